Source: an optimization exercise on an open RTL-to-GDS flow (aim: small area). Production flows keep margins and buffers that such runs may drop.
At most, simulation tests tie the RTL to the original design; equivalence was not proved.
The runs stand in the order in which they began. Some may have run side by side, so a run need not build on the results above it, and the first need not be the original design.
Not every run is shown, and edits may drop behaviour that the tests do not exercise.
No functional check of the RTL was part of runs 2, 4 and 5.
No driver is modelled on the clock port, so clock power and skew are understated where the tree is cut down; a real chip needs a root buffer or a tree.
Power figures rest on the tool's default switching activity, not on a simulated workload.

==> design/flow/design.v <==
module ad57xx_ctrl (
    input  wire        clk,
    input  wire        rst,            
    input  wire        cfg_dual,       
    input  wire        cfg_readback,   
    input  wire        req_valid,
    output wire        req_ready,
    input  wire [3:0]  req_op,
    input  wire [1:0]  req_kind,
    input  wire [2:0]  req_sel,
    input  wire [2:0]  req_tag,
    input  wire [15:0] req_val,
    input  wire [2:0]  req_ch,
    input  wire        req_on,
    input  wire [15:0] req_value,
    input  wire [3:0]  req_cfg,
    input  wire [2:0]  req_range,
    input  wire [15:0] req_raw,
    output wire        rsp_valid,
    output wire [1:0]  rsp_result,
    output wire [2:0]  rsp_tag,
    output wire [23:0] rsp_data,
    output wire [7:0]  rsp_terr,
    output wire        tx_valid,
    output wire        tx_xfer,
    output wire [23:0] tx_frame,
    input  wire        tx_done,
    input  wire        tx_err,
    input  wire [7:0]  tx_ecode,
    input  wire [23:0] tx_rx
);
    localparam [3:0] S_IDLE = 4'd0;    
    localparam [3:0] S_RINV = 4'd1;    
    localparam [3:0] S_RENC = 4'd2;    
    localparam [3:0] S_RDEC = 4'd3;    
    localparam [3:0] S_RERR = 4'd4;    
    localparam [3:0] S_ROK  = 4'd5;    
    localparam [3:0] S_TXR  = 4'd6;    
    localparam [3:0] S_TXX  = 4'd7;    
    localparam [3:0] S_TXW  = 4'd8;    
    reg [3:0]  state;
    reg        pw;           
    reg        on_q;         
    reg        released;
    reg [3:0]  cfg_shadow;
    reg [15:0] pwr_shadow;
    reg [1:0]  dk;
    reg [2:0]  ds;
    reg [15:0] dp;
    function legal_ch;
        input       dual;
        input [2:0] a;
        begin
            if (dual)
                legal_ch = (a == 3'd0) || (a == 3'd2) || (a == 3'd4);
            else
                legal_ch = (a <= 3'd4);
        end
    endfunction
    function [3:0] pumask;
        input       dual;
        input [2:0] a;
        begin
            if (a == 3'd4)
                pumask = dual ? 4'h5 : 4'hF;
            else
                pumask = 4'h1 << a;
        end
    endfunction
    function [15:0] pwr_apply;
        input [15:0] base;
        input        on;
        input [3:0]  m;
        begin
            pwr_apply = {base[15:4], on ? (base[3:0] | m) : (base[3:0] & ~m)};
        end
    endfunction
    function cmd_ok;
        input       dual;
        input [1:0] kind;
        input [2:0] sel;
        begin
            case (kind)
                2'd0, 2'd1: cmd_ok = legal_ch(dual, sel);
                2'd2:       cmd_ok = 1'b1;
                default:    cmd_ok = !sel[1];
            endcase
        end
    endfunction
    function dec_err;
        input [1:0] kind;
        input [2:0] sel;
        begin
            dec_err = (kind == 2'd3) && (sel != 3'd1);
        end
    endfunction
    function [15:0] decode;
        input [1:0]  kind;
        input [15:0] raw;
        begin
            case (kind)
                2'd1:    decode = (raw[2:0] <= 3'd5) ? {13'd0, raw[2:0]} : 16'hFFFF;
                2'd3:    decode = {12'd0, raw[3:0]};
                default: decode = raw;
            endcase
        end
    endfunction
    assign req_ready = (state == S_IDLE);
    wire accept = req_valid && req_ready;
    reg        enc_ok;
    reg [15:0] enc_payload;
    always @* begin
        enc_ok      = 1'b0;
        enc_payload = req_val;
        case (req_kind)
            2'd0: enc_ok = legal_ch(cfg_dual, req_sel) && (req_tag == 3'd1);
            2'd1: begin
                enc_ok = legal_ch(cfg_dual, req_sel) && (req_tag == 3'd2) &&
                         (req_val[15:3] == 13'd0) && (req_val[2:0] <= 3'd5);
                enc_payload = {13'd0, req_val[2:0]};
            end
            2'd2: enc_ok = (req_tag == 3'd3);
            default: begin
                if (req_sel == 3'd1) begin
                    enc_ok      = (req_tag == 3'd4) && (req_val[15:4] == 12'd0);
                    enc_payload = {12'd0, req_val[3:0]};
                end else begin
                    enc_ok      = !req_sel[1] && (req_tag == 3'd0);
                    enc_payload = 16'd0;
                end
            end
        endcase
    end
    reg [3:0]  n_state;
    reg [1:0]  n_dk;
    reg [2:0]  n_ds;
    reg [15:0] n_dp;
    reg        n_pw;
    always @* begin
        n_dk    = req_kind;
        n_ds    = req_sel;
        n_dp    = 16'd0;
        n_pw    = 1'b0;
        n_state = S_IDLE;
        case (req_op)
            4'h0, 4'h1: begin   
                n_dp    = enc_payload;
                n_state = !enc_ok ? S_RINV : (req_op[0] ? S_TXW : S_RENC);
            end
            4'h2: begin         
                n_state = cmd_ok(cfg_dual, req_kind, req_sel) ? S_TXR : S_RINV;
            end
            4'h3: begin         
                n_dk = 2'd2;
                n_ds = req_ch;
                n_pw = cfg_readback;
                if (!cfg_readback)
                    n_dp = pwr_apply(pwr_shadow, req_on, pumask(cfg_dual, req_ch));
                n_state = !legal_ch(cfg_dual, req_ch) ? S_RINV :
                          (cfg_readback ? S_TXR : S_TXW);
            end
            4'h4: begin         
                n_dk    = 2'd0;
                n_ds    = req_ch;
                n_dp    = req_value;
                n_state = legal_ch(cfg_dual, req_ch) ? S_TXW : S_RINV;
            end
            4'h5: begin         
                n_dk    = 2'd3;
                n_ds    = 3'd1;
                n_dp    = {12'd0, req_cfg};
                n_state = S_TXW;
            end
            4'h6: begin         
                n_dk = 2'd3;
                n_ds = 3'd1;
                if (!cfg_readback)
                    n_dp = {12'd0, cfg_shadow};
                n_state = cfg_readback ? S_TXR : S_RDEC;
            end
            4'h7: begin         
                n_dk    = 2'd1;
                n_ds    = req_ch;
                n_dp    = {13'd0, req_range};
                n_state = (legal_ch(cfg_dual, req_ch) && req_range <= 3'd5) ? S_TXW : S_RINV;
            end
            4'h8, 4'h9: begin   
                n_dk    = 2'd3;
                n_ds    = {2'b10, req_op[0]};
                n_state = S_TXW;
            end
            4'hA: n_state = S_ROK;   
            4'hB: begin         
                n_dp    = decode(req_kind, req_raw);
                n_state = !cmd_ok(cfg_dual, req_kind, req_sel) ? S_RINV :
                          (dec_err(req_kind, req_sel) ? S_RERR : S_RDEC);
            end
            default: n_state = S_IDLE;   
        endcase
        if (released)
            n_state = S_IDLE;
    end
    wire in_tx   = (state == S_TXR) || (state == S_TXX) || (state == S_TXW);
    wire xchg    = (state == S_TXX);
    wire [2:0] addr = (dk == 2'd2) ? 3'd0 : ds;
    assign tx_valid = in_tx;
    assign tx_xfer  = xchg;
    assign tx_frame = xchg ? 24'h180000 : {state == S_TXR, 2'b00, dk, addr, dp};
    wire tx_fail = tx_done && tx_err;
    assign rsp_valid  = (state == S_RINV) || (state == S_RENC) || (state == S_RDEC) ||
                        (state == S_RERR) || (state == S_ROK) || tx_fail ||
                        (tx_done && state == S_TXW);
    assign rsp_result = {(state == S_RERR) || tx_fail, (state == S_RINV) || tx_fail};
    assign rsp_tag    = (state == S_RDEC) ? {1'b0, dk} + 3'd1 : 3'd0;
    assign rsp_data   = (state == S_RENC) ? {3'b000, dk, addr, dp} :
                        (state == S_RDEC) ? {8'd0, dp} : 24'd0;
    assign rsp_terr   = tx_fail ? tx_ecode : 8'd0;
    always @(posedge clk) begin
        if (rst) begin
            state      <= S_IDLE;
            released   <= 1'b0;
            cfg_shadow <= 4'b0100;
            pwr_shadow <= 16'h0000;
        end else begin
            case (state)
                S_IDLE: begin
                    if (accept) begin
                        state <= n_state;
                        dk    <= n_dk;
                        ds    <= n_ds;
                        dp    <= n_dp;
                        pw    <= n_pw;
                        on_q  <= req_on;
                        if (req_op == 4'hA)
                            released <= 1'b1;
                    end
                end
                S_TXR: begin
                    if (tx_done)
                        state <= tx_err ? S_IDLE : S_TXX;
                end
                S_TXX: begin
                    if (tx_done) begin
                        if (tx_err) begin
                            state <= S_IDLE;
                        end else if (pw) begin
                            dp    <= pwr_apply(tx_rx[15:0], on_q, pumask(cfg_dual, ds));
                            state <= S_TXW;
                        end else begin
                            dp    <= decode(dk, tx_rx[15:0]);
                            state <= dec_err(dk, ds) ? S_RERR : S_RDEC;
                        end
                    end
                end
                S_TXW: begin
                    if (tx_done) begin
                        if (!tx_err) begin
                            if (dk == 2'd3 && ds == 3'd1)
                                cfg_shadow <= dp[3:0];
                            if (dk == 2'd2)
                                pwr_shadow <= dp;
                        end
                        state <= S_IDLE;
                    end
                end
                default: state <= S_IDLE;   
            endcase
        end
    end
endmodule
==> design/flow/run.sh <==
#!/bin/bash
# synth_recipe.tcl (not shown) runs the flow's synth.tcl, then flattens the netlist and writes it again
# the make line also repeats each setting of config.mk as NAME=value (left out here)
make -C /OpenROAD-flow-scripts/flow DESIGN_CONFIG=/design/flow/config.mk WORK_HOME=/design/flow/orfs CLKGATE_MAP_FILE= SYNTH_SCRIPT=/design/flow/synth_recipe.tcl finish
==> design/flow/config.mk <==
export PLATFORM = sky130hd
export DESIGN_NAME = ad57xx_ctrl
export DESIGN_NICKNAME = ad57xx_ctrl
export VERILOG_FILES = /design/flow/design.v
export SDC_FILE = /design/flow/constraint.sdc
export NUM_CORES = 4
export LEC_CHECK = 0
export CAP_MARGIN = 20
export CORE_MARGIN = 2
export CORE_UTILIZATION = 40
export PLACE_DENSITY = 0.6
export SLEW_MARGIN = 20
==> design/flow/constraint.sdc <==
create_clock -name core_clock -period 6.0 [get_ports {clk}]
set_input_delay 1.2000 -clock core_clock [delete_from_list [all_inputs] [get_ports {clk}]]
set_output_delay 1.2000 -clock core_clock [all_outputs]
set_load 0.01 [all_outputs]
==> impl_metrics.toml, run 1 <==
[timing]
slew-limit-headroom_pct = 35.20
fin_crit_ns = 4.123
fin_skew_ns = 0.01059
whs_ns = 0.4812
slew_viol_final = 0
setup_tns_ns = 0
finalSetupViolations = 0
fmax_ghz = 0.2426
worst-slew-pin-transition_ns = 0.9689
finalHoldViolations = 0
min_period_over_period_pct = 68.71
rsz0062_at_grt = "false"

[drt]
post_drt_wl_per_cell_um = 18.27
finalWirelength_um = 14270
vias = 4591
drtPass1Iterations = 5
drc = 0
ant_nets = 0
avgViaCountPerCell = 5.878
drt_iter0_drc = 375

[floorplan]
die_x_um = 103.4
die_y_um = 103.4
io_pins = 175
core_area_um2 = 9684
die-area_um2 = 10690
start_util_pct = 40.79
rows = 36

[pwr]
ir_drop_mv = 0.1060
power_density_nw_per_um2 = 148.3
p_leak_nw = 2.067
p_total_mw = 0.8497

[clock_network]
tritoncts = "done"
cts_setup_buffers = 0
cts-resized-gates = 0
postCtsHoldBufs = 0
cts_buffers = 5
clock-sinks = 48
path_clk_slew_ns = 0.10
cts-root-buf = "clkbuf_8"
cts_max_path_buffers = 2
cts_max_level = 2
insertion_delay_ns = 0.30

[grt]
grt_pass1_wl_um = 21710
grt_pass1_vias = 4069
grt_max_degree = 37
grt.overflow.total = 0
antenna_found_initial = 0
track_usage_pct = 26.20

[final_layout]
diodes = 0
final_nets = 760
areaGrowthSynthToFinish_pct = 45.11
drive_gt1_share_pct = 3.549
finalInstanceArea_um2 = 5732

[synthesis]
synth_flop_cell = "dfxtp_1"
netlist_area_um2 = 3950
yosysWarnings = 1
synth_top_area_share_pct = 17.48
netlist_instances = 520
synth_common_cells = "nand2_1 (54), a21oi_1 (49), clkbuf_1 (38), nor2_1 (38), o21ai_0 (29)"
ys_seq_elements = 48
ys_top_cells_by_area = "edfxtp_1 (17%), dfxtp_1 (13%), a21oi_1 (6.2%)"
ys_types = 64
syn_avg_cell_area_um2 = 7.596
synthArstFlopShare_pct = 0
synth-edff-count = 23
post-synth-top-count-cell = "nand2_1"
yosysTopAreaCell = "edfxtp_1"
ys_seq_area_share_pct = 30.16

[placed_design]
gp_congestion = 0.9357
port_buffers = 161
place_area_um2 = 5568
dpl.hpwl_um = 11200

[worst_setup_path]
crit_arrival_ns = 2.92
start_kind = "primary input"
path_class = "in -> out"
cp_max_fo = 18
critPathCaptureType = "primary output"
required_ns = 4.80

[run_status]
run_status = "complete, no violations"

[run]
drv_cap = 0

[min_path]
holdCritPathClass = "reg -> reg"
## placed cells by master (no fill, tap or decap), types with 3 or more instances in the layout
master,instances
clkdlybuf4s50_1,161
nand2_1,54
a21oi_1,49
nor2_1,38
o21ai_0,29
nand3_1,26
dfxtp_1,25
and3_1,24
edfxtp_1,23
nor2b_1,19
a31oi_1,19
a221oi_1,16
inv_1,15
mux2i_1,11
nor3b_1,9
and2_1,8
o211ai_1,7
nor4_1,5
a211oi_1,5
conb_1,5
clkbuf_8,5
nand2b_1,4
a22oi_1,4
a22o_1,4
nand4_1,4
buf_4,4
and4b_1,3
or4_1,3
nand3b_1,3
o2bb2ai_1,3
a211o_1,3
a21o_1,3
o31ai_1,3
nor3_1,3
ha_1,3
## state kept, by name, summed over array words and instances (netlist names)
register / cells
dp: 16
pw: 1
cfg_shadow: 4
state: 4
pwr_shadow: 16
dk: 2
ds: 3
on_q: 1
released: 1
## path summary, 6_finish.rpt
kind / slack (ns) / startpoint / to / depth (start not counted)
max: 1.88 / tx_done / rsp_valid / 4
min: 0.48 / pwr_shadow[12] / pwr_shadow[12] / 2
max reg2reg: 3.38 / state[0] / pwr_shadow[15] / 5
min reg2reg: 0.48 / pwr_shadow[12] / pwr_shadow[12] / 2
## worst max-delay path: stages
cell	delay (ns)
clkdlybuf4s50_1	0.80
a31oi_1	0.17
o211ai_1	0.18
clkdlybuf4s50_1	0.57
## power breakdown
group / internal [mW] / switching (mW) / leakage (nW) / total, mW
clock: 0.134 / 0.111 / 0.0651 / 0.246
sequential: 0.356 / 0.0126 / 0.416 / 0.368
combinational: 0.125 / 0.111 / 1.59 / 0.236
## per-stage QoR
step | utilization, % | worst slack, ns | std cells
floorplan | - | 2.892 | 524
detailed placement | 57.49 | 1.898 | 772
global placement | 57.49 | 1.930 | 772
finish | 59.19 | 1.877 | 781
CTS | 58.81 | 1.591 | 780
global route | 59.19 | 1.788 | 781
## area by class of cell
class,instances,area (µm²)
well taps,133,166.4
flip-flops and latches,48,1191
fillers,886,3953
clock inverters,1,8.758
repair buffers,166,1669
inverters,16,60.06
multi-input cells,410,2517
clock buffers,7,118.9
## kinds of logic after synthesis
family	count (synthesis)	synth area share (%)
flops	48	30.16
other cells	1	0.09494
compound gates	167	27.78
simple gates	221	30.47
buf+inv	66	7.032
xor+xnor	2	0.4435
mux	12	3.073
fa+ha+maj	3	0.9504
## routing by layer
| metal | GRT usage, % | vias up | wire length, µm |
|---|---|---|---|
| li1 | - | 2191 | - |
| met1 | 40.83 | 2176 | 6314 |
| met2 | 39.55 | 211 | 6588 |
| met3 | 2.218 | 13 | 1173 |
| met4 | 4.960 | 0 | 188 |
| met5 | 0 | - | 0 |
==> inputs of run 2 (changes only) <==
==> design/flow/design.v (replaced) <==
module ad57xx_ctrl (
    input  wire        clk,
    input  wire        rst,            
    input  wire        cfg_dual,       
    input  wire        cfg_readback,   
    input  wire        req_valid,
    output wire        req_ready,
    input  wire [3:0]  req_op,
    input  wire [1:0]  req_kind,
    input  wire [2:0]  req_sel,
    input  wire [2:0]  req_tag,
    input  wire [15:0] req_val,
    input  wire [2:0]  req_ch,
    input  wire        req_on,
    input  wire [15:0] req_value,
    input  wire [3:0]  req_cfg,
    input  wire [2:0]  req_range,
    input  wire [15:0] req_raw,
    output wire        rsp_valid,
    output wire [1:0]  rsp_result,
    output wire [2:0]  rsp_tag,
    output wire [23:0] rsp_data,
    output wire [7:0]  rsp_terr,
    output wire        tx_valid,
    output wire        tx_xfer,
    output wire [23:0] tx_frame,
    input  wire        tx_done,
    input  wire        tx_err,
    input  wire [7:0]  tx_ecode,
    input  wire [23:0] tx_rx
);
    localparam [3:0] S_IDLE = 4'd0;    
    localparam [3:0] S_RINV = 4'd1;    
    localparam [3:0] S_RENC = 4'd2;    
    localparam [3:0] S_RDEC = 4'd3;    
    localparam [3:0] S_RERR = 4'd4;    
    localparam [3:0] S_ROK  = 4'd5;    
    localparam [3:0] S_TXR  = 4'd6;    
    localparam [3:0] S_TXX  = 4'd7;    
    localparam [3:0] S_TXW  = 4'd8;    
    reg [3:0]  state;
    reg        pw;           
    reg        on_q;         
    reg        released;
    reg [3:0]  cfg_shadow;
    reg [15:0] pwr_shadow;   
    reg        pwr_set;      
    reg [1:0]  dk;
    reg [2:0]  ds;
    reg [15:0] dp;
    function legal_ch;
        input       dual;
        input [2:0] a;
        begin
            if (dual)
                legal_ch = (a == 3'd0) || (a == 3'd2) || (a == 3'd4);
            else
                legal_ch = (a <= 3'd4);
        end
    endfunction
    function [3:0] pumask;
        input       dual;
        input [2:0] a;
        begin
            if (a == 3'd4)
                pumask = dual ? 4'h5 : 4'hF;
            else
                pumask = 4'h1 << a;
        end
    endfunction
    function cmd_ok;
        input       dual;
        input [1:0] kind;
        input [2:0] sel;
        begin
            case (kind)
                2'd0, 2'd1: cmd_ok = legal_ch(dual, sel);
                2'd2:       cmd_ok = 1'b1;
                default:    cmd_ok = !sel[1];
            endcase
        end
    endfunction
    wire idle = (state == S_IDLE);
    assign req_ready = idle;
    wire accept = req_valid && idle;
    wire [3:0] op = req_op;
    wire op_enc  = (op == 4'h0);
    wire op_wr   = (op == 4'h1);
    wire op_rd   = (op == 4'h2);
    wire op_pwr  = (op == 4'h3);
    wire op_dac  = (op == 4'h4);
    wire op_scfg = (op == 4'h5);
    wire op_gcfg = (op == 4'h6);
    wire op_rng  = (op == 4'h7);
    wire op_clr  = (op == 4'h8) || (op == 4'h9);
    wire op_dstr = (op == 4'hA);
    wire op_dec  = (op == 4'hB);
    wire uses_ch = op_pwr || op_dac || op_rng;
    wire fixed_cfg = op_scfg || op_gcfg;
    reg [1:0] n_dk;
    reg [2:0] n_ds;
    always @* begin
        n_dk = req_kind;
        n_ds = req_sel;
        if (uses_ch) begin
            n_dk = {op_pwr, op_rng};
            n_ds = req_ch;
        end
        if (fixed_cfg) begin
            n_dk = 2'd3;
            n_ds = 3'd1;
        end
        if (op_clr) begin
            n_dk = 2'd3;
            n_ds = {2'b10, op[0]};
        end
    end
    wire ch_ok  = legal_ch(cfg_dual, req_ch);
    wire cmd_v  = cmd_ok(cfg_dual, req_kind, req_sel);
    reg  tag_v;
    always @* begin
        case (req_kind)
            2'd0: tag_v = (req_tag == 3'd1);
            2'd1: tag_v = (req_tag == 3'd2) && (req_val[15:3] == 13'd0) && (req_val[2:0] <= 3'd5);
            2'd2: tag_v = (req_tag == 3'd3);
            default: tag_v = (req_sel == 3'd1) ? ((req_tag == 3'd4) && (req_val[15:4] == 12'd0))
                                               : (req_tag == 3'd0);
        endcase
    end
    wire dec_err_in = (req_kind == 2'd3) && (req_sel != 3'd1);
    wire invalid = ((op_enc || op_wr) && !(cmd_v && tag_v)) ||
                   ((op_rd || op_dec) && !cmd_v) ||
                   (uses_ch && !ch_ok) ||
                   (op_rng && (req_range > 3'd5));
    reg [3:0] n_state;
    always @* begin
        n_state = S_TXW;
        if (op_enc) n_state = S_RENC;
        if (op_rd || (cfg_readback && (op_pwr || op_gcfg))) n_state = S_TXR;
        if (op_gcfg && !cfg_readback) n_state = S_RDEC;
        if (op_dstr) n_state = S_ROK;
        if (op_dec) n_state = dec_err_in ? S_RERR : S_RDEC;
        if (invalid) n_state = S_RINV;
        if (released || op[3:2] == 2'b11) n_state = S_IDLE;
    end
    wire xchg = (state == S_TXX);
    wire [1:0] tk = idle ? n_dk : dk;
    wire [2:0] ts = idle ? n_ds : ds;
    wire       pw_mode = idle ? (op_pwr && !cfg_readback) : pw;
    wire       t_on    = idle ? req_on : on_q;
    wire s_val = idle && (op_enc || op_wr);
    wire s_vdc = idle && op_dac;
    wire s_raw = idle && op_dec;
    wire s_pwr = idle && op_pwr && !cfg_readback && pwr_set;
    wire s_rx  = !idle;
    wire [15:0] src = ({16{s_val}} & req_val) |
                      ({16{s_vdc}} & req_value) |
                      ({16{s_raw}} & req_raw) |
                      ({16{s_pwr}} & pwr_shadow) |
                      ({16{s_rx}}  & tx_rx[15:0]) |
                      ({16{idle && op_scfg}} & {12'd0, req_cfg}) |
                      ({16{idle && op_gcfg && !cfg_readback}} & {12'd0, cfg_shadow}) |
                      ({16{idle && op_rng}} & {13'd0, req_range});
    wire keep_hi = !tk[0];
    wire keep_lo = !(tk == 2'd3 && ts != 3'd1);
    wire keep_3  = keep_lo && tk != 2'd1;
    wire fill    = (tk == 2'd1) && src[2] && src[1];
    wire [15:0] tw = ({16{fill}}) |
                     (src & {{12{keep_hi}}, keep_3, {3{keep_lo}}});
    wire [3:0]  m  = pumask(cfg_dual, ts);
    wire [15:0] n_dp = pw_mode ? {tw[15:4], (tw[3:0] & ~m) | (m & {4{t_on}})} : tw;
    wire in_tx  = (state == S_TXR) || xchg || (state == S_TXW);
    wire [2:0] addr = (dk == 2'd2) ? 3'd0 : ds;
    assign tx_valid = in_tx;
    assign tx_xfer  = xchg;
    assign tx_frame = xchg ? 24'h180000 : {state == S_TXR, 2'b00, dk, addr, dp};
    wire tx_fail = tx_done && tx_err;
    assign rsp_valid  = (state == S_RINV) || (state == S_RENC) || (state == S_RDEC) ||
                        (state == S_RERR) || (state == S_ROK) || tx_fail ||
                        (tx_done && state == S_TXW);
    assign rsp_result = {(state == S_RERR) || tx_fail, (state == S_RINV) || tx_fail};
    assign rsp_tag    = (state == S_RDEC) ? {1'b0, dk} + 3'd1 : 3'd0;
    assign rsp_data   = (state == S_RENC) ? {3'b000, dk, addr, dp} :
                        (state == S_RDEC) ? {8'd0, dp} : 24'd0;
    assign rsp_terr   = tx_fail ? tx_ecode : 8'd0;
    always @(posedge clk) begin
        if (idle || (xchg && tx_done))
            dp <= n_dp;
        if (idle) begin
            dk   <= n_dk;
            ds   <= n_ds;
            pw   <= op_pwr;
            on_q <= req_on;
        end
        if (rst) begin
            state      <= S_IDLE;
            released   <= 1'b0;
            cfg_shadow <= 4'b0100;
            pwr_set    <= 1'b0;
        end else begin
            case (state)
                S_IDLE: begin
                    if (accept) begin
                        state <= n_state;
                        if (op_dstr)
                            released <= 1'b1;
                    end
                end
                S_TXR: begin
                    if (tx_done)
                        state <= tx_err ? S_IDLE : S_TXX;
                end
                S_TXX: begin
                    if (tx_done)
                        state <= tx_err ? S_IDLE : pw ? S_TXW :
                                 (dk == 2'd3 && ds != 3'd1) ? S_RERR : S_RDEC;
                end
                S_TXW: begin
                    if (tx_done) begin
                        if (!tx_err) begin
                            if (dk == 2'd3 && ds == 3'd1)
                                cfg_shadow <= dp[3:0];
                            if (dk == 2'd2) begin
                                pwr_shadow <= dp;
                                pwr_set    <= 1'b1;
                            end
                        end
                        state <= S_IDLE;
                    end
                end
                default: state <= S_IDLE;   
            endcase
        end
    end
endmodule
==> design/flow/flow/run.sh (new file) <==
#!/bin/bash
# Standard ORFS layout, with the port buffers made as single-drive buffers.
set -euo pipefail
bash standard.sh BUFFER_PORTS_ARGS="-buffer_cell sky130_fd_sc_hd__buf_1" finish > standard_flow.log 2>&1
==> design/flow/standard.sh (new file) <==
#!/bin/bash
# synth_recipe.tcl (not shown) runs the flow's synth.tcl, then flattens the netlist and writes it again
# the make line also repeats each setting of config.mk as NAME=value (left out here)
make -C /OpenROAD-flow-scripts/flow DESIGN_CONFIG=/design/flow/config.mk WORK_HOME=/design/flow/orfs CLKGATE_MAP_FILE= SYNTH_SCRIPT=/design/flow/synth_recipe.tcl "${@:-finish}"
--- a/design/flow/config.mk
+++ b/design/flow/config.mk
@@ -5,6 +5,7 @@
 export SDC_FILE = /design/flow/constraint.sdc
 export NUM_CORES = 4
 export LEC_CHECK = 0
+export ABC_AREA = 1
 export CAP_MARGIN = 20
 export CORE_MARGIN = 2
 export CORE_UTILIZATION = 40
removed: design/flow/run.sh
==> impl_metrics.toml, run 2 <==
[synthesis]
synth-edff-count = 33
yosysWarnings = 1
yosysTopAreaCell = "edfxtp_1"
netlist_area_um2 = 3732
synth_flop_cell = "edfxtp_1"
synth_top_area_share_pct = 26.55
ys_seq_elements = 49
syn_avg_cell_area_um2 = 6.594
ys_types = 39
netlist_instances = 566
post-synth-top-count-cell = "nand2_1"
ys_top_cells_by_area = "edfxtp_1 (27%), nand2_1 (15%), nor2_1 (11%)"
ys_seq_area_share_pct = 35.13
synth_common_cells = "nand2_1 (147), nor2_1 (105), inv_1 (79)"
synthArstFlopShare_pct = 0

[final_layout]
drive_gt1_share_pct = 7.351
largestRegisters = "dp (16), pwr_shadow (16)"
areaGrowthSynthToFinish_pct = 20.55
layout_common_cells = "buf_1 (161), nand2_1 (147), nor2_1 (104), inv_1 (79), edfxtp_1 (33)"
finalInstanceArea_um2 = 4499
diodes = 0
final_common_cell = "buf_1"
postLayoutCoreUtil_pct = 49.16
final_nets = 832
final_cells = 832

[timing]
min_period_over_period_pct = 54.92
rsz0062_at_grt = "false"
fin_skew_ns = 0.01323
fmax_ghz = 0.3035
slew-limit-headroom_pct = 41.56
finalHoldViolations = 0
slew_viol_final = 0
setup_tns_ns = 0
fin_crit_ns = 3.295
finalSetupViolations = 0
worst-slew-pin-transition_ns = 0.8757

[floorplan]
rows = 35
io_pins = 175
start_util_pct = 40.78
die-area_um2 = 10120
die_x_um = 100.6
core_area_um2 = 9153
die_y_um = 100.6

[clock_network]
tritoncts = "done"
cts_max_level = 2
clock-sinks = 49
postCtsHoldBufs = 0
insertion_delay_ns = 0.32
path_clk_slew_ns = 0.11
cts_buffers = 5
cts-resized-gates = 0
cts_max_path_buffers = 2
cts-root-buf = "clkbuf_8"
cts_setup_buffers = 0

[pwr]
power_density_nw_per_um2 = 262.3
ir_drop_mv = 0.1377
p_total_mw = 1.180
p_leak_nw = 1.980

[drt]
ant_nets = 0
drtPass1Iterations = 4
drt_iter0_drc = 192
post_drt_wl_per_cell_um = 14.24
finalWirelength_um = 11850
drc = 0
vias = 4128
avgViaCountPerCell = 4.962

[placed_design]
dpl.hpwl_um = 9411
gp_congestion = 0.9400
place_area_um2 = 4383
placed_cells = 824
port_buffers = 161

[grt]
grt_max_degree = 31
met1_usage_pct = 30.30
busiest_layer = "met2"
grt.overflow.total = 0
grt_use_met2_pct = 41.69
track_usage_pct = 23.66
antenna_found_initial = 0
use_met3_pct = 2.843
grt_pass1_vias = 3842
grt_pass1_wl_um = 18770

[worst_setup_path]
start_kind = "flip-flop"
critical_path_buf_inv_count = 2
path_class = "reg -> out"
crit_family = "buffers and inverters"
slowest_delay_ns = 0.59
critPathCaptureType = "primary output"
cp_max_fo = 30
ff2ff_setup_slack_ns = 2.91
critPathSlowestCell = "inv_2"
path_cells = "nor2_1 > nand2_2 > inv_2 > buf_1"
crit_arrival_ns = 2.09
required_ns = 4.80

[min_path]
holdCritPathClass = "reg -> reg"

[run]
drv_cap = 0

[run_status]
run_status = "complete, no violations"
==> run 2: changes by cell type in the layout (fill, tap and decap cells not counted), sizes merged, moves of 19 or more <==
cell / previous run / this run
nor2: 38 / 116
inv: 16 / 87
clkdlybuf4s50: 161 / 0
buf: 5 / 163
nand2: 55 / 158
and3: 24 / 0
nor2b: 19 / 0
==> run 2: final timing paths <==
check | depth (start not counted) | startpoint | end
max reg2reg | 13 | state[0] | dp[3]
max | 4 | state[0] | req_ready
min reg2reg | 0 | dp[9] | pwr_shadow[9]
min | 0 | dp[9] | pwr_shadow[9]
==> run 2: logic make-up after synthesis <==
kind of cell	synth area share, %
AO/OA/AOI/OAI	14.85
adder cells (fa/ha/maj)	0.6704
buffers and inverters	11.90
flip-flops	35.13
other	0.1005
AND/OR/NAND/NOR	37.35
==> run 2: stage by stage <==
step	hold WS [ns]	setup slack (ns)
after global routing	0.4672	2.525
after CTS	0.4601	2.675
after detailed placement	0.4365	2.570
after global placement	0.4324	2.532
final	0.4531	2.705
after floorplan	0.4264	3.067
==> run 2: layout make-up <==
class	instances	area (µm²)
clock buffers	5	68.82
multi-input cells	416	1994
flip-flops and latches	49	1311
inverters	85	319.1
repair buffers	163	619.3
clock inverters	3	47.55
well taps	111	138.9
fillers	976	4653
==> run 2: report_power, final <==
group	switching (mW)	internal [mW]
Sequential	0.0353	0.440
Clock	0.125	0.127
Combinational	0.311	0.141
==> run 2: layer usage <==
layer,up-vias,wire length [µm]
li1,2109,-
met1,1841,5345
met2,164,5656
met3,14,630
met4,0,218
met5,-,0
==> inputs of run 3 (changes only) <==
==> design/flow/design.v (replaced) <==
module ad57xx_ctrl (
    input  wire        clk,
    input  wire        rst,            
    input  wire        cfg_dual,       
    input  wire        cfg_readback,   
    input  wire        req_valid,
    output wire        req_ready,
    input  wire [3:0]  req_op,
    input  wire [1:0]  req_kind,
    input  wire [2:0]  req_sel,
    input  wire [2:0]  req_tag,
    input  wire [15:0] req_val,
    input  wire [2:0]  req_ch,
    input  wire        req_on,
    input  wire [15:0] req_value,
    input  wire [3:0]  req_cfg,
    input  wire [2:0]  req_range,
    input  wire [15:0] req_raw,
    output wire        rsp_valid,
    output wire [1:0]  rsp_result,
    output wire [2:0]  rsp_tag,
    output wire [23:0] rsp_data,
    output wire [7:0]  rsp_terr,
    output wire        tx_valid,
    output wire        tx_xfer,
    output wire [23:0] tx_frame,
    input  wire        tx_done,
    input  wire        tx_err,
    input  wire [7:0]  tx_ecode,
    input  wire [23:0] tx_rx
);
    localparam [3:0] S_IDLE = 4'b0000;   
    localparam [3:0] S_TXR  = 4'b0001;   
    localparam [3:0] S_TXX  = 4'b0011;   
    localparam [3:0] S_TXW  = 4'b0010;   
    localparam [3:0] S_ROK  = 4'b1000;   
    localparam [3:0] S_RINV = 4'b1001;   
    localparam [3:0] S_RERR = 4'b1010;   
    localparam [3:0] S_RENC = 4'b1100;   
    localparam [3:0] S_RDEC = 4'b1110;   
    reg [3:0]  state;
    reg        pw;           
    reg        on_q;         
    reg        released;
    reg [3:0]  cfg_shadow;
    reg [15:0] pwr_shadow;   
    reg        pwr_set;      
    reg [1:0]  dk;
    reg [2:0]  ds;
    reg [15:0] dp;
    function legal_ch;
        input       dual;
        input [2:0] a;
        begin
            if (dual)
                legal_ch = (a == 3'd0) || (a == 3'd2) || (a == 3'd4);
            else
                legal_ch = (a <= 3'd4);
        end
    endfunction
    function [3:0] pumask;
        input       dual;
        input [2:0] a;
        begin
            if (a == 3'd4)
                pumask = dual ? 4'h5 : 4'hF;
            else
                pumask = 4'h1 << a;
        end
    endfunction
    function cmd_ok;
        input       dual;
        input [1:0] kind;
        input [2:0] sel;
        begin
            case (kind)
                2'd0, 2'd1: cmd_ok = legal_ch(dual, sel);
                2'd2:       cmd_ok = 1'b1;
                default:    cmd_ok = !sel[1];
            endcase
        end
    endfunction
    wire idle    = (state == S_IDLE);
    wire st_txr  = (state == S_TXR);
    wire xchg    = (state == S_TXX);
    wire st_txw  = (state == S_TXW);
    wire in_tx   = !state[3] && (state[1:0] != 2'b00);
    wire rsp_st  = state[3];
    wire st_renc = (state == S_RENC);
    wire st_rdec = (state == S_RDEC);
    assign req_ready = idle;
    wire accept = req_valid && idle;
    wire [3:0] op = req_op;
    wire op_enc  = (op == 4'h0);
    wire op_wr   = (op == 4'h1);
    wire op_rd   = (op == 4'h2);
    wire op_pwr  = (op == 4'h3);
    wire op_dac  = (op == 4'h4);
    wire op_scfg = (op == 4'h5);
    wire op_gcfg = (op == 4'h6);
    wire op_rng  = (op == 4'h7);
    wire op_clr  = (op == 4'h8) || (op == 4'h9);
    wire op_dstr = (op == 4'hA);
    wire op_dec  = (op == 4'hB);
    wire uses_ch = op_pwr || op_dac || op_rng;
    wire fixed_cfg = op_scfg || op_gcfg;
    wire rb = cfg_readback;
    reg [1:0] n_dk;
    reg [2:0] n_ds;
    always @* begin
        n_dk = req_kind;
        n_ds = req_sel;
        if (uses_ch) begin
            n_dk = {op_pwr, op_rng};
            n_ds = req_ch;
        end
        if (fixed_cfg) begin
            n_dk = 2'd3;
            n_ds = 3'd1;
        end
        if (op_clr) begin
            n_dk = 2'd3;
            n_ds = {2'b10, op[0]};
        end
    end
    wire ch_ok  = legal_ch(cfg_dual, req_ch);
    wire cmd_v  = cmd_ok(cfg_dual, req_kind, req_sel);
    wire k_cfg  = (req_kind == 2'd3) && (req_sel == 3'd1);    
    reg  tag_v;
    always @* begin
        case (req_kind)
            2'd0: tag_v = (req_tag == 3'd1);
            2'd1: tag_v = (req_tag == 3'd2) && (req_val[15:3] == 13'd0) && !(req_val[2] && req_val[1]);
            2'd2: tag_v = (req_tag == 3'd3);
            default: tag_v = k_cfg ? ((req_tag == 3'd4) && (req_val[15:4] == 12'd0))
                                   : (req_tag == 3'd0);
        endcase
    end
    wire dec_err_in = (req_kind == 2'd3) && !k_cfg;
    wire invalid = ((op_enc || op_wr) && !(cmd_v && tag_v)) ||
                   ((op_rd || op_dec) && !cmd_v) ||
                   (uses_ch && !ch_ok) ||
                   (op_rng && req_range[2] && req_range[1]);
    reg [3:0] n_state;
    always @* begin
        n_state = S_TXW;
        if (op_enc) n_state = S_RENC;
        if (op_rd || (rb && (op_pwr || op_gcfg))) n_state = S_TXR;
        if (op_gcfg && !rb) n_state = S_RDEC;
        if (op_dstr) n_state = S_ROK;
        if (op_dec) n_state = dec_err_in ? S_RERR : S_RDEC;
        if (invalid) n_state = S_RINV;
        if (released || op[3:2] == 2'b11) n_state = S_IDLE;
    end
    wire dk_cfg  = (dk == 2'd3) && (ds == 3'd1);
    wire rq_hi   = !req_kind[0];
    wire rq_3    = !req_kind[0] || k_cfg;
    wire rq_lo   = (req_kind != 2'd3) || k_cfg;
    wire dq_hi   = !dk[0];
    wire dq_3    = !dk[0] || dk_cfg;
    wire dq_lo   = (dk != 2'd3) || dk_cfg;
    wire s_val  = idle && (op_enc || op_wr);
    wire s_vdc  = idle && op_dac;
    wire s_raw  = idle && op_dec;
    wire s_pwr  = idle && op_pwr && !rb;
    wire s_rx   = xchg && !pw;
    wire s_rxp  = xchg && pw;
    wire [2:0] m_ch = idle ? req_ch : ds;
    wire       m_on = idle ? req_on : on_q;
    wire [3:0] m    = pumask(cfg_dual, m_ch);
    wire       m_en = s_pwr || s_rxp;
    wire       pset = s_pwr && pwr_set;
    wire fill = (s_raw && req_kind == 2'd1 && req_raw[2] && req_raw[1]) ||
                (s_rx  && dk == 2'd1 && tx_rx[2] && tx_rx[1]);
    wire [15:0] k_val = {{12{s_val && rq_hi}}, s_val && rq_3, {3{s_val && rq_lo}}};
    wire [15:0] k_raw = {{12{s_raw && rq_hi}}, s_raw && rq_3, {3{s_raw && rq_lo}}};
    wire [15:0] k_rx  = {{12{s_rx && dq_hi}},  s_rx && dq_3,  {3{s_rx && dq_lo}}} |
                        {{12{s_rxp}}, {4{s_rxp}} & ~m};
    wire [15:0] k_pwr = {{12{pset}}, {4{pset}} & ~m};
    wire [15:0] n_dp = (k_val & req_val) |
                       ({16{s_vdc}} & req_value) |
                       (k_raw & req_raw) |
                       (k_pwr & pwr_shadow) |
                       (k_rx  & tx_rx[15:0]) |
                       ({12'd0, {4{idle && op_scfg}} & req_cfg}) |
                       ({12'd0, {4{idle && op_gcfg && !rb}} & cfg_shadow}) |
                       ({13'd0, {3{idle && op_rng}} & req_range}) |
                       ({12'd0, {4{m_en && m_on}} & m}) |
                       {16{fill}};
    wire [2:0] addr = (dk == 2'd2) ? 3'd0 : ds;
    assign tx_valid = in_tx;
    assign tx_xfer  = xchg;
    assign tx_frame = {st_txr, 2'b00, dk | {2{xchg}}, addr & {3{!xchg}}, dp};
    wire tx_fail = tx_done && tx_err;
    assign rsp_valid  = rsp_st || tx_fail || (tx_done && st_txw);
    assign rsp_result = {(state == S_RERR) || tx_fail, (state == S_RINV) || tx_fail};
    assign rsp_tag    = st_rdec ? {1'b0, dk} + 3'd1 : 3'd0;
    assign rsp_data   = {3'b000, {5{st_renc}} & {dk, addr}, {16{st_renc || st_rdec}} & dp};
    assign rsp_terr   = {8{tx_fail}} & tx_ecode;
    always @(posedge clk) begin
        if (idle || (xchg && tx_done))
            dp <= n_dp;
        if (idle) begin
            dk   <= n_dk;
            ds   <= n_ds;
            pw   <= op_pwr;
            on_q <= req_on;
        end
        if (rst) begin
            state      <= S_IDLE;
            released   <= 1'b0;
            cfg_shadow <= 4'b0100;
            pwr_set    <= 1'b0;
        end else begin
            if (accept) begin
                state <= n_state;
                if (op_dstr)
                    released <= 1'b1;
            end
            if (st_txr && tx_done)
                state <= tx_err ? S_IDLE : S_TXX;
            if (xchg && tx_done)
                state <= tx_err ? S_IDLE : pw ? S_TXW :
                         (dk == 2'd3 && !dk_cfg) ? S_RERR : S_RDEC;
            if (st_txw && tx_done) begin
                if (!tx_err) begin
                    if (dk_cfg)
                        cfg_shadow <= dp[3:0];
                    if (dk == 2'd2) begin
                        pwr_shadow <= dp;
                        pwr_set    <= 1'b1;
                    end
                end
                state <= S_IDLE;
            end
            if (rsp_st)
                state <= S_IDLE;
        end
    end
endmodule
==> design/flow/flow/run.sh (replaced) <==
#!/bin/bash
# The standard ORFS layout (standard.sh), with two changes:
#  - synthesis maps the logic with ABC's &nf area mapper (flow/synth.tcl,
#    flow/area.abc); the registers are the standard synthesis's;
#  - the port buffers are single-drive buffers (sky130_fd_sc_hd__buf_1).
# make's output goes to standard_flow.log; ORFS keeps each step's log under orfs/logs.
set -euo pipefail
here=$(pwd)
export FLOW_WORK=$here
export FLOW_ABC_SCRIPT=$here/flow/area.abc
bash standard.sh SYNTH_SCRIPT=$here/flow/synth.tcl \
  BUFFER_PORTS_ARGS="-buffer_cell sky130_fd_sc_hd__buf_1" finish > standard_flow.log 2>&1
==> design/flow/flow/area.abc (new file) <==
strash
&get -n
&st
&dch -f
&nf -R 1000
&put
==> design/flow/flow/synth.tcl (new file) <==
# The standard flow's synthesis (synth_recipe.tcl) with one change: Yosys's abc pass runs
# the area script flow/area.abc (ABC's &nf mapper) instead of ORFS's.
proc abc {args} {
  set i [lsearch -exact $args -script]
  if { $i >= 0 } {
    lset args [expr { $i + 1 }] $::env(FLOW_ABC_SCRIPT)
  }
  yosys abc {*}$args
}
source $::env(FLOW_WORK)/synth_recipe.tcl
==> impl_metrics.toml, run 3 <==
[drt]
ant_nets = 0
avgViaCountPerCell = 5.513
post_drt_wl_per_cell_um = 16.25
drtPass1Iterations = 9
drt_iter0_drc = 343
finalWirelength_um = 10320
vias = 3501
drc = 0

[grt]
grt_pass1_wl_um = 15700
grt_max_degree = 19
grt_pass1_vias = 3148
grt.overflow.total = 0
track_usage_pct = 23.52
antenna_found_initial = 0

[worst_setup_path]
critPathSlowestCell = "buf_1"
required_ns = 4.80
critPathCaptureType = "primary output"
path_class = "in -> out"
cp_max_fo = 12
crit_arrival_ns = 2.16
slowest_delay_ns = 0.32
start_kind = "primary input"
path_cells = "buf_1 > nand2_1 > nor2_1 > nor2_1 > nand2_1 > buf_1"
critical_path_buf_inv_count = 2
crit_family = "simple AND/OR/NAND/NOR gates"

[clock_network]
clock-sinks = 49
path_clk_slew_ns = 0.09
cts_setup_buffers = 0
cts_buffers = 5
cts_max_path_buffers = 2
cts_max_level = 2
cts-root-buf = "clkbuf_8"
cts-resized-gates = 0
tritoncts = "done"
insertion_delay_ns = 0.30
postCtsHoldBufs = 0

[timing]
setup_tns_ns = 0
setup_slack_ns = 2.642
fmax_ghz = 0.2978
fin_crit_ns = 3.358
finalSetupViolations = 0
fin_skew_ns = 0.008436
rsz0062_at_grt = "false"
min_period_over_period_pct = 55.96
worst-slew-pin-transition_ns = 1.104
finalHoldViolations = 0
slew_viol_final = 0
slew-limit-headroom_pct = 26.24

[placed_design]
gp_congestion = 0.8732
place_area_um2 = 3862
port_buffers = 161
pre_cts_ws_ns = 2.645
dpl.hpwl_um = 8231

[min_path]
holdCritPathClass = "reg -> reg"

[synthesis]
ys_types = 39
yosysTopAreaCell = "edfxtp_1"
synth_flop_cell = "edfxtp_1"
yosysWarnings = 1
synth_top_area_share_pct = 36.67
post-synth-top-count-cell = "nand2_1"
ys_top_cells_by_area = "edfxtp_1 (37%), dfxtp_1 (7.1%), nand2_1 (6.2%)"
ys_seq_elements = 49
ys_seq_area_share_pct = 43.75
synth-edff-count = 38
netlist_area_um2 = 3112
synthArstFlopShare_pct = 0
syn_avg_cell_area_um2 = 8.620
netlist_instances = 361
synth_common_cells = "nand2_1 (51), nor2_1 (46), edfxtp_1 (38)"

[pwr]
power_frac_clock_pct = 25.1
p_comb_share_pct = 25.4
power_density_nw_per_um2 = 238.7
p_total_mw = 0.9492
ir_drop_mv = 0.1044
switching_power_mw = 0.3128
pwr-share-seq_pct = 49.5
netSwitchingFraction_pct = 32.95
p_leak_nw = 1.455
p_int_mw = 0.6364

[final_layout]
regArea_um2 = 1361
diodes = 0
finalInstanceArea_um2 = 3976
drive_gt1_share_pct = 2.814
final_nets = 645
postLayoutCoreUtil_pct = 52.00
areaGrowthSynthToFinish_pct = 27.78
multi_input_area_um2 = 1697
layout_common_cells = "buf_1 (161), nand2_1 (51), nor2_1 (45), edfxtp_1 (38), nand3_1 (21)"
largestRegisters = "dp (16), pwr_shadow (16)"
final_common_cell = "buf_1"
fillers = 758

[floorplan]
rows = 32
start_util_pct = 40.69
die_x_um = 92.20
die_y_um = 92.20
die-area_um2 = 8501
core_area_um2 = 7647
io_pins = 175

[run_status]
run_status = "complete, no violations"

[run]
drv_cap = 0
-- run 3: per-layer routing --
layer  routed length (µm)  part of all wire [%]  global-route usage [%]  vias to the layer above
met5                    0                     0                       0                        -
met4                  152                   1.5                   6.095                        0
met3                  800                   7.8                   4.766                       15
met2                 4631                    45                   36.52                      174
met1                 4731                    46                   33.61                     1605
li1                     -                     -                       -                     1707
-- run 3: final timing paths --
| kind | from | to | slack, ns | cells after the start |
|---|---|---|---|---|
| max | tx_done | rsp_valid | 2.64 | 6 |
| min | dp[4] | pwr_shadow[4] | 0.48 | 0 |
| max reg2reg | state[1] | dp[3] | 2.66 | 10 |
| min reg2reg | dp[4] | pwr_shadow[4] | 0.48 | 0 |
-- run 3: logic make-up (layout without fill, tap and decap cells) --
kind of cell               count (synthesis)  in the layout  synth area share [%]
DFF                                       49             49                 43.75
adders and majority gates                  3              3                 1.206
muxes                                      6              6                 1.930
buffers and inverters                     16            184                 2.654
AOI/OAI and AO/OA                         81             81                 18.18
other                                      1              5                0.1205
and+or+nand+nor                          205            205                 32.17
-- run 3: metrics by stage --
step           hold WS [ns]  std cells
4_1_cts              0.4837        635
3_5_place_dp         0.4560        627
2_1_floorplan        0.4163        365
6_report             0.4795        635
5_1_grt              0.5058        635
3_3_place_gp         0.4520        627
-- run 3: area by class of cell --
cell class	count	area share (%)
multi-input combinational	300	42.67
sequential	49	34.24
timing repair buffer	166	16.14
tap	102	3.210
clock buffer	6	1.825
clock inverter	2	0.9755
inverter	10	0.9440
-- run 3: power by group through the flow --
| stage | Clock [mW] | Combinational (mW) | Sequential (mW) |
|---|---|---|---|
| detailed placement | 0 | 0.238 | 0.477 |
| finish | 0.239 | 0.241 | 0.470 |
| floorplan | 0 | 0.126 | 0.479 |
| CTS | 0.238 | 0.240 | 0.470 |
| global route | 0.249 | 0.268 | 0.478 |
| global placement | 0 | 0.236 | 0.475 |
==> inputs of run 4 (changes only) <==
--- a/design/flow/design.v
+++ b/design/flow/design.v
@@ -163,8 +163,8 @@
     wire s_vdc  = idle && op_dac;
     wire s_raw  = idle && op_dec;
     wire s_pwr  = idle && op_pwr && !rb;
-    wire s_rx   = xchg && !pw;
-    wire s_rxp  = xchg && pw;
+    wire s_rx   = xchg && tx_done && !pw;
+    wire s_rxp  = xchg && tx_done && pw;
     wire [2:0] m_ch = idle ? req_ch : ds;
     wire       m_on = idle ? req_on : on_q;
     wire [3:0] m    = pumask(cfg_dual, m_ch);
@@ -172,6 +172,7 @@
     wire       pset = s_pwr && pwr_set;
     wire fill = (s_raw && req_kind == 2'd1 && req_raw[2] && req_raw[1]) ||
                 (s_rx  && dk == 2'd1 && tx_rx[2] && tx_rx[1]);
+    wire dp_hold = !(idle || (xchg && tx_done));
     wire [15:0] k_val = {{12{s_val && rq_hi}}, s_val && rq_3, {3{s_val && rq_lo}}};
     wire [15:0] k_raw = {{12{s_raw && rq_hi}}, s_raw && rq_3, {3{s_raw && rq_lo}}};
     wire [15:0] k_rx  = {{12{s_rx && dq_hi}},  s_rx && dq_3,  {3{s_rx && dq_lo}}} |
@@ -186,7 +187,8 @@
                        ({12'd0, {4{idle && op_gcfg && !rb}} & cfg_shadow}) |
                        ({13'd0, {3{idle && op_rng}} & req_range}) |
                        ({12'd0, {4{m_en && m_on}} & m}) |
-                       {16{fill}};
+                       {16{fill}} |
+                       ({16{dp_hold}} & dp);
     wire [2:0] addr = (dk == 2'd2) ? 3'd0 : ds;
     assign tx_valid = in_tx;
     assign tx_xfer  = xchg;
@@ -198,8 +200,7 @@
     assign rsp_data   = {3'b000, {5{st_renc}} & {dk, addr}, {16{st_renc || st_rdec}} & dp};
     assign rsp_terr   = {8{tx_fail}} & tx_ecode;
     always @(posedge clk) begin
-        if (idle || (xchg && tx_done))
-            dp <= n_dp;
+        dp <= n_dp;
         if (idle) begin
             dk   <= n_dk;
             ds   <= n_ds;
==> design/flow/flow/run.sh (replaced) <==
#!/bin/bash
# The standard ORFS layout (standard.sh), with these changes:
#  - synthesis maps the logic with ABC's &nf area mapper (flow/synth.tcl,
#    flow/area.abc); the registers are the standard synthesis's;
#  - the port buffers are single-drive buffers (sky130_fd_sc_hd__buf_1);
#  - clock tree synthesis inserts no dummy loads.
# make's output goes to standard_flow.log; ORFS keeps each step's log under orfs/logs.
set -euo pipefail
here=$(pwd)
export FLOW_WORK=$here
export FLOW_ABC_SCRIPT=$here/flow/area.abc
bash standard.sh SYNTH_SCRIPT=$here/flow/synth.tcl \
  BUFFER_PORTS_ARGS="-buffer_cell sky130_fd_sc_hd__buf_1" \
  CTS_ARGS="-sink_clustering_enable -repair_clock_nets -dont_use_dummy_load" \
  finish > standard_flow.log 2>&1
--- a/design/flow/config.mk
+++ b/design/flow/config.mk
@@ -8,6 +8,7 @@
 export ABC_AREA = 1
 export CAP_MARGIN = 20
 export CORE_MARGIN = 2
-export CORE_UTILIZATION = 40
-export PLACE_DENSITY = 0.6
+export CORE_UTILIZATION = 45
+export GPL_TIMING_DRIVEN = 0
+export PLACE_DENSITY = 0.65
 export SLEW_MARGIN = 20
==> impl_metrics.toml, run 4 <==
[run_status]
run_status = "complete, no violations"

[clock_network]
path_clk_slew_ns = 0.08
postCtsHoldBufs = 0
cts_buffers = 5
cts_setup_buffers = 0
clock-sinks = 49
cts_max_level = 2
cts_max_path_buffers = 2
insertion_delay_ns = 0.30
tritoncts = "done"
cts-root-buf = "clkbuf_8"
cts-resized-gates = 0

[final_layout]
largestRegisters = "dp (16), pwr_shadow (16)"
finalInstanceArea_um2 = 3901
fillers = 656
diodes = 0
final_common_cell = "buf_1"
areaGrowthSynthToFinish_pct = 27.79
final_nets = 660
final_cells = 625
postLayoutCoreUtil_pct = 58.39
layout_common_cells = "buf_1 (161), nor2_1 (46), nand2_1 (36), a21oi_1 (29), dfxtp_1 (27)"
drive_gt1_share_pct = 3.853

[synthesis]
synthArstFlopShare_pct = 0
yosysWarnings = 1
ys_types = 44
netlist_area_um2 = 3053
ys_seq_area_share_pct = 39.34
synth-edff-count = 22
ys_top_cells_by_area = "edfxtp_1 (22%), dfxtp_1 (18%), nor2_1 (5.9%)"
synth_flop_cell = "dfxtp_1"
syn_avg_cell_area_um2 = 8.229
synth_top_area_share_pct = 21.64
yosysTopAreaCell = "edfxtp_1"
post-synth-top-count-cell = "nor2_1"
ys_seq_elements = 49
netlist_instances = 371
synth_common_cells = "nor2_1 (48), nand2_1 (36), a21oi_1 (30)"

[timing]
setup_slack_ns = 2.313
worst-slew-pin-transition_ns = 1.075
slew-limit-headroom_pct = 28.30
fin_skew_ns = 0.02090
fmax_ghz = 0.2712
finalHoldViolations = 0
whs_ns = 0.4462
rsz0062_at_grt = "false"
finalSetupViolations = 0
setup_tns_ns = 0
slew_viol_final = 0
min_period_over_period_pct = 61.45
fin_crit_ns = 3.687

[pwr]
p_leak_nw = 1.446
netSwitchingFraction_pct = 34.68
p_total_mw = 0.8337
switching_power_mw = 0.2892
p_comb_share_pct = 28.8
pwr-share-seq_pct = 49.9
ir_drop_mv = 0.1118
power_density_nw_per_um2 = 213.7
power_frac_clock_pct = 21.4
p_int_mw = 0.5446

[floorplan]
die_x_um = 86.37
io_pins = 175
start_util_pct = 45.69
core_area_um2 = 6681
die_y_um = 86.37
rows = 30
die-area_um2 = 7459

[placed_design]
port_buffers = 161
dpl.hpwl_um = 8212
pre_cts_ws_ns = 2.049
placed_cells = 620
place_area_um2 = 3830
gp_congestion = 0.9760

[grt]
antenna_found_initial = 0
grt_pass1_vias = 3063
grt_max_degree = 18
grt_pass1_wl_um = 15820
track_usage_pct = 27.11
grt.overflow.total = 0

[drt]
vias = 3645
drtPass1Iterations = 5
finalWirelength_um = 10490
avgViaCountPerCell = 5.832
post_drt_wl_per_cell_um = 16.79
ant_nets = 0
drc = 0
drt_iter0_drc = 236

[worst_setup_path]
slowest_delay_ns = 0.54
critPathCaptureType = "flip-flop"
path_cells = "buf_1 > or4_1 > nor4_1 > nand4b_1 > a21oi_1 > o221ai_1 > a21oi_1 > nor4_1 > nor3_1 > a31oi_1 > nor2_1 > a21oi_1 > a21oi_1 > nor2_1"
crit_arrival_ns = 3.87
required_ns = 6.19
critPathSlowestCell = "or4_1"
start_kind = "primary input"
crit_top_cell = "a21oi_1"
ff2ff_setup_slack_ns = 2.80
cp_max_fo = 4
path_class = "in -> reg"

[run]
drv_cap = 0

[min_path]
holdCritPathClass = "reg -> reg"
-- run 4: cell types whose count changed after synthesis, moves of 4 or more --
| cell | change |
|---|---|
| edfxtp_1 | -16 |
| a222oi_1 | -12 |
| a22oi_1 | +4 |
| a22o_1 | +10 |
| dfxtp_1 | +16 |
| nand3_1 | -5 |
| a21oi_1 | +13 |
| nand2_1 | -15 |
| nand4_1 | +8 |
| or2_0 | +5 |
-- run 4: power by group through the flow --
stage / Clock [mW] / Sequential, mW / Combinational, mW
2_1_floorplan: 0 / 0.419 / 0.138
3_3_place_gp: 0 / 0.421 / 0.232
3_5_place_dp: 0 / 0.423 / 0.236
4_1_cts: 0.182 / 0.415 / 0.237
5_1_grt: 0.196 / 0.421 / 0.267
6_report: 0.178 / 0.416 / 0.240
-- run 4: area by class of cell --
cell class,instances,area [µm²],share of cell area (%)
timing repair buffer,165,638.1,16.36
tap,80,100.1,2.566
sequential,49,1201,30.79
inverter,13,48.80,1.251
buffer,6,45.04,1.155
multi-input combinational,307,1799,46.12
clock buffer,5,68.82,1.764
-- run 4: path summary, 6_finish.rpt --
kind	start	end	cells past startpoint
min reg2reg	on_q	on_q	2
max	req_val[5]	state[0]	14
min	on_q	on_q	2
max reg2reg	state[1]	dp[3]	10
-- run 4: cells by family after synthesis --
kind of cell / Yosys count / synth area share, %
flip-flops: 49 / 39.34
other: 1 / 0.1228
AND/OR/NAND/NOR: 192 / 31.64
AO/OA/AOI/OAI: 102 / 22.95
multiplexers: 5 / 1.639
buffers and inverters: 19 / 3.074
adder cells (fa/ha/maj): 3 / 1.230
-- run 4: per-layer routing --
metal	GRT usage [%]	wire length, µm	vias to the layer above
li1	-	-	1749
met1	37.85	4542	1692
met2	43.64	5048	194
met3	5.333	840	10
met4	6.108	63	0
met5	0	0	-
-- run 4: worst max-delay path: cells and delay by family --
family,cells,cell delay (ns)
compound gates,6,0.84
buf+inv,1,0.09
simple gates,7,1.74
==> inputs of run 5 (changes only) <==
--- a/design/flow/design.v
+++ b/design/flow/design.v
@@ -153,12 +153,11 @@
         if (released || op[3:2] == 2'b11) n_state = S_IDLE;
     end
     wire dk_cfg  = (dk == 2'd3) && (ds == 3'd1);
+    wire rv_all  = !((req_kind == 2'd3) && !k_cfg);
     wire rq_hi   = !req_kind[0];
-    wire rq_3    = !req_kind[0] || k_cfg;
-    wire rq_lo   = (req_kind != 2'd3) || k_cfg;
+    wire rq_3    = (req_kind != 2'd1);
     wire dq_hi   = !dk[0];
-    wire dq_3    = !dk[0] || dk_cfg;
-    wire dq_lo   = (dk != 2'd3) || dk_cfg;
+    wire dq_3    = (dk != 2'd1);
     wire s_val  = idle && (op_enc || op_wr);
     wire s_vdc  = idle && op_dac;
     wire s_raw  = idle && op_dec;
@@ -173,9 +172,9 @@
     wire fill = (s_raw && req_kind == 2'd1 && req_raw[2] && req_raw[1]) ||
                 (s_rx  && dk == 2'd1 && tx_rx[2] && tx_rx[1]);
     wire dp_hold = !(idle || (xchg && tx_done));
-    wire [15:0] k_val = {{12{s_val && rq_hi}}, s_val && rq_3, {3{s_val && rq_lo}}};
-    wire [15:0] k_raw = {{12{s_raw && rq_hi}}, s_raw && rq_3, {3{s_raw && rq_lo}}};
-    wire [15:0] k_rx  = {{12{s_rx && dq_hi}},  s_rx && dq_3,  {3{s_rx && dq_lo}}} |
+    wire [15:0] k_val = {16{s_val && rv_all}};
+    wire [15:0] k_raw = {{12{s_raw && rq_hi}}, s_raw && rq_3, {3{s_raw}}};
+    wire [15:0] k_rx  = {{12{s_rx && dq_hi}},  s_rx && dq_3,  {3{s_rx}}} |
                         {{12{s_rxp}}, {4{s_rxp}} & ~m};
     wire [15:0] k_pwr = {{12{pset}}, {4{pset}} & ~m};
     wire [15:0] n_dp = (k_val & req_val) |
@@ -196,7 +195,7 @@
     wire tx_fail = tx_done && tx_err;
     assign rsp_valid  = rsp_st || tx_fail || (tx_done && st_txw);
     assign rsp_result = {(state == S_RERR) || tx_fail, (state == S_RINV) || tx_fail};
-    assign rsp_tag    = st_rdec ? {1'b0, dk} + 3'd1 : 3'd0;
+    assign rsp_tag    = {3{st_rdec}} & {dk[1] & dk[0], dk[1] ^ dk[0], !dk[0]};
     assign rsp_data   = {3'b000, {5{st_renc}} & {dk, addr}, {16{st_renc || st_rdec}} & dp};
     assign rsp_terr   = {8{tx_fail}} & tx_ecode;
     always @(posedge clk) begin
--- a/design/flow/flow/run.sh
+++ b/design/flow/flow/run.sh
@@ -1,6 +1,6 @@
 #!/bin/bash
 # The standard ORFS layout (standard.sh), with these changes:
-#  - synthesis maps the logic with ABC's &nf area mapper (flow/synth.tcl,
+#  - synthesis maps the logic with ABC's &nf area mapper, run twice (flow/synth.tcl,
 #    flow/area.abc); the registers are the standard synthesis's;
 #  - the port buffers are single-drive buffers (sky130_fd_sc_hd__buf_1);
 #  - clock tree synthesis inserts no dummy loads.
==> design/flow/flow/area.abc (replaced) <==
strash
&get -n
&st
&dch -f
&nf -R 1000
&put
strash
&get -n
&dch -f
&nf -R 1000
&put
==> design/flow/flow/synth.tcl (replaced) <==
# The standard flow's synthesis (synth_recipe.tcl) with one change: Yosys's abc pass runs
# the area script flow/area.abc (ABC's &nf mapper, run twice) instead of ORFS's.
proc abc {args} {
  set i [lsearch -exact $args -script]
  if { $i >= 0 } {
    lset args [expr { $i + 1 }] $::env(FLOW_ABC_SCRIPT)
  }
  yosys abc {*}$args
}
source $::env(FLOW_WORK)/synth_recipe.tcl
--- a/design/flow/config.mk
+++ b/design/flow/config.mk
@@ -6,9 +6,10 @@
 export NUM_CORES = 4
 export LEC_CHECK = 0
 export ABC_AREA = 1
-export CAP_MARGIN = 20
+export CAP_MARGIN = 10
 export CORE_MARGIN = 2
 export CORE_UTILIZATION = 45
+export CTS_CLUSTER_SIZE = 25
 export GPL_TIMING_DRIVEN = 0
 export PLACE_DENSITY = 0.65
-export SLEW_MARGIN = 20
+export SLEW_MARGIN = 10
==> impl_metrics.toml, run 5 <==
[clock_network]
cts-root-buf = "clkbuf_8"
tritoncts = "done"
path_clk_slew_ns = 0.07
cts_setup_buffers = 0
postCtsHoldBufs = 0
cts_max_level = 2
cts-resized-gates = 0
cts_buffers = 5
clock-sinks = 49
cts_max_path_buffers = 2
insertion_delay_ns = 0.31

[floorplan]
core_area_um2 = 6314
start_util_pct = 46.25
die_x_um = 84.56
rows = 29
die-area_um2 = 7150
die_y_um = 84.56
io_pins = 175

[worst_setup_path]
required_ns = 6.23
cp_max_fo = 3
crit_arrival_ns = 3.86
ff2ff_setup_slack_ns = 2.73
critPathCaptureType = "flip-flop"
start_kind = "primary input"
path_class = "in -> reg"

[synthesis]
synth_mux_area_share_pct = 2.399
ys_types = 40
synth_comb_area_leader = "simple AND/OR/NAND/NOR gates"
synth_compound_area_share_pct = 23.05
synthArstFlopShare_pct = 0
synth_flop_cell = "dfxtp_1"
ys_top_cells_by_area = "edfxtp_1 (23%), dfxtp_1 (19%), a222oi_1 (9.3%)"
netlist_area_um2 = 2920
post-synth-top-count-cell = "nor2_1"
syn_avg_cell_area_um2 = 8.691
yosysTopAreaCell = "edfxtp_1"
synth_common_cells = "nor2_1 (43), nand2_1 (28), a222oi_1 (27), dfxtp_1 (27), nand3_1 (26)"
netlist_instances = 336
yosysWarnings = 1
synth_top_area_share_pct = 22.62
ys_seq_elements = 49
yosys.area_share.adder_pct = 1.285
synth-simple-area-share_pct = 29.18
synth-edff-count = 22
ys_seq_area_share_pct = 41.13
synth_xor_area_share_pct = 0

[drt]
drt_iter0_drc = 360
avgViaCountPerCell = 5.891
met1_length_um = 4092
vias = 3446
dr.max_layer_used = "met4"
post_drt_wl_per_cell_um = 17.45
ant_nets = 0
finalWirelength_um = 10210
drtPass1Iterations = 8
met2_length_um = 4844
drc = 0
route.met3.wl_um = 1061

[grt]
grt.overflow.total = 0
grt_pass1_vias = 3066
antenna_found_initial = 0
grt_max_degree = 18
grt_pass1_wl_um = 15620
track_usage_pct = 27.77

[pwr]
p_comb_share_pct = 31.1
p_int_mw = 0.5730
ir_drop_mv = 0.1324
p_leak_nw = 1.376
pwr-share-seq_pct = 49.0
switching_power_mw = 0.3299
power_frac_clock_pct = 19.9
power_density_nw_per_um2 = 241.7
netSwitchingFraction_pct = 36.54

[timing]
min_period_over_period_pct = 60.44
whs_ns = 0.4574
setup_tns_ns = 0
slew-limit-headroom_pct = 11.83
worst-slew-pin-transition_ns = 1.318
fin_skew_ns = 0.02005
slew_viol_final = 0
fmax_ghz = 0.2758
finalHoldViolations = 0
fin_crit_ns = 3.626
rsz0062_at_grt = "false"
finalSetupViolations = 0

[final_layout]
largestRegisters = "dp (16), pwr_shadow (16)"
diodes = 0
final_nets = 623
layout_common_cells = "buf_1 (161), nor2_1 (42), nand2_1 (28), a222oi_1 (27), dfxtp_1 (27)"
fillers = 626
areaGrowthSynthToFinish_pct = 27.93
drive_gt1_share_pct = 3.150
final_common_cell = "buf_1"

[min_path]
holdCritPathClass = "reg -> reg"

[placed_design]
gp_congestion = 0.9046
port_buffers = 161
dpl.hpwl_um = 7773

[run]
drv_cap = 0

[run_status]
run_status = "complete, no violations"
==> run 5: changes by cell type in the layout (fill, tap and decap cells not counted), sizes merged, moves of 4 or more <==
cell    change
nand2       -8
nor2        -5
nand3      +10
a22oi       -6
nor2b       -4
a21oi      -16
a222oi     +23
nand4      -13
a22o       -10
nand2b      +5
==> run 5: layout make-up <==
cell class / instances / area [µm²] / area share, %
multi-input combinational: 275 / 1664 / 44.54
sequential: 49 / 1201 / 32.15
timing repair buffer: 163 / 623.1 / 16.68
tap: 77 / 96.34 / 2.579
clock buffer: 5 / 68.82 / 1.842
buffer: 6 / 45.04 / 1.206
inverter: 10 / 37.54 / 1.005
==> run 5: worst paths after layout <==
| kind | startpoint | endpoint | depth (start not counted) |
|---|---|---|---|
| max reg2reg | state[1] | dp[1] | 9 |
| min | pwr_set | pwr_set | 1 |
| min reg2reg | pwr_set | pwr_set | 1 |
| max | req_val[12] | state[1] | 13 |
==> run 5: power groups by stage <==
stage	Sequential, mW	Clock, mW	Combinational, mW
final	0.443	0.180	0.281
after global routing	0.449	0.197	0.313
after CTS	0.441	0.181	0.278
after detailed placement	0.449	0	0.276
after global placement	0.447	0	0.273
after floorplan	0.442	0	0.163
==> run 5: kinds of logic (layout without fill, tap and decap cells) <==
kind of cell / after synthesis / in the layout
buffers and inverters: 16 / 184
adders and majority gates: 3 / 3
DFF: 49 / 49
muxes: 7 / 7
and+or+nand+nor: 171 / 171
AOI/OAI and AO/OA: 89 / 89
other: 1 / 5
==> run 5: through the flow <==
step / utilization (%) / std cells / total power, mW / setup slack, ns / cell area [µm²]
after floorplan: - / 340 / 0.6050 / 2.674 / 2935
after global placement: 57.59 / 578 / 0.7202 / 1.753 / 3636
after detailed placement: 58.05 / 580 / 0.7250 / 2.121 / 3665
after CTS: 59.14 / 585 / 0.9008 / 2.406 / 3734
after global routing: 59.18 / 585 / 0.9582 / 2.038 / 3736
final: 59.18 / 585 / 0.9029 / 2.374 / 3736
==> run 5: critical path, stage by stage <==
cell	delay, ns
buf_1	0.09
or4_1	0.54
nor2_1	0.17
nand3_1	0.09
a2111oi_0	0.44
nor2_1	0.07
nor4_1	0.38
o21ai_0	0.24
nor3_1	0.28
nand3b_1	0.12
nand2_1	0.08
a22oi_1	0.06
nor2_1	0.10
==> run 5: per-layer routing <==
layer / vias to the layer above / track usage [%]
met5: - / 0
met4: 0 / 9.380
met3: 18 / 5.605
met2: 206 / 46.24
met1: 1571 / 36.13
li1: 1651 / -
==> inputs of run 6 (changes only) <==
--- a/design/flow/design.v
+++ b/design/flow/design.v
@@ -154,10 +154,6 @@
     end
     wire dk_cfg  = (dk == 2'd3) && (ds == 3'd1);
     wire rv_all  = !((req_kind == 2'd3) && !k_cfg);
-    wire rq_hi   = !req_kind[0];
-    wire rq_3    = (req_kind != 2'd1);
-    wire dq_hi   = !dk[0];
-    wire dq_3    = (dk != 2'd1);
     wire s_val  = idle && (op_enc || op_wr);
     wire s_vdc  = idle && op_dac;
     wire s_raw  = idle && op_dec;
@@ -169,12 +165,10 @@
     wire [3:0] m    = pumask(cfg_dual, m_ch);
     wire       m_en = s_pwr || s_rxp;
     wire       pset = s_pwr && pwr_set;
-    wire fill = (s_raw && req_kind == 2'd1 && req_raw[2] && req_raw[1]) ||
-                (s_rx  && dk == 2'd1 && tx_rx[2] && tx_rx[1]);
     wire dp_hold = !(idle || (xchg && tx_done));
     wire [15:0] k_val = {16{s_val && rv_all}};
-    wire [15:0] k_raw = {{12{s_raw && rq_hi}}, s_raw && rq_3, {3{s_raw}}};
-    wire [15:0] k_rx  = {{12{s_rx && dq_hi}},  s_rx && dq_3,  {3{s_rx}}} |
+    wire [15:0] k_raw = {16{s_raw}};
+    wire [15:0] k_rx  = {16{s_rx}} |
                         {{12{s_rxp}}, {4{s_rxp}} & ~m};
     wire [15:0] k_pwr = {{12{pset}}, {4{pset}} & ~m};
     wire [15:0] n_dp = (k_val & req_val) |
@@ -186,7 +180,6 @@
                        ({12'd0, {4{idle && op_gcfg && !rb}} & cfg_shadow}) |
                        ({13'd0, {3{idle && op_rng}} & req_range}) |
                        ({12'd0, {4{m_en && m_on}} & m}) |
-                       {16{fill}} |
                        ({16{dp_hold}} & dp);
     wire [2:0] addr = (dk == 2'd2) ? 3'd0 : ds;
     assign tx_valid = in_tx;
@@ -196,7 +189,15 @@
     assign rsp_valid  = rsp_st || tx_fail || (tx_done && st_txw);
     assign rsp_result = {(state == S_RERR) || tx_fail, (state == S_RINV) || tx_fail};
     assign rsp_tag    = {3{st_rdec}} & {dk[1] & dk[0], dk[1] ^ dk[0], !dk[0]};
-    assign rsp_data   = {3'b000, {5{st_renc}} & {dk, addr}, {16{st_renc || st_rdec}} & dp};
+    wire rd_fill = st_rdec && (dk == 2'd1) && dp[2] && dp[1];
+    wire rd_hi   = st_renc || (st_rdec && !dk[0]);
+    wire rd_3    = st_renc || (st_rdec && (dk != 2'd1));
+    wire rd_lo   = st_renc || st_rdec;
+    assign rsp_data   = {3'b000, {5{st_renc}} & {dk, addr},
+                         ({12{rd_hi}} & dp[15:4]) | {12{rd_fill}},
+                         (rd_3 & dp[3]) | rd_fill,
+                         {2{rd_lo}} & dp[2:1],
+                         (rd_lo & dp[0]) | rd_fill};
     assign rsp_terr   = {8{tx_fail}} & tx_ecode;
     always @(posedge clk) begin
         dp <= n_dp;
==> design/flow/flow/run.sh (replaced) <==
#!/bin/bash
# The standard ORFS layout (standard.sh), with these changes:
#  - synthesis optimises the logic with ABC's &deepsyn and maps it with the
#    &nf area mapper, run twice (flow/synth.tcl, flow/area.abc); the
#    registers are the standard synthesis's;
#  - the port buffers are single-drive buffers (sky130_fd_sc_hd__buf_1);
#  - clock tree synthesis clusters up to 25 sinks per leaf buffer and
#    inserts no dummy loads.
# make's output goes to standard_flow.log; ORFS keeps each step's log under orfs/logs.
set -euo pipefail
here=$(pwd)
export FLOW_WORK=$here
export FLOW_ABC_SCRIPT=$here/flow/area.abc
bash standard.sh SYNTH_SCRIPT=$here/flow/synth.tcl \
  BUFFER_PORTS_ARGS="-buffer_cell sky130_fd_sc_hd__buf_1" \
  CTS_ARGS="-sink_clustering_enable -sink_clustering_size 25 -repair_clock_nets -dont_use_dummy_load" \
  finish > standard_flow.log 2>&1
==> design/flow/flow/area.abc (replaced) <==
strash
&get -n
&deepsyn -J 300 -T 900
&put
&get -n
&st
&dch -f
&nf -R 1000
&put
strash
&get -n
&st
&dch -f
&nf -R 1000
&put
==> design/flow/flow/synth.tcl (replaced) <==
# The standard flow's synthesis (synth_recipe.tcl) with one change: Yosys's abc pass runs
# the area script flow/area.abc (ABC's &deepsyn, then the &nf mapper run twice)
# instead of ORFS's.
proc abc {args} {
  set i [lsearch -exact $args -script]
  if { $i >= 0 } {
    lset args [expr { $i + 1 }] $::env(FLOW_ABC_SCRIPT)
  }
  yosys abc {*}$args
}
source $::env(FLOW_WORK)/synth_recipe.tcl
--- a/design/flow/config.mk
+++ b/design/flow/config.mk
@@ -9,7 +9,6 @@
 export CAP_MARGIN = 10
 export CORE_MARGIN = 2
 export CORE_UTILIZATION = 45
-export CTS_CLUSTER_SIZE = 25
 export GPL_TIMING_DRIVEN = 0
 export PLACE_DENSITY = 0.65
 export SLEW_MARGIN = 10
==> impl_metrics.toml, run 6 <==
[grt]
grt_pass1_vias = 3106
grt_max_degree = 21
track_usage_pct = 26.66
grt.overflow.total = 0
grt_pass1_wl_um = 15100
antenna_found_initial = 0

[synthesis]
ys_top_cells_by_area = "edfxtp_1 (23%), dfxtp_1 (19%), a222oi_1 (9.1%)"
synth_common_cells = "nand2_1 (42), nor2_1 (40), dfxtp_1 (27)"
yosysTopAreaCell = "edfxtp_1"
netlist_instances = 325
synth_top_area_share_pct = 23.18
netlist_area_um2 = 2850
synth_flop_cell = "dfxtp_1"
ys_seq_area_share_pct = 42.14
ys_seq_elements = 49
post-synth-top-count-cell = "nand2_1"
yosysWarnings = 1
ys_types = 44
synthArstFlopShare_pct = 0
syn_avg_cell_area_um2 = 8.770
synth-edff-count = 22

[worst_setup_path]
critical_path_buf_inv_count = 1
cp_max_fo = 20
crit_arrival_ns = 4.36
r2r-start = "state[1]"
required_ns = 6.17
critPathCaptureType = "flip-flop"
crit_top_cell = "nand2_1"
critPathSlowestCell = "and2_0"
rr_endpoint = "dp[2]"
crit_family = "simple AND/OR/NAND/NOR gates"
ff2ff_setup_slack_ns = 1.95
path_cells = "buf_1 > and2_0 > nor2_1 > a222oi_1 > nand2_1 > a221oi_1 > o21ai_0 > a21oi_1 > nand2_1"
slowest_delay_ns = 0.99
start_kind = "primary input"
reg2reg_depth = 9
setup.worst_path.start = "tx_done"
path_class = "in -> reg"

[drt]
ant_nets = 0
finalWirelength_um = 9703
drtPass1Iterations = 6
avgViaCountPerCell = 5.830
vias = 3323
drc = 0
drt_iter0_drc = 298
post_drt_wl_per_cell_um = 17.02

[final_layout]
diodes = 0
postLayoutCoreUtil_pct = 60.36
final_common_cell = "buf_1"
final_nets = 610
drive_gt1_share_pct = 2.626
largestRegisters = "dp (16), pwr_shadow (16)"
finalInstanceArea_um2 = 3637
layout_common_cells = "buf_1 (161), nand2_1 (42), nor2_1 (38), dfxtp_1 (27), a222oi_1 (26)"
areaGrowthSynthToFinish_pct = 27.61

[clock_network]
cts_setup_buffers = 0
cts_buffers = 5
tritoncts = "done"
clock-sinks = 49
insertion_delay_ns = 0.30
cts_max_level = 2
cts_max_path_buffers = 2
postCtsHoldBufs = 0
cts-root-buf = "clkbuf_8"
path_clk_slew_ns = 0.08
cts-resized-gates = 0

[pwr]
p_total_mw = 0.8646
p_leak_nw = 1.425
ir_drop_mv = 0.09832
power_density_nw_per_um2 = 237.7

[min_path]
min_from = "pwr_shadow[15]"
whs_endpoint = "dp[15]"
hold_depth = 2
holdCritPathClass = "reg -> reg"

[placed_design]
port_buffers = 161
place_area_um2 = 3566
pre_cts_ws_ns = 1.569
dpl.hpwl_um = 7430
gp_congestion = 0.9446

[timing]
setup_tns_ns = 0
slew_viol_final = 0
rsz0062_at_grt = "false"
setup_slack_ns = 1.802
worst-slew-pin-transition_ns = 1.271
slew-limit-headroom_pct = 14.95
fin_crit_ns = 4.198
finalSetupViolations = 0
fin_skew_ns = 0.02844
fmax_ghz = 0.2382
min_period_over_period_pct = 69.96
finalHoldViolations = 0

[floorplan]
rows = 28
die_x_um = 83.59
die_y_um = 83.59
die-area_um2 = 6986
start_util_pct = 47.30
io_pins = 175
core_area_um2 = 6026

[run_status]
run_status = "complete, no violations"

[run]
drv_cap = 0
[run 6: area by class of cell]
type | instances | area, µm²
fillers | 593 | 2389
multi-input cells | 263 | 1583
flip-flops and latches | 49 | 1201
repair buffers | 161 | 604.3
well taps | 75 | 93.84
clock buffers | 5 | 68.82
plain buffers | 6 | 45.04
inverters | 11 | 41.29
[run 6: worst reg2reg max path: stages, from the launching register on]
cell      delay [ns]
dfxtp_1         0.61
nor3b_1         0.47
and2_0          0.99
nor2_1          0.62
a222oi_1        0.57
nand2_1         0.10
a221oi_1        0.21
o21ai_0         0.12
a21oi_1         0.14
nand2_1         0.07
[run 6: kinds of logic after synthesis]
group / synth area share [%]
xor+xnor: 0.6147
flops: 42.14
other cells: 0.1316
simple gates: 24.63
fa+ha+maj: 1.317
mux: 1.054
buf+inv: 3.029
compound gates: 27.09
[run 6: worst max path at each step]
| stage | to | slack, ns | cells after the start |
|---|---|---|---|
| 2_1_floorplan | dp[2] | 2.88 | 8 |
| 3_3_place_gp | dp[2] | 1.59 | 9 |
| 3_5_place_dp | dp[2] | 1.57 | 9 |
| 4_1_cts | dp[2] | 1.86 | 9 |
| 5_1_grt | dp[2] | 1.40 | 9 |
| 6_report | dp[2] | 1.80 | 9 |
[run 6: power by group]
group	internal [mW]	leakage (nW)	total (mW)	switching (mW)
logic	0.0927	0.963	0.252	0.159
registers	0.391	0.426	0.436	0.0450
clock network	0.0755	0.0359	0.176	0.101
[run 6: per-stage QoR]
stage,hold slack (ns),instances
3_5_place_dp,0.4608,565
2_1_floorplan,0.4300,329
4_1_cts,0.4780,570
6_report,0.4783,570
3_3_place_gp,0.4468,565
5_1_grt,0.4918,570
[run 6: per-layer routing]
layer	up-vias	global-route usage, %	wire [µm]
met5	-	0	0
met4	0	6.891	80
met3	6	5.737	896
met2	174	43.42	4571
met1	1545	36.02	4155
li1	1598	-	-
==> inputs of run 7 (changes only) <==
==> design/flow/flow/run.sh (replaced) <==
#!/bin/bash
# The standard ORFS layout (standard.sh), with these changes:
#  - synthesis optimises the logic with ABC's &deepsyn and maps it with the
#    &nf area mapper, run twice (flow/synth.tcl, flow/area.abc); the
#    registers are the standard synthesis's;
#  - the port buffers, and the buffers synthesis puts on pass-through and
#    constant outputs, are single-drive buffers (sky130_fd_sc_hd__buf_1);
#  - clock tree synthesis inserts no dummy loads.
# make's output goes to standard_flow.log; ORFS keeps each step's log under orfs/logs.
set -euo pipefail
here=$(pwd)
export FLOW_WORK=$here
export FLOW_ABC_SCRIPT=$here/flow/area.abc
bash standard.sh SYNTH_SCRIPT=$here/flow/synth.tcl \
  MIN_BUF_CELL_AND_PORTS="sky130_fd_sc_hd__buf_1 A X" \
  BUFFER_PORTS_ARGS="-buffer_cell sky130_fd_sc_hd__buf_1" \
  CTS_ARGS="-sink_clustering_enable -repair_clock_nets -dont_use_dummy_load" \
  finish > standard_flow.log 2>&1
==> impl_metrics.toml, run 7 <==
[run_status]
run_status = "complete, no violations"

[timing]
finalHoldViolations = 0
rsz0062_at_grt = "false"
setup_slack_ns = 2.259
slew_viol_final = 0
min_period_over_period_pct = 62.35
slew-limit-headroom_pct = 18.51
worst-slew-pin-transition_ns = 1.218
setup_tns_ns = 0
fmax_ghz = 0.2673
finalSetupViolations = 0
fin_skew_ns = 0.02720
fin_crit_ns = 3.741

[placed_design]
pre_cts_ws_ns = 1.536
dpl.hpwl_um = 7439
gp_congestion = 0.9125
port_buffers = 161

[clock_network]
cts-root-buf = "clkbuf_8"
clock-sinks = 49
cts_max_level = 2
cts_max_path_buffers = 2
cts_buffers = 5
postCtsHoldBufs = 0
cts-resized-gates = 0
tritoncts = "done"
insertion_delay_ns = 0.31
path_clk_slew_ns = 0.09
cts_setup_buffers = 0

[pwr]
power_density_nw_per_um2 = 236.9
p_comb_share_pct = 28.8
ir_drop_mv = 0.1130
p_leak_nw = 1.405
pwr-share-seq_pct = 50.6
power_frac_clock_pct = 20.6
switching_power_mw = 0.2995
netSwitchingFraction_pct = 34.95
p_int_mw = 0.5574
p_total_mw = 0.8569

[final_layout]
layout_common_cells = "buf_1 (167), nand2_1 (42), nor2_1 (39), dfxtp_1 (27), a222oi_1 (26)"
drive_gt1_share_pct = 1.411
final_nets = 611
largestRegisters = "dp (16), pwr_shadow (16)"
areaGrowthSynthToFinish_pct = 27.92
postLayoutCoreUtil_pct = 60.38
final_common_cell = "buf_1"
diodes = 0

[grt]
grt.overflow.total = 0
grt_pass1_vias = 3094
grt_use_met2_pct = 45.31
met1_usage_pct = 33.96
grt_max_degree = 21
use_met3_pct = 6.362
track_usage_pct = 26.91
busiest_layer = "met2"
grt_pass1_wl_um = 15030
antenna_found_initial = 0

[synthesis]
yosysTopAreaCell = "edfxtp_1"
ys_types = 44
synthArstFlopShare_pct = 0
yosys.area_share.adder_pct = 1.327
synth_common_cells = "nand2_1 (42), nor2_1 (40), dfxtp_1 (27)"
synth_compound_area_share_pct = 27.30
synth-simple-area-share_pct = 24.82
post-synth-top-count-cell = "nand2_1"
netlist_area_um2 = 2828
synth_top_area_share_pct = 23.36
ys_top_cells_by_area = "edfxtp_1 (23%), dfxtp_1 (19%), a222oi_1 (9.2%)"
syn_avg_cell_area_um2 = 8.701
synth_mux_area_share_pct = 1.062
synth_comb_area_leader = "compound AO/OA/AOI/OAI gates"
netlist_instances = 325
synth-edff-count = 22
ys_seq_elements = 49
synth_flop_cell = "dfxtp_1"
ys_seq_area_share_pct = 42.48
yosysWarnings = 1
synth_xor_area_share_pct = 0.6195

[worst_setup_path]
path_class = "in -> reg"
crit_arrival_ns = 3.95
cp_max_fo = 20
critPathCaptureType = "flip-flop"
setup.worst_path.start = "tx_done"
required_ns = 6.21
start_kind = "primary input"
r2r-start = "state[1]"

[drt]
ant_nets = 0
drtPass1Iterations = 6
drt_iter0_drc = 255
post_drt_wl_per_cell_um = 16.81
drc = 0
avgViaCountPerCell = 5.806
finalWirelength_um = 9596
vias = 3315

[floorplan]
rows = 28
die_x_um = 83.27
io_pins = 175
start_util_pct = 47.20
die_y_um = 83.27
die-area_um2 = 6934
core_area_um2 = 5991

[min_path]
min_from = "cfg_shadow[2]"
holdCritPathClass = "reg -> reg"

[run]
drv_cap = 0
-- run 7: power by group through the flow --
stage | clock, mW | sequential (mW) | combinational (mW)
5_1_grt | 0.193 | 0.440 | 0.275
3_5_place_dp | 0 | 0.441 | 0.246
3_3_place_gp | 0 | 0.439 | 0.243
6_report | 0.176 | 0.434 | 0.247
2_1_floorplan | 0 | 0.436 | 0.143
4_1_cts | 0.179 | 0.433 | 0.247
-- run 7: per-stage QoR --
step	instances	hold slack [ns]	area (µm²)
2_1_floorplan	329	0.4300	2843
3_3_place_gp	565	0.4433	3541
3_5_place_dp	565	0.4532	3543
4_1_cts	570	0.4685	3612
5_1_grt	571	0.4872	3617
6_report	571	0.4714	3617
-- run 7: layout make-up --
type,instances,area (µm²)
Timing Repair Buffer,162,609.3
Tap cell,75,93.84
Buffer,6,22.52
Sequential cell,49,1201
Fill cell,563,2374
Inverter,11,41.29
Clock buffer,5,68.82
Multi-Input combinational cell,263,1580
-- run 7: per-layer routing --
layer,up-vias,share of wire [%]
li1,1601,-
met1,1502,41
met2,200,48
met3,12,9.8
met4,0,1.3
met5,-,0
-- run 7: worst paths after layout --
check	endpoint	slack, ns	cells past startpoint
worst max-delay path	dp[2]	2.26	9
worst min-delay path	cfg_shadow[2]	0.47	2
worst max register to register	dp[2]	2.31	9
worst min register to register	cfg_shadow[2]	0.47	2
-- run 7: kinds of logic after synthesis --
family          after synthesis
buf+inv                      17
xor+xnor                      2
compound gates              103
simple gates                147
fa+ha+maj                     3
mux                           3
other cells                   1
flops                        49
-- run 7: worst max-delay path: stages --
cell      delay, ns
buf_1          0.30
and2_1         0.79
nor2_1         0.52
a222oi_1       0.45
nand2_1        0.09
a221oi_1       0.24
o21ai_0        0.13
a21oi_1        0.14
nand2_1        0.07
==> inputs of run 8 (changes only) <==
==> design/flow/run.sh (new file) <==
#!/bin/bash
# synth_recipe.tcl (not shown) runs the flow's synth.tcl, then flattens the netlist and writes it again
# the make line also repeats each setting of config.mk as NAME=value (left out here)
make -C /OpenROAD-flow-scripts/flow DESIGN_CONFIG=/design/flow/config.mk WORK_HOME=/design/flow/orfs CLKGATE_MAP_FILE= SYNTH_SCRIPT=/design/flow/synth_recipe.tcl finish
removed: design/flow/flow/run.sh
removed: design/flow/flow/area.abc
removed: design/flow/flow/synth.tcl
removed: design/flow/standard.sh
==> impl_metrics.toml, run 8 <==
[min_path]
min_from = "dp[11]"
holdCritPathClass = "reg -> reg"
whs_endpoint = "pwr_shadow[11]"
hold_depth = 0

[clock_network]
cts_max_level = 2
insertion_delay_ns = 0.30
postCtsHoldBufs = 0
tritoncts = "done"
cts-resized-gates = 0
clock-sinks = 49
cts_setup_buffers = 0
cts_buffers = 5
cts-root-buf = "clkbuf_8"
cts_max_path_buffers = 2
path_clk_slew_ns = 0.09

[placed_design]
gp_congestion = 0.8803
dpl.hpwl_um = 9893
place_area_um2 = 5144
port_buffers = 161
pre_cts_ws_ns = 1.935

[floorplan]
die_y_um = 90.61
die-area_um2 = 8210
rows = 31
die_x_um = 90.61
io_pins = 175
start_util_pct = 46.54
core_area_um2 = 7253

[final_layout]
finalInstanceArea_um2 = 5259
drive_gt1_share_pct = 7.796
areaGrowthSynthToFinish_pct = 55.78
layout_common_cells = "clkdlybuf4s50_1 (161), nand2_1 (109), inv_1 (83), nor2_1 (63), o21ai_0 (31)"
final_common_cell = "clkdlybuf4s50_1"
largestRegisters = "dp (16), pwr_shadow (16)"
postLayoutCoreUtil_pct = 72.50
diodes = 0
final_nets = 779

[worst_setup_path]
critical_path_buf_inv_count = 4
critPathSlowestCell = "clkdlybuf4s50_1"
crit_family = "buffers and inverters"
critPathCaptureType = "primary output"
start_kind = "primary input"
rr_endpoint = "dp[15]"
required_ns = 4.80
cp_max_fo = 4
crit_top_cell = "clkdlybuf4s50_1"
path_class = "in -> out"
ff2ff_setup_slack_ns = 3.89
reg2reg_depth = 8
slowest_delay_ns = 0.55
path_cells = "clkdlybuf4s50_1 > inv_1 > nor3_2 > inv_2 > nand3_1 > clkdlybuf4s50_1"
crit_arrival_ns = 2.86
r2r-start = "state[1]"

[synthesis]
synth-edff-count = 22
ys_seq_area_share_pct = 35.58
netlist_instances = 493
yosysTopAreaCell = "edfxtp_1"
netlist_area_um2 = 3376
yosysWarnings = 1
syn_avg_cell_area_um2 = 6.847
post-synth-top-count-cell = "nand2_1"
synth_flop_cell = "dfxtp_1"
synth_top_area_share_pct = 19.57
ys_seq_elements = 49
ys_top_cells_by_area = "edfxtp_1 (20%), dfxtp_1 (16%), nand2_1 (12%)"
synth_common_cells = "nand2_1 (109), inv_1 (83), nor2_1 (64)"
ys_types = 39
synthArstFlopShare_pct = 0

[drt]
post_drt_wl_per_cell_um = 15.81
drt_iter0_drc = 288
avgViaCountPerCell = 5.347
ant_nets = 0
finalWirelength_um = 12110
drtPass1Iterations = 5
drc = 0
vias = 4096

[timing]
min_period_over_period_pct = 67.75
fmax_ghz = 0.2460
slew_viol_final = 0
setup_slack_ns = 1.935
finalSetupViolations = 0
rsz0062_at_grt = "false"
setup_tns_ns = 0
fin_crit_ns = 4.065
finalHoldViolations = 0
whs_ns = 0.4669
slew-limit-headroom_pct = 59.41
fin_skew_ns = 0.007841
worst-slew-pin-transition_ns = 0.6044

[pwr]
ir_drop_mv = 0.1148
power_density_nw_per_um2 = 244.4
p_leak_nw = 2.192

[grt]
grt.overflow.total = 0
grt_pass1_wl_um = 19260
track_usage_pct = 28.95
antenna_found_initial = 0
grt_max_degree = 16
grt_pass1_vias = 3911

[run]
drv_cap = 0

[run_status]
run_status = "complete, no violations"
==> run 8: cell families after synthesis <==
group                      synth area share [%]
other                                    0.1111
adders and majority gates                 1.112
buffers and inverters                     13.60
and+or+nand+nor                           31.25
AOI/OAI and AO/OA                         18.35
DFF                                       35.58
==> run 8: metal layers <==
| layer | track usage, % | vias up | share of wire (%) |
|---|---|---|---|
| met3 | 7.012 | 27 | 9.6 |
| met5 | 0 | - | 0 |
| met4 | 7.564 | 0 | 2.1 |
| met1 | 37.20 | 1875 | 41 |
| met2 | 48.69 | 230 | 47 |
| li1 | - | 1964 | - |
==> run 8: layout make-up <==
type                       count  area [µm²]
fill                         619        1994
multi-input combinational    340        1733
timing repair buffer         162        1627
sequential                    49        1201
inverter                      92       345.3
tap                           99       123.9
buffer                        16       113.9
clock buffer                   7       107.6
clock inverter                 1       7.507
==> run 8: worst max-delay path by stage <==
stage                     to  slack [ns]  depth (start not counted)    start
6_report           rsp_valid        1.94                          6  tx_done
5_1_grt            rsp_valid        1.84                          5   tx_err
4_1_cts            rsp_valid        1.94                          6  tx_done
3_5_place_dp       rsp_valid        1.93                          6  tx_done
3_3_place_gp       rsp_valid        1.96                          6  tx_done
2_1_floorplan  rsp_result[0]        3.09                          3   tx_err
==> run 8: power by group <==
group | switching, mW | internal, mW | leakage [nW]
Sequential | 0.0482 | 0.417 | 0.430
Clock | 0.114 | 0.119 | 0.0556
Combinational | 0.327 | 0.260 | 1.71
Total | 0.489 | 0.796 | 2.19
==> run 8: per-stage QoR <==
stage | total power, mW | std cells
2_1_floorplan | 0.7767 | 497
4_1_cts | 1.277 | 766
3_3_place_gp | 1.026 | 757
5_1_grt | 1.355 | 766
6_report | 1.285 | 766
3_5_place_dp | 1.047 | 758
==> inputs of run 9 (changes only) <==
--- a/design/flow/design.v
+++ b/design/flow/design.v
@@ -33,14 +33,14 @@
     localparam [3:0] S_TXR  = 4'b0001;   
     localparam [3:0] S_TXX  = 4'b0011;   
     localparam [3:0] S_TXW  = 4'b0010;   
+    localparam [3:0] S_TXRP = 4'b0101;   
+    localparam [3:0] S_TXXP = 4'b0111;   
     localparam [3:0] S_ROK  = 4'b1000;   
     localparam [3:0] S_RINV = 4'b1001;   
     localparam [3:0] S_RERR = 4'b1010;   
     localparam [3:0] S_RENC = 4'b1100;   
     localparam [3:0] S_RDEC = 4'b1110;   
     reg [3:0]  state;
-    reg        pw;           
-    reg        on_q;         
     reg        released;
     reg [3:0]  cfg_shadow;
     reg [15:0] pwr_shadow;   
@@ -81,8 +81,9 @@
         end
     endfunction
     wire idle    = (state == S_IDLE);
-    wire st_txr  = (state == S_TXR);
-    wire xchg    = (state == S_TXX);
+    wire st_txr  = !state[3] && !state[1] && state[0];     
+    wire xchg    = !state[3] && state[1] && state[0];      
+    wire pw      = !state[3] && state[2];                  
     wire st_txw  = (state == S_TXW);
     wire in_tx   = !state[3] && (state[1:0] != 2'b00);
     wire rsp_st  = state[3];
@@ -145,7 +146,8 @@
     always @* begin
         n_state = S_TXW;
         if (op_enc) n_state = S_RENC;
-        if (op_rd || (rb && (op_pwr || op_gcfg))) n_state = S_TXR;
+        if (op_rd || (rb && op_gcfg)) n_state = S_TXR;
+        if (rb && op_pwr) n_state = S_TXRP;
         if (op_gcfg && !rb) n_state = S_RDEC;
         if (op_dstr) n_state = S_ROK;
         if (op_dec) n_state = dec_err_in ? S_RERR : S_RDEC;
@@ -161,7 +163,7 @@
     wire s_rx   = xchg && tx_done && !pw;
     wire s_rxp  = xchg && tx_done && pw;
     wire [2:0] m_ch = idle ? req_ch : ds;
-    wire       m_on = idle ? req_on : on_q;
+    wire       m_on = idle ? req_on : dk[0];
     wire [3:0] m    = pumask(cfg_dual, m_ch);
     wire       m_en = s_pwr || s_rxp;
     wire       pset = s_pwr && pwr_set;
@@ -181,10 +183,10 @@
                        ({13'd0, {3{idle && op_rng}} & req_range}) |
                        ({12'd0, {4{m_en && m_on}} & m}) |
                        ({16{dp_hold}} & dp);
-    wire [2:0] addr = (dk == 2'd2) ? 3'd0 : ds;
+    wire [2:0] addr = (dk[1] && (!dk[0] || pw)) ? 3'd0 : ds;
     assign tx_valid = in_tx;
     assign tx_xfer  = xchg;
-    assign tx_frame = {st_txr, 2'b00, dk | {2{xchg}}, addr & {3{!xchg}}, dp};
+    assign tx_frame = {st_txr, 2'b00, dk[1] | xchg, (dk[0] && !pw) | xchg, addr & {3{!xchg}}, dp};
     wire tx_fail = tx_done && tx_err;
     assign rsp_valid  = rsp_st || tx_fail || (tx_done && st_txw);
     assign rsp_result = {(state == S_RERR) || tx_fail, (state == S_RINV) || tx_fail};
@@ -202,11 +204,11 @@
     always @(posedge clk) begin
         dp <= n_dp;
         if (idle) begin
-            dk   <= n_dk;
+            dk   <= {n_dk[1], (op_pwr && rb) ? req_on : n_dk[0]};
             ds   <= n_ds;
-            pw   <= op_pwr;
-            on_q <= req_on;
-        end
+        end
+        if (xchg && pw && tx_done)
+            dk[0] <= 1'b0;
         if (rst) begin
             state      <= S_IDLE;
             released   <= 1'b0;
@@ -219,7 +221,7 @@
                     released <= 1'b1;
             end
             if (st_txr && tx_done)
-                state <= tx_err ? S_IDLE : S_TXX;
+                state <= tx_err ? S_IDLE : (state | 4'b0010);
             if (xchg && tx_done)
                 state <= tx_err ? S_IDLE : pw ? S_TXW :
                          (dk == 2'd3 && !dk_cfg) ? S_RERR : S_RDEC;
==> design/flow/flow/run.sh (new file) <==
#!/bin/bash
# The standard ORFS layout (standard.sh), with these changes:
#  - synthesis optimises the logic with ABC's &deepsyn and maps it with the
#    &nf area mapper, run twice (flow/synth.tcl, flow/area.abc); the
#    registers are the standard synthesis's;
#  - the port buffers, and the buffers synthesis puts on pass-through and
#    constant outputs, are single-drive buffers (sky130_fd_sc_hd__buf_1);
#  - clock tree synthesis inserts no dummy loads.
# make's output goes to standard_flow.log; ORFS keeps each step's log under orfs/logs.
set -euo pipefail
here=$(pwd)
export FLOW_WORK=$here
export FLOW_ABC_SCRIPT=$here/flow/area.abc
bash standard.sh SYNTH_SCRIPT=$here/flow/synth.tcl \
  MIN_BUF_CELL_AND_PORTS="sky130_fd_sc_hd__buf_1 A X" \
  BUFFER_PORTS_ARGS="-buffer_cell sky130_fd_sc_hd__buf_1" \
  CTS_ARGS="-sink_clustering_enable -repair_clock_nets -dont_use_dummy_load" \
  finish > standard_flow.log 2>&1
==> design/flow/flow/area.abc (new file) <==
strash
&get -n
&deepsyn -J 300 -T 900
&put
&get -n
&st
&dch -f
&nf -R 1000
&put
strash
&get -n
&st
&dch -f
&nf -R 1000
&put
==> design/flow/flow/synth.tcl (new file) <==
# The standard flow's synthesis (synth_recipe.tcl) with one change: Yosys's abc pass runs
# the area script flow/area.abc (ABC's &deepsyn, then the &nf mapper run twice)
# instead of ORFS's.
proc abc {args} {
  set i [lsearch -exact $args -script]
  if { $i >= 0 } {
    lset args [expr { $i + 1 }] $::env(FLOW_ABC_SCRIPT)
  }
  yosys abc {*}$args
}
source $::env(FLOW_WORK)/synth_recipe.tcl
==> design/flow/standard.sh (new file) <==
#!/bin/bash
# synth_recipe.tcl (not shown) runs the flow's synth.tcl, then flattens the netlist and writes it again
# the make line also repeats each setting of config.mk as NAME=value (left out here)
make -C /OpenROAD-flow-scripts/flow DESIGN_CONFIG=/design/flow/config.mk WORK_HOME=/design/flow/orfs CLKGATE_MAP_FILE= SYNTH_SCRIPT=/design/flow/synth_recipe.tcl "${@:-finish}"
removed: design/flow/run.sh
==> impl_metrics.toml, run 9 <==
[worst_setup_path]
critPathCaptureType = "flip-flop"
critPathSlowestCell = "and2_0"
slowest_delay_ns = 0.78
setup.worst_path.start = "req_op[1]"
cp_max_fo = 16
crit_arrival_ns = 4.18
path_cells = "buf_1 > and2_0 > nor3b_1 > nand2_1 > nor2_1 > and2_0 > a22oi_1 > mux2i_1 > a221oi_1 > nand2_1"
start_kind = "primary input"
r2r-start = "state[1]"
path_class = "in -> reg"
required_ns = 6.23
ff2ff_setup_slack_ns = 2.82

[final_layout]
final_nets = 621
layout_common_cells = "buf_1 (167), nand2_1 (66), nor2_1 (31), a222oi_1 (30), dfxtp_1 (27)"
diodes = 0
final_common_cell = "buf_1"
largestRegisters = "dp (16), pwr_shadow (16)"
drive_gt1_share_pct = 2.569
fillers = 576
finalInstanceArea_um2 = 3631
areaGrowthSynthToFinish_pct = 30.08
postLayoutCoreUtil_pct = 60.97

[synthesis]
synth_flop_cell = "dfxtp_1"
ys_seq_elements = 47
synth_top_area_share_pct = 21.52
syn_avg_cell_area_um2 = 8.408
yosysTopAreaCell = "edfxtp_1"
netlist_area_um2 = 2791
yosysWarnings = 1
netlist_instances = 332
synthArstFlopShare_pct = 0
synth_common_cells = "nand2_1 (66), nor2_1 (33), a222oi_1 (30)"
ys_types = 40
post-synth-top-count-cell = "nand2_1"
ys_seq_area_share_pct = 40.88
synth-edff-count = 20
ys_top_cells_by_area = "edfxtp_1 (22%), dfxtp_1 (19%), a222oi_1 (11%)"

[grt]
grt_pass1_wl_um = 14060
track_usage_pct = 27.60
grt.overflow.total = 0
antenna_found_initial = 0
grt_max_degree = 20
grt_pass1_vias = 2748

[clock_network]
postCtsHoldBufs = 0
cts_buffers = 5
cts_setup_buffers = 0
clock-sinks = 47
tritoncts = "done"
cts-resized-gates = 0
cts_max_level = 2
insertion_delay_ns = 0.31
cts_max_path_buffers = 2
cts-root-buf = "clkbuf_8"
path_clk_slew_ns = 0.07

[drt]
drtPass1Iterations = 5
post_drt_wl_per_cell_um = 16.54
finalWirelength_um = 9610
avgViaCountPerCell = 5.750
drt_iter0_drc = 295
drc = 0
ant_nets = 0
vias = 3341

[min_path]
holdCritPathClass = "reg -> reg"
min_from = "cfg_shadow[2]"

[floorplan]
rows = 28
die_y_um = 82.76
die_x_um = 82.76
io_pins = 175
start_util_pct = 46.87
die-area_um2 = 6849
core_area_um2 = 5956

[timing]
slew-limit-headroom_pct = 15.31
rsz0062_at_grt = "false"
fin_crit_ns = 3.944
setup_tns_ns = 0
min_period_over_period_pct = 65.73
whs_ns = 0.4798
slew_viol_final = 0
finalSetupViolations = 0
setup_slack_ns = 2.056
fmax_ghz = 0.2536
fin_skew_ns = 0.02051
worst-slew-pin-transition_ns = 1.270
finalHoldViolations = 0

[placed_design]
place_area_um2 = 3562
pre_cts_ws_ns = 1.853
dpl.hpwl_um = 7342
gp_congestion = 0.8798
port_buffers = 161

[pwr]
ir_drop_mv = 0.1795
p_leak_nw = 1.389
power_density_nw_per_um2 = 313.2

[run]
drv_cap = 0

[run_status]
run_status = "complete, no violations"
[run 9: final timing paths]
check | depth (start not counted) | end
worst max-delay path | 10 | dp[2]
worst min register to register | 2 | cfg_shadow[2]
worst max register to register | 8 | dp[3]
worst min-delay path | 2 | cfg_shadow[2]
[run 9: cell families (layout without fill, tap and decap cells)]
kind of cell             Yosys count  count (layout)  synth area share (%)
AO/OA/AOI/OAI                     90              90                 24.43
XOR/XNOR                           2               2                0.6276
adder cells (fa/ha/maj)            3               3                 1.345
buffers and inverters             16             186                 2.152
flip-flops                        47              47                 40.88
multiplexers                       5               5                 1.793
other                              1               5                0.1343
AND/OR/NAND/NOR                  168             168                 28.64
[run 9: through the flow]
stage,std cells,power [mW]
floorplan,336,0.7490
global placement,572,0.9254
detailed placement,576,0.9629
CTS,581,1.135
global route,581,1.213
finish,581,1.137
[run 9: layout make-up]
cell class	instances	area [µm²]	share of cell area [%]
plain buffers	6	22.52	0.6203
clock buffers	5	68.82	1.895
inverters	10	37.54	1.034
multi-input cells	273	1622	44.66
flip-flops and latches	47	1141	31.43
well taps	75	93.84	2.584
repair buffers	165	645.6	17.78
[run 9: critical path: cells and delay by family]
family / cells / cell delay, ns
compound gates: 2 / 0.28
simple gates: 6 / 2.14
mux: 1 / 0.24
buf+inv: 1 / 0.32
[run 9: per-layer routing]
metal | part of all wire [%] | global-route usage (%)
met1 | 44 | 38.70
met2 | 46 | 44.92
met3 | 8.9 | 5.435
met4 | 0.52 | 4.426
met5 | 0 | 0
[run 9: where the power goes]
| group | switching, mW | internal (mW) | leakage [nW] | total, mW |
|---|---|---|---|---|
| Clock | 0.0983 | 0.0753 | 0.0359 | 0.174 |
| Sequential | 0.0867 | 0.409 | 0.408 | 0.495 |
| Combinational | 0.288 | 0.181 | 0.945 | 0.468 |
| Total | 0.473 | 0.665 | 1.39 | 1.14 |
==> inputs of run 10 (changes only) <==
==> design/flow/flow/run.sh (replaced) <==
#!/bin/bash
# The standard ORFS layout (standard.sh), with these changes:
#  - synthesis maps the logic with each of flow/area*.abc (ABC's &deepsyn
#    and &nf area mapper) and keeps the smallest (flow/synth.tcl); the
#    registers are the standard synthesis's;
#  - the port buffers, and the buffers synthesis puts on pass-through and
#    constant outputs, are single-drive buffers (sky130_fd_sc_hd__buf_1);
#  - clock tree synthesis inserts no dummy loads.
# make's output goes to standard_flow.log; ORFS keeps each step's log under orfs/logs.
set -euo pipefail
here=$(pwd)
export FLOW_WORK=$here
export FLOW_FLOW_DIR=$here/flow
bash standard.sh SYNTH_SCRIPT=$here/flow/synth.tcl \
  MIN_BUF_CELL_AND_PORTS="sky130_fd_sc_hd__buf_1 A X" \
  BUFFER_PORTS_ARGS="-buffer_cell sky130_fd_sc_hd__buf_1" \
  CTS_ARGS="-sink_clustering_enable -repair_clock_nets -dont_use_dummy_load" \
  finish > standard_flow.log 2>&1
==> design/flow/flow/area1.abc (new file) <==
strash
&get -n
&deepsyn -J 300 -T 900
&put
&get -n
&st
&dch -f
&nf -R 1000
&put
strash
&get -n
&st
&dch -f
&nf -R 1000
&put
==> design/flow/flow/area2.abc (new file) <==
strash
&get -n
&deepsyn -J 300 -T 900 -S 2
&put
&get -n
&st
&dch -f
&nf -R 1000
&put
strash
&get -n
&st
&dch -f
&nf -R 1000
&put
==> design/flow/flow/area3.abc (new file) <==
strash
&get -n
&deepsyn -J 300 -T 900
&put
&get -n
&st
&nf -R 1000
&put
strash
&get -n
&st
&dch -f
&nf -R 1000
&put
==> design/flow/flow/area4.abc (new file) <==
strash
&get -n
&st
&dch -f
&nf -R 1000
&put
strash
&get -n
&st
&dch -f
&nf -R 1000
&put
==> design/flow/flow/synth.tcl (replaced) <==
# The standard flow's synthesis (synth_recipe.tcl) with one change: Yosys's abc pass maps
# the logic with each area script flow/area*.abc in turn (ABC's &deepsyn
# and &nf area mapper) and keeps the smallest result.  The registers are
# mapped before abc, so they are the standard synthesis's.
proc abc {args} {
  set i [lsearch -exact $args -script]
  set j [lsearch -exact $args -liberty]
  if { $i < 0 || $j < 0 } {
    yosys abc {*}$args
    return
  }
  set lib [lindex $args [expr { $j + 1 }]]
  set scripts [lsort [glob $::env(FLOW_FLOW_DIR)/area*.abc]]
  set stat_file $::env(FLOW_WORK)/abc_area_stat.txt
  yosys design -save my_pre_abc
  set best_area ""
  set best_script ""
  foreach script $scripts {
    yosys design -load my_pre_abc
    lset args [expr { $i + 1 }] $script
    yosys abc {*}$args
    yosys tee -q -o $stat_file stat -liberty $lib
    set f [open $stat_file r]
    set text [read $f]
    close $f
    regexp {Chip area for module '[^']*': ([0-9.]+)} $text -> area
    puts "abc script [file tail $script]: area $area"
    if { $best_area eq "" || $area < $best_area } {
      set best_area $area
      set best_script $script
      yosys design -save my_best_abc
    }
  }
  puts "abc: keeping [file tail $best_script] (area $best_area)"
  yosys design -load my_best_abc
}
source $::env(FLOW_WORK)/synth_recipe.tcl
removed: design/flow/flow/area.abc
==> impl_metrics.toml, run 10 <==
[floorplan]
io_pins = 175
start_util_pct = 46.62
rows = 28
die_x_um = 82.55
core_area_um2 = 5956
die-area_um2 = 6815
die_y_um = 82.55

[grt]
grt_pass1_wl_um = 14070
grt_pass1_vias = 2811
grt_max_degree = 20
grt.overflow.total = 0
track_usage_pct = 27.45
antenna_found_initial = 0

[synthesis]
ys_seq_elements = 47
synth-edff-count = 20
yosysTopAreaCell = "edfxtp_1"
synth_top_area_share_pct = 21.63
ys_types = 42
syn_avg_cell_area_um2 = 8.338
yosysWarnings = 1
netlist_instances = 333
ys_seq_area_share_pct = 41.10
post-synth-top-count-cell = "nand2_1"
synth_common_cells = "nand2_1 (70), nor2_1 (35), dfxtp_1 (27)"
synthArstFlopShare_pct = 0
netlist_area_um2 = 2776
synth_flop_cell = "dfxtp_1"
ys_top_cells_by_area = "edfxtp_1 (22%), dfxtp_1 (19%), nand2_1 (9.5%)"

[worst_setup_path]
slowest_delay_ns = 1.05
start_kind = "primary input"
crit_family = "simple AND/OR/NAND/NOR gates"
critical_path_buf_inv_count = 2
path_class = "in -> reg"
r2r-start = "state[1]"
cp_max_fo = 19
reg2reg_depth = 8
path_cells = "buf_1 > and2_0 > nor2_1 > buf_4 > a221oi_1 > o21ai_0 > a311o_1"
crit_arrival_ns = 4.15
critPathSlowestCell = "and2_0"
ff2ff_setup_slack_ns = 2.43
critPathCaptureType = "flip-flop"
rr_endpoint = "dp[3]"
required_ns = 6.20

[timing]
slew_viol_final = 0
rsz0062_at_grt = "false"
worst-slew-pin-transition_ns = 1.269
finalSetupViolations = 0
fin_skew_ns = 0.02911
setup_slack_ns = 2.044
fin_crit_ns = 3.956
setup_tns_ns = 0
finalHoldViolations = 0
whs_ns = 0.4839
fmax_ghz = 0.2528
slew-limit-headroom_pct = 15.34
min_period_over_period_pct = 65.94

[drt]
vias = 3455
drtPass1Iterations = 9
drc = 0
post_drt_wl_per_cell_um = 16.70
finalWirelength_um = 9721
avgViaCountPerCell = 5.936
ant_nets = 0
drt_iter0_drc = 400

[pwr]
p_leak_nw = 1.393
p_total_mw = 1.154
ir_drop_mv = 0.1595
power_density_nw_per_um2 = 319.9

[placed_design]
port_buffers = 161
dpl.hpwl_um = 7405
pre_cts_ws_ns = 1.812
place_area_um2 = 3532
gp_congestion = 0.9049
placed_cells = 576

[clock_network]
insertion_delay_ns = 0.31
cts_max_path_buffers = 2
cts_buffers = 5
path_clk_slew_ns = 0.10
cts_max_level = 2
cts_setup_buffers = 0
cts-resized-gates = 0
postCtsHoldBufs = 0
clock-sinks = 47
cts-root-buf = "clkbuf_8"
tritoncts = "done"

[final_layout]
drive_gt1_share_pct = 2.367
fillers = 564
diodes = 0
finalInstanceArea_um2 = 3608
postLayoutCoreUtil_pct = 60.59
final_nets = 622
final_cells = 582
areaGrowthSynthToFinish_pct = 29.97
largestRegisters = "dp (16), pwr_shadow (16)"
layout_common_cells = "buf_1 (167), nand2_1 (70), nor2_1 (34), dfxtp_1 (27), a222oi_1 (26)"
final_common_cell = "buf_1"

[run_status]
run_status = "complete, no violations"

[min_path]
holdCritPathClass = "reg -> reg"
whs_endpoint = "pwr_set"
hold_depth = 2
min_from = "pwr_set"

[run]
drv_cap = 0
[run 10: cell families (layout without fill, tap and decap cells)]
group / count (synthesis) / count (layout) / synth area share [%]
AND/OR/NAND/NOR: 165 / 165 / 27.13
XOR/XNOR: 2 / 2 / 0.6310
adder cells (fa/ha/maj): 3 / 3 / 1.352
other: 1 / 5 / 0.1351
multiplexers: 4 / 4 / 1.442
buffers and inverters: 16 / 186 / 2.163
flip-flops: 47 / 47 / 41.10
AO/OA/AOI/OAI: 95 / 95 / 26.05
[run 10: how the worst max path moves through the flow]
stage	slack [ns]	from	depth (start not counted)	end
floorplan	3.04	req_op[2]	5	dp[3]
finish	2.04	tx_done	7	dp[3]
CTS	2.09	tx_done	7	dp[3]
detailed placement	1.81	tx_done	7	dp[3]
global route	1.82	tx_done	7	dp[3]
global placement	1.57	req_op[2]	6	dp[3]
[run 10: power by group]
group	internal (mW)	leakage, nW	switching, mW	total (mW)
Clock	0.0754	0.0359	0.102	0.177
Sequential	0.413	0.408	0.0833	0.496
Combinational	0.168	0.949	0.313	0.481
[run 10: final cells by class]
cell class | instances | area [µm²] | area share (%)
clock buffers | 5 | 68.82 | 1.907
plain buffers | 6 | 22.52 | 0.6241
flip-flops and latches | 47 | 1141 | 31.62
multi-input cells | 274 | 1603 | 44.42
well taps | 75 | 93.84 | 2.601
repair buffers | 165 | 641.9 | 17.79
inverters | 10 | 37.54 | 1.040
[run 10: worst register-to-register path, cell delays in order, from the launching register on]
cell      delay, ns
dfxtp_1        0.55
clkinv_1       0.21
nor2_1         0.22
and2_0         1.00
nor2_1         0.44
buf_4          0.33
a221oi_1       0.29
o21ai_0        0.12
a311o_1        0.33
[run 10: layer usage]
layer | wire length [µm] | GRT usage [%]
met5 | 0 | 0
met1 | 4163 | 37.30
met3 | 927 | 5.652
met2 | 4482 | 44.68
met4 | 148 | 7.049
==> inputs of run 11 (changes only) <==
--- a/design/flow/flow/run.sh
+++ b/design/flow/flow/run.sh
@@ -5,7 +5,8 @@
 #    registers are the standard synthesis's;
 #  - the port buffers, and the buffers synthesis puts on pass-through and
 #    constant outputs, are single-drive buffers (sky130_fd_sc_hd__buf_1);
-#  - clock tree synthesis inserts no dummy loads.
+#  - clock tree synthesis inserts no dummy loads, and the clock port then
+#    drives the tree's leaf buffers directly (flow/post_cts.tcl).
 # make's output goes to standard_flow.log; ORFS keeps each step's log under orfs/logs.
 set -euo pipefail
 here=$(pwd)
@@ -15,4 +16,5 @@
   MIN_BUF_CELL_AND_PORTS="sky130_fd_sc_hd__buf_1 A X" \
   BUFFER_PORTS_ARGS="-buffer_cell sky130_fd_sc_hd__buf_1" \
   CTS_ARGS="-sink_clustering_enable -repair_clock_nets -dont_use_dummy_load" \
+  POST_CTS_TCL=$here/flow/post_cts.tcl \
   finish > standard_flow.log 2>&1
==> design/flow/flow/post_cts.tcl (new file) <==
set block [ord::get_db_block]
set root [$block findInst clkbuf_0_clk]
if { $root != "NULL" } {
  set out [[$root findITerm X] getNet]
  set loads 0
  set all_bufs 1
  foreach it [$out getITerms] {
    if { [$it isInputSignal] } {
      incr loads
      if { ![string match sky130_fd_sc_hd__clkbuf_* [[[$it getInst] getMaster] getName]] } {
        set all_bufs 0
      }
    }
  }
  if { $loads <= 4 && $all_bufs } {
    puts "post_cts: removing clock root buffer [$root getName] ($loads leaf buffers)"
    remove_buffers [get_cells [$root getName]]
  } else {
    puts "post_cts: keeping clock root buffer [$root getName] ($loads loads)"
  }
}
--- a/design/flow/config.mk
+++ b/design/flow/config.mk
@@ -6,9 +6,9 @@
 export NUM_CORES = 4
 export LEC_CHECK = 0
 export ABC_AREA = 1
-export CAP_MARGIN = 10
+export CAP_MARGIN = 0
 export CORE_MARGIN = 2
 export CORE_UTILIZATION = 45
 export GPL_TIMING_DRIVEN = 0
 export PLACE_DENSITY = 0.65
-export SLEW_MARGIN = 10
+export SLEW_MARGIN = 0
==> impl_metrics.toml, run 11 <==
[drt]
finalWirelength_um = 9689
drtPass1Iterations = 7
drt_iter0_drc = 384
avgViaCountPerCell = 5.836
vias = 3379
drc = 0
ant_nets = 0
post_drt_wl_per_cell_um = 16.73

[synthesis]
synth_compound_area_share_pct = 26.05
yosysWarnings = 1
synth_xor_area_share_pct = 0.6309
post-synth-top-count-cell = "nand2_1"
syn_avg_cell_area_um2 = 8.338
ys_seq_area_share_pct = 41.10
ys_types = 42
synthArstFlopShare_pct = 0
synth-edff-count = 20
synth_flop_cell = "dfxtp_1"
synth_comb_area_leader = "simple AND/OR/NAND/NOR gates"
netlist_area_um2 = 2776
ys_seq_elements = 47
synth_mux_area_share_pct = 1.442
yosysTopAreaCell = "edfxtp_1"
netlist_instances = 333
synth_common_cells = "nand2_1 (70), nor2_1 (35), dfxtp_1 (27)"
synth-simple-area-share_pct = 27.13
synth_top_area_share_pct = 21.63
ys_top_cells_by_area = "edfxtp_1 (22%), dfxtp_1 (19%), nand2_1 (9.5%)"
yosys.area_share.adder_pct = 1.352

[min_path]
whs_endpoint = "pwr_set"
min_from = "pwr_set"
holdCritPathClass = "reg -> reg"
hold_depth = 2

[worst_setup_path]
crit_arrival_ns = 4.16
start_kind = "primary input"
critical_path_buf_inv_count = 1
ff2ff_setup_slack_ns = 2.43
cp.depth = 6
crit_family = "simple AND/OR/NAND/NOR gates"
path_cells = "buf_1 > and2_0 > nor2_1 > a221oi_1 > o21ai_0 > a311o_1"
r2r-start = "state[1]"
reg2reg_depth = 7
path_class = "in -> reg"
critPathCaptureType = "flip-flop"
required_ns = 6.06
cp_max_fo = 19
critPathSlowestCell = "and2_0"
slowest_delay_ns = 1.03
rr_endpoint = "dp[3]"

[final_layout]
diodes = 0
fillers = 593
areaGrowthSynthToFinish_pct = 28.93
layout_common_cells = "buf_1 (167), nand2_1 (70), nor2_1 (34), dfxtp_1 (27), a222oi_1 (26)"
final_nets = 619
drive_gt1_share_pct = 1.786
largestRegisters = "dp (16), pwr_shadow (16)"
finalInstanceArea_um2 = 3580
final_common_cell = "buf_1"

[pwr]
ir_drop_mv = 0.1643
power_density_nw_per_um2 = 310.7
p_leak_nw = 1.375
p_total_mw = 1.112

[clock_network]
clock-sinks = 47
insertion_delay_ns = 0.16
path_clk_slew_ns = 0.10

[timing]
finalSetupViolations = 0
min_period_over_period_pct = 68.48
slew_viol_final = 0
rsz0062_at_grt = "false"
worst-slew-pin-transition_ns = 1.425
finalHoldViolations = 0
fin_skew_ns = 0.03148
slew-limit-headroom_pct = 4.661
fin_crit_ns = 4.109
fmax_ghz = 0.2434
setup_tns_ns = 0

[floorplan]
io_pins = 175
start_util_pct = 46.62
core_area_um2 = 5956
die_y_um = 82.55
rows = 28
die_x_um = 82.55
die-area_um2 = 6815

[placed_design]
dpl.hpwl_um = 7395
place_area_um2 = 3522
port_buffers = 161
gp_congestion = 0.9049

[run]
drv_cap = 0

[run_status]
run_status = "complete, no violations"

[grt]
grt_max_degree = 20
antenna_found_initial = 0
grt_pass1_wl_um = 13820
grt_pass1_vias = 2788
track_usage_pct = 26.80
grt.overflow.total = 0
-- run 11: per-stage QoR --
| stage | hold WS, ns | utilization, % | std cells | setup WS, ns |
|---|---|---|---|---|
| after floorplan | 0.4299 | - | 337 | 3.041 |
| after global placement | 0.4542 | 58.59 | 573 | 1.570 |
| after detailed placement | 0.4572 | 59.14 | 575 | 1.711 |
| after global routing | 0.5112 | 60.11 | 579 | 1.567 |
| final | 0.4818 | 60.11 | 579 | 1.891 |
-- run 11: power by group --
part	switching, mW	internal, mW	leakage, nW	total, mW
Sequential	0.0827	0.413	0.408	0.495
Combinational	0.311	0.161	0.938	0.473
Clock	0.0833	0.0612	0.0288	0.144
-- run 11: cell type report --
class                   count  area [µm²]  area share [%]
plain buffers               6       22.52          0.6292
repair buffers            163       626.9           17.51
well taps                  75       93.84           2.621
clock buffers               4       55.05           1.538
inverters                  10       37.54           1.049
flip-flops and latches     47        1141           31.88
multi-input cells         274        1603           44.77
-- run 11: how the worst max path moves through the flow --
stage / start / endpoint
floorplan: req_op[2] / dp[3]
global placement: req_op[2] / dp[3]
detailed placement: tx_done / dp[3]
global route: tx_done / dp[3]
finish: tx_done / dp[3]
-- run 11: metal layers --
metal  up-vias  part of all wire, %  track usage (%)
met1      1558                   44            37.17
met2       177                   47            44.76
met3        10                  7.9            3.152
li1       1634                    -                -
met4         0                  1.1            6.230
met5         -                    0                0
-- run 11: logic make-up (layout without fill, tap and decap cells) --
group,Yosys count,count (layout)
buf+inv,16,183
compound gates,95,95
other cells,1,5
mux,4,4
fa+ha+maj,3,3
flops,47,47
simple gates,165,165
xor+xnor,2,2
-- run 11: worst register-to-register path, cell delays in order (launching register included) --
cell      delay (ns)
dfxtp_1         0.55
clkinv_1        0.20
nor2_1          0.22
and2_0          0.98
nor2_1          0.67
a221oi_1        0.43
o21ai_0         0.13
a311o_1         0.32
==> inputs of run 12 (changes only) <==
--- a/design/flow/config.mk
+++ b/design/flow/config.mk
@@ -6,9 +6,9 @@
 export NUM_CORES = 4
 export LEC_CHECK = 0
 export ABC_AREA = 1
-export CAP_MARGIN = 0
+export CAP_MARGIN = 10
 export CORE_MARGIN = 2
 export CORE_UTILIZATION = 45
 export GPL_TIMING_DRIVEN = 0
 export PLACE_DENSITY = 0.65
-export SLEW_MARGIN = 0
+export SLEW_MARGIN = 10
==> impl_metrics.toml, run 12 <==
[timing]
slew_viol_final = 0
fmax_ghz = 0.2412
rsz0062_at_grt = "false"
finalHoldViolations = 0
setup_tns_ns = 0
min_period_over_period_pct = 69.11
setup_slack_ns = 1.853
worst-slew-pin-transition_ns = 1.293
finalSetupViolations = 0
whs_ns = 0.4797
fin_skew_ns = 0.02827
fin_crit_ns = 4.147
slew-limit-headroom_pct = 13.73

[final_layout]
areaGrowthSynthToFinish_pct = 29.47
final_nets = 621
drive_gt1_share_pct = 2.174
final_common_cell = "buf_1"
largestRegisters = "dp (16), pwr_shadow (16)"
layout_common_cells = "buf_1 (167), nand2_1 (70), nor2_1 (34), dfxtp_1 (27), a222oi_1 (26)"
diodes = 0

[grt]
grt_pass1_wl_um = 14030
track_usage_pct = 27.24
antenna_found_initial = 0
grt_pass1_vias = 2802
grt.overflow.total = 0
grt_max_degree = 20

[pwr]
switching_power_mw = 0.4828
netSwitchingFraction_pct = 42.92
p_comb_share_pct = 42.9
ir_drop_mv = 0.1588
power_frac_clock_pct = 13.0
power_density_nw_per_um2 = 313.0
p_leak_nw = 1.385
p_int_mw = 0.6422
pwr-share-seq_pct = 44.1

[worst_setup_path]
start_kind = "primary input"
setup.worst_path.start = "tx_done"
cp_max_fo = 19
crit_arrival_ns = 4.19
critPathCaptureType = "flip-flop"
path_class = "in -> reg"
required_ns = 6.04
r2r-start = "state[1]"

[synthesis]
ys_seq_elements = 47
synth_common_cells = "nand2_1 (70), nor2_1 (35), dfxtp_1 (27)"
synthArstFlopShare_pct = 0
yosysWarnings = 1
ys_top_cells_by_area = "edfxtp_1 (22%), dfxtp_1 (19%), nand2_1 (9.5%)"
syn_avg_cell_area_um2 = 8.338
post-synth-top-count-cell = "nand2_1"
synth_flop_cell = "dfxtp_1"
netlist_instances = 333
synth-edff-count = 20
netlist_area_um2 = 2776
ys_seq_area_share_pct = 41.10
ys_types = 42
yosysTopAreaCell = "edfxtp_1"
synth_top_area_share_pct = 21.63

[floorplan]
rows = 28
die-area_um2 = 6815
die_x_um = 82.55
die_y_um = 82.55
start_util_pct = 46.62
io_pins = 175
core_area_um2 = 5956

[placed_design]
pre_cts_ws_ns = 1.812
dpl.hpwl_um = 7405
gp_congestion = 0.9049
port_buffers = 161

[min_path]
holdCritPathClass = "reg -> reg"
min_from = "pwr_set"

[run]
drv_cap = 0

[clock_network]
clock-sinks = 47
insertion_delay_ns = 0.15
path_clk_slew_ns = 0.10

[drt]
avgViaCountPerCell = 5.947
ant_nets = 0
drc = 0
drt_iter0_drc = 384
vias = 3455
finalWirelength_um = 9716
post_drt_wl_per_cell_um = 16.72
drtPass1Iterations = 8

[run_status]
run_status = "complete, no violations"
## run 12: critical path, cell delays in order
cell,delay (ns)
buf_1,0.40
and2_0,1.07
nor2_1,0.46
buf_4,0.32
a221oi_1,0.29
o21ai_0,0.12
a311o_1,0.32
## run 12: per-layer routing
metal | global-route usage [%] | vias up | part of all wire, %
met5 | 0 | - | 0
met1 | 37.02 | 1602 | 42
met4 | 6.721 | 0 | 1.7
li1 | - | 1635 | -
met3 | 5.761 | 18 | 10
met2 | 44.35 | 200 | 46
## run 12: kinds of logic after synthesis
group                      after synthesis  share of synthesized area, %
AOI/OAI and AO/OA                       95                         26.05
xor gates and xnor gates                 2                        0.6310
adders and majority gates                3                         1.352
buffers and inverters                   16                         2.163
DFF                                     47                         41.10
muxes                                    4                         1.442
other                                    1                        0.1351
and+or+nand+nor                        165                         27.13
## run 12: cell type report
type	count	area (µm²)
Multi-Input combinational cell	274	1603
Inverter	10	37.54
Buffer	6	22.52
Timing Repair Buffer	165	641.9
Fill cell	564	2361
Sequential cell	47	1141
Clock buffer	4	55.05
Tap cell	75	93.84
## run 12: power groups by stage
stage	clock (mW)	combinational (mW)	sequential [mW]
after floorplan	0	0.280	0.492
after global placement	0	0.454	0.499
after detailed placement	0	0.475	0.501
after global routing	0.156	0.534	0.506
final	0.146	0.483	0.496
## run 12: metrics by stage
step / total power [mW] / std cells / utilization [%] / area [µm²]
2_1_floorplan: 0.7721 / 337 / - / 2791
3_3_place_gp: 0.9533 / 573 / 58.59 / 3490
3_5_place_dp: 0.9760 / 576 / 59.31 / 3532
5_1_grt: 1.196 / 581 / 60.36 / 3595
6_report: 1.125 / 581 / 60.36 / 3595
## run 12: worst paths after layout
path | slack, ns | endpoint | depth (start not counted)
worst max-delay path | 1.85 | dp[3] | 7
worst min-delay path | 0.48 | pwr_set | 2
worst max register to register | 2.40 | dp[3] | 8
worst min register to register | 0.48 | pwr_set | 2
==> inputs of run 13 (changes only) <==
==> design/flow/flow/run.sh (replaced) <==
#!/bin/bash
# The standard ORFS layout (standard.sh), with these changes:
#  - synthesis maps the logic with each of flow/area*.abc (ABC's &deepsyn
#    and &nf area mapper) and keeps the smallest (flow/synth.tcl); the
#    registers are the standard synthesis's;
#  - synthesis puts no buffers on pass-through and constant outputs
#    (SYNTH_INSBUF 0), and the port buffers are single-drive buffers
#    (sky130_fd_sc_hd__buf_1);
#  - clock tree synthesis inserts no dummy loads, and the clock port then
#    drives the tree's leaf buffers directly (flow/post_cts.tcl).
# make's output goes to standard_flow.log; ORFS keeps each step's log under orfs/logs.
set -euo pipefail
here=$(pwd)
export FLOW_WORK=$here
export FLOW_FLOW_DIR=$here/flow
bash standard.sh SYNTH_SCRIPT=$here/flow/synth.tcl \
  SYNTH_INSBUF=0 \
  BUFFER_PORTS_ARGS="-buffer_cell sky130_fd_sc_hd__buf_1" \
  CTS_ARGS="-sink_clustering_enable -repair_clock_nets -dont_use_dummy_load" \
  POST_CTS_TCL=$here/flow/post_cts.tcl \
  finish > standard_flow.log 2>&1
==> impl_metrics.toml, run 13 <==
[placed_design]
dpl.hpwl_um = 7537
pre_cts_ws_ns = 2.085
gp_congestion = 0.9139
place_area_um2 = 3520
port_buffers = 161

[final_layout]
finalInstanceArea_um2 = 3575
largestRegisters = "dp (16), pwr_shadow (16)"
drive_gt1_share_pct = 2.204
final_common_cell = "buf_1"
final_nets = 614
regArea_um2 = 1141
areaGrowthSynthToFinish_pct = 29.80
layout_common_cells = "buf_1 (161), nand2_1 (70), nor2_1 (33), dfxtp_1 (27), a222oi_1 (26)"
diodes = 0
fillers = 606
multi_input_area_um2 = 1605

[timing]
rsz0062_at_grt = "false"
whs_ns = 0.4751
slew_viol_final = 0
fin_skew_ns = 0.02308
finalHoldViolations = 0
worst-slew-pin-transition_ns = 1.223
finalSetupViolations = 0
fmax_ghz = 0.2631
min_period_over_period_pct = 63.35
fin_crit_ns = 3.801
slew-limit-headroom_pct = 18.14
setup_tns_ns = 0
setup_slack_ns = 2.199

[synthesis]
syn_avg_cell_area_um2 = 8.422
ys_seq_elements = 47
synth-edff-count = 20
synth_common_cells = "nand2_1 (70), nor2_1 (35), dfxtp_1 (27)"
synthArstFlopShare_pct = 0
ys_types = 41
post-synth-top-count-cell = "nand2_1"
synth_flop_cell = "dfxtp_1"
ys_seq_area_share_pct = 41.44
yosysWarnings = 1
yosysTopAreaCell = "edfxtp_1"
netlist_area_um2 = 2754
synth_top_area_share_pct = 21.81
ys_top_cells_by_area = "edfxtp_1 (22%), dfxtp_1 (20%), nand2_1 (9.5%)"
netlist_instances = 327

[clock_network]
path_clk_slew_ns = 0.09
clock-sinks = 47
insertion_delay_ns = 0.15

[drt]
ant_nets = 0
drt_iter0_drc = 293
drc = 0
post_drt_wl_per_cell_um = 17.06
drtPass1Iterations = 8
finalWirelength_um = 9791
vias = 3373
avgViaCountPerCell = 5.876

[floorplan]
start_util_pct = 46.51
die_y_um = 82.23
die_x_um = 82.23
rows = 28
core_area_um2 = 5921
die-area_um2 = 6762
io_pins = 175

[worst_setup_path]
cp_max_fo = 16
ff2ff_setup_slack_ns = 2.76
path_class = "in -> reg"
start_kind = "primary input"
crit_arrival_ns = 3.89
required_ns = 6.09
critPathCaptureType = "flip-flop"

[pwr]
ir_drop_mv = 0.1582
p_int_mw = 0.6346
pwr-share-seq_pct = 44.7
p_leak_nw = 1.375
power_frac_clock_pct = 13.2
p_comb_share_pct = 42.1
switching_power_mw = 0.4800
power_density_nw_per_um2 = 311.8
netSwitchingFraction_pct = 43.06
p_total_mw = 1.115

[run_status]
run_status = "complete, no violations"

[grt]
grt_pass1_wl_um = 14560
antenna_found_initial = 0
track_usage_pct = 28.03
grt_pass1_vias = 2964
grt_max_degree = 20
grt.overflow.total = 0

[min_path]
holdCritPathClass = "reg -> reg"

[run]
drv_cap = 0
[run 13: changes by cell type after synthesis]
cell	delta
buf_1	-6
[run 13: power by group through the flow]
stage | Combinational [mW] | Clock (mW) | Sequential (mW)
2_1_floorplan | 0.278 | 0 | 0.492
3_3_place_gp | 0.454 | 0 | 0.500
3_5_place_dp | 0.464 | 0 | 0.502
5_1_grt | 0.525 | 0.158 | 0.508
6_report | 0.470 | 0.147 | 0.498
[run 13: critical path, cell delays in order]
cell and delay, ns:
buf_1 0.35, nand2_1 0.18, nor3_1 0.52, nand2_1 0.14, nor2_1 0.17, and2_0 0.82, a22oi_1 0.14, o221ai_1 0.24
a221o_1 0.13
[run 13: area by class of cell]
cell class | count | area share, %
clock buffer | 4 | 1.540
inverter | 10 | 1.050
multi-input combinational | 274 | 44.91
sequential | 47 | 31.92
tap | 75 | 2.625
timing repair buffer | 164 | 17.96
[run 13: kinds of logic after synthesis]
family / count (synthesis) / share of synthesized area (%)
buffers and inverters: 10 / 1.363
other: 1 / 0.1362
multiplexers: 4 / 1.454
AND/OR/NAND/NOR: 165 / 27.35
AO/OA/AOI/OAI: 95 / 26.26
flip-flops: 47 / 41.44
adder cells (fa/ha/maj): 3 / 1.363
XOR/XNOR: 2 / 0.6362
[run 13: layer usage]
metal  share of wire, %  vias up  wire length (µm)  track usage, %
met3                8.1        6               789           4.348
met4               0.43        0                42           3.833
met5                  0        -                 0               0
met2                 49      172              4774           47.82
met1                 43     1579              4184           38.36
li1                   -     1616                 -               -
[run 13: worst paths after layout]
path / from / depth (start not counted) / to
setup reg to reg: state[1] / 7 / dp[3]
setup / recovery: req_op[1] / 9 / dp[0]
hold reg to reg: pwr_set / 2 / pwr_set
hold / removal: pwr_set / 2 / pwr_set
[run 13: through the flow]
stage / instances / utilization [%]
6_report: 574 / 60.38
5_1_grt: 574 / 60.38
3_5_place_dp: 570 / 59.45
3_3_place_gp: 567 / 58.56
2_1_floorplan: 331 / -
==> inputs of run 14 (changes only) <==
==> design/flow/flow/run.sh (replaced) <==
#!/bin/bash
# The standard ORFS layout (standard.sh), with these changes:
#  - synthesis maps the logic with each of flow/area*.abc (ABC's &deepsyn
#    and &nf area mapper, then ABC's buffering and sizing for the loads)
#    and keeps the smallest (flow/synth.tcl); the registers are the
#    standard synthesis's;
#  - the port buffers, and the buffers synthesis puts on pass-through and
#    constant outputs, are single-drive buffers (sky130_fd_sc_hd__buf_1);
#  - clock tree synthesis inserts no dummy loads, and the clock port then
#    drives the tree's leaf buffers directly (flow/post_cts.tcl).
# make's output goes to standard_flow.log; ORFS keeps each step's log under orfs/logs.
set -euo pipefail
here=$(pwd)
export FLOW_WORK=$here
export FLOW_FLOW_DIR=$here/flow
bash standard.sh SYNTH_SCRIPT=$here/flow/synth.tcl \
  MIN_BUF_CELL_AND_PORTS="sky130_fd_sc_hd__buf_1 A X" \
  BUFFER_PORTS_ARGS="-buffer_cell sky130_fd_sc_hd__buf_1" \
  CTS_ARGS="-sink_clustering_enable -repair_clock_nets -dont_use_dummy_load" \
  POST_CTS_TCL=$here/flow/post_cts.tcl \
  finish > standard_flow.log 2>&1
--- a/design/flow/flow/area1.abc
+++ b/design/flow/flow/area1.abc
@@ -13,3 +13,9 @@
 &dch -f
 &nf -R 1000
 &put
+
+topo
+stime -c
+buffer -c
+upsize -c
+dnsize -c
--- a/design/flow/flow/area2.abc
+++ b/design/flow/flow/area2.abc
@@ -13,3 +13,9 @@
 &dch -f
 &nf -R 1000
 &put
+
+topo
+stime -c
+buffer -c
+upsize -c
+dnsize -c
==> design/flow/flow/area3.abc (replaced) <==
strash
&get -n
&deepsyn -J 300 -T 900
&put
&get -n
&st
&nf -R 1000
&put
strash
&get -n
&st
&dch -f
&nf -R 1000
&put

topo
stime -c
buffer -c
upsize -c
dnsize -c
==> design/flow/flow/area4.abc (replaced) <==
strash
&get -n
&st
&dch -f
&nf -R 1000
&put
strash
&get -n
&st
&dch -f
&nf -R 1000
&put

topo
stime -c
buffer -c
upsize -c
dnsize -c
==> impl_metrics.toml, run 14 <==
[worst_setup_path]
crit_arrival_ns = 2.16
required_ns = 4.80
cp_max_fo = 10
start_kind = "flip-flop"
slowest_delay_ns = 0.47
path_class = "reg -> out"
critPathCaptureType = "primary output"
crit_top_cell = "nand2_1"
critPathSlowestCell = "dfxtp_1"
path_cells = "nand2_1 > nor2_1 > nand2_1 > nor2_1 > or2_2 > clkbuf_1 > nand2_1 > nand2_1 > buf_1"
reg2reg_depth = 9

[floorplan]
die_y_um = 84.28
start_util_pct = 46.20
die-area_um2 = 7103
rows = 29
core_area_um2 = 6277
die_x_um = 84.28
io_pins = 175

[final_layout]
drive_gt1_share_pct = 4.633
final_nets = 633
postLayoutCoreUtil_pct = 58.46
diodes = 0
final_common_cell = "buf_1"
fillers = 641
largestRegisters = "dp (16), pwr_shadow (16)"
areaGrowthSynthToFinish_pct = 26.53
layout_common_cells = "buf_1 (166), nand2_1 (69), nor2_1 (31), dfxtp_1 (27), a222oi_1 (26)"

[timing]
finalHoldViolations = 0
setup_tns_ns = 0
worst-slew-pin-transition_ns = 1.091
fmax_ghz = 0.2980
slew_viol_final = 0
fin_crit_ns = 3.356
setup_slack_ns = 2.644
rsz0062_at_grt = "false"
min_period_over_period_pct = 55.94
finalSetupViolations = 0
slew-limit-headroom_pct = 26.70
fin_skew_ns = 0.02710

[grt]
antenna_found_initial = 0
grt_pass1_vias = 3162
grt_pass1_wl_um = 15720
grt.overflow.total = 0
grt_max_degree = 17
track_usage_pct = 27.55

[synthesis]
yosys.area_share.adder_pct = 1.294
synth_xor_area_share_pct = 0.6040
yosysTopAreaCell = "edfxtp_1"
post-synth-top-count-cell = "nand2_1"
syn_avg_cell_area_um2 = 8.287
synth_top_area_share_pct = 20.71
synth_mux_area_share_pct = 1.812
ys_types = 53
synth_compound_area_share_pct = 24.94
synthArstFlopShare_pct = 0
ys_seq_area_share_pct = 39.34
yosysWarnings = 1
synth-simple-area-share_pct = 26.83
synth_common_cells = "nand2_1 (69), nor2_1 (32), dfxtp_1 (27)"
synth-edff-count = 20
synth_flop_cell = "dfxtp_1"
ys_top_cells_by_area = "edfxtp_1 (21%), dfxtp_1 (19%), a222oi_1 (9.0%)"
ys_seq_elements = 47
netlist_instances = 350
synth_comb_area_leader = "simple AND/OR/NAND/NOR gates"
netlist_area_um2 = 2900

[pwr]
power_density_nw_per_um2 = 317.2
p_leak_nw = 1.468
ir_drop_mv = 0.1666

[drt]
drt_iter0_drc = 297
drc = 0
ant_nets = 0
avgViaCountPerCell = 5.832
finalWirelength_um = 10040
post_drt_wl_per_cell_um = 16.88
vias = 3470
drtPass1Iterations = 10

[clock_network]
clock-sinks = 47
insertion_delay_ns = 0.15
path_clk_slew_ns = 0.08

[placed_design]
port_buffers = 160
pre_cts_ws_ns = 2.719
dpl.hpwl_um = 7923
gp_congestion = 0.9473

[run]
drv_cap = 0

[min_path]
holdCritPathClass = "reg -> reg"
hold_depth = 2

[run_status]
run_status = "complete, no violations"
-- run 14: final timing paths --
kind	from	endpoint	slack (ns)
max	state[3]	rsp_data[6]	2.64
min	pwr_set	pwr_set	0.47
max reg2reg	state[0]	dp[3]	3.57
min reg2reg	pwr_set	pwr_set	0.47
-- run 14: power by group --
part / switching, mW / total, mW / internal, mW
clock: 0.0832 / 0.144 / 0.0612
sequential: 0.0892 / 0.501 / 0.412
combinational: 0.330 / 0.518 / 0.188
-- run 14: cell type report --
| class | count | area (µm²) | share of cell area [%] |
|---|---|---|---|
| Multi-Input combinational cell | 274 | 1630 | 44.43 |
| Timing Repair Buffer | 160 | 600.6 | 16.37 |
| Buffer | 23 | 108.9 | 2.966 |
| Clock buffer | 4 | 55.05 | 1.500 |
| Sequential cell | 47 | 1141 | 31.09 |
| Tap cell | 77 | 96.34 | 2.625 |
| Inverter | 10 | 37.54 | 1.023 |
-- run 14: layer usage --
| metal | GRT usage (%) | vias to the layer above | wire length (µm) |
|---|---|---|---|
| met3 | 4.425 | 9 | 888 |
| met4 | 6.158 | 0 | 117 |
| met1 | 37.86 | 1625 | 4285 |
| met2 | 45.89 | 180 | 4750 |
| met5 | 0 | - | 0 |
| li1 | - | 1656 | - |
-- run 14: per-stage QoR --
| step | cell area, µm² | std cells | hold slack, ns | power [mW] |
|---|---|---|---|---|
| 6_report | 3670 | 595 | 0.4748 | 1.164 |
| 5_1_grt | 3670 | 595 | 0.4962 | 1.237 |
| 3_5_place_dp | 3615 | 591 | 0.4549 | 1.018 |
| 3_3_place_gp | 3612 | 591 | 0.4561 | 1.008 |
| 2_1_floorplan | 2915 | 354 | 0.4285 | 0.8171 |
-- run 14: cells by family after synthesis --
family | after synthesis
AND/OR/NAND/NOR | 165
AO/OA/AOI/OAI | 95
flip-flops | 47
buffers and inverters | 33
multiplexers | 4
adder cells (fa/ha/maj) | 3
XOR/XNOR | 2
other | 1
-- run 14: worst max-delay path, delay by kind of cell, from the launching register on --
family,cells,cell delay (ns)
flip-flops,1,0.47
AND/OR/NAND/NOR,7,1.01
buffers and inverters,2,0.54

port drivers added, routing unchanged:
In the flow no input, the clock included, has a driving cell. The finished layouts below were timed again as built, in two steps. Step 1 sets driving cells, clkbuf_16 on the clock port and buf_2 on the other inputs (assumed; they add their load-dependent delay and slew). Step 2 also shifts input and output timing later by t, the mid clock arrival at the registers, as if the neighbouring blocks saw the same clock. Three values: no drivers, after step 1, after step 2; two values: the first two.
run | t, ns | setup WS [ns] | worst hold slack (ns) | slew at the worst register clock pin (ns) | worst slew at a driven data input, ns
run 1 | 0.324 | 1.877 / 1.855 / 1.835 | 0.481 / 0.481 / 0.481 | 0.10 / 0.10 | 0.05
run 2 | 0.344 | 2.705 / 2.673 / 2.549 | 0.453 / 0.453 / 0.453 | 0.11 / 0.11 | 0.05
run 3 | 0.329 | 2.642 / 2.620 / 2.602 | 0.480 / 0.480 / 0.480 | 0.09 / 0.09 | 0.06
run 4 | 0.322 | 2.313 / 2.321 / 1.999 | 0.446 / 0.446 / 0.446 | 0.10 / 0.10 | 0.04
run 5 | 0.327 | 2.374 / 2.384 / 2.057 | 0.457 / 0.457 / 0.457 | 0.09 / 0.09 | 0.06
run 6 | 0.320 | 1.802 / 1.809 / 1.490 | 0.478 / 0.478 / 0.478 | 0.10 / 0.10 | 0.05
run 7 | 0.325 | 2.259 / 2.254 / 1.938 | 0.471 / 0.471 / 0.471 | 0.10 / 0.10 | 0.06
run 8 | 0.331 | 1.935 / 1.914 / 1.914 | 0.467 / 0.467 / 0.467 | 0.09 / 0.09 | 0.05
run 9 | 0.325 | 2.056 / 2.062 / 1.737 | 0.480 / 0.480 / 0.480 | 0.09 / 0.09 | 0.05
run 10 | 0.327 | 2.044 / 2.051 / 1.725 | 0.484 / 0.484 / 0.484 | 0.10 / 0.10 | 0.04
run 11 | 0.195 | 1.891 / 1.923 / 1.729 | 0.482 / 0.482 / 0.482 | 0.10 / 0.10 | 0.05
run 12 | 0.197 | 1.853 / 1.889 / 1.692 | 0.480 / 0.480 / 0.480 | 0.10 / 0.10 | 0.04
run 13 | 0.199 | 2.199 / 2.226 / 2.028 | 0.475 / 0.475 / 0.475 | 0.10 / 0.10 | 0.05
run 14 | 0.193 | 2.644 / 2.590 / 2.676 | 0.475 / 0.475 / 0.475 | 0.09 / 0.09 | 0.05
After both steps setup and hold are still met in every run listed. For run 7, which loses most, drivers alone change the setup slack by -0.005 ns; drivers and shift together by -0.321 ns.
